What follows belongs to an exercise in optimizing a design on an open flow for small area; a production flow would make more cautious choices. Where RTL was checked, it was by simulation tests only, not by an equivalence proof against the original. Runs are listed by start time; runs that overlapped did not see each other's results, and the first one shown may already differ from the original design. Not every run is shown, and edits may drop behaviour that the tests do not exercise. For run 8, only the layout was checked, not whether the RTL still works. Power is estimated from default activity; no workload was simulated.

--- flow/config.mk ---
export PLATFORM = sky130hd
export DESIGN_NAME = tf_framer
export DESIGN_NICKNAME = tf_framer
export VERILOG_FILES = /design/flow/design.v
export SDC_FILE = /design/flow/constraint.sdc
export NUM_CORES = 4
export LEC_CHECK = 0
export CAP_MARGIN = 20
export CORE_MARGIN = 2
export CORE_UTILIZATION = 40
export PLACE_DENSITY = 0.6
export SLEW_MARGIN = 20
--- flow/constraint.sdc ---
create_clock -name core_clock -period 10.0 [get_ports {clk}]
set_input_delay 2.0000 -clock core_clock [delete_from_list [all_inputs] [get_ports {clk}]]
set_output_delay 2.0000 -clock core_clock [all_outputs]
set_load 0.01 [all_outputs]
--- flow/design.v ---
module tf_crc32_byte (
    input  wire [31:0] crc_in,
    input  wire [7:0]  data,
    output reg  [31:0] crc_out
);
    integer i;
    always @(*) begin
        crc_out = crc_in ^ {24'd0, data};
        for (i = 0; i < 8; i = i + 1) begin
            if (crc_out[0])
                crc_out = (crc_out >> 1) ^ 32'hEDB88320;
            else
                crc_out = crc_out >> 1;
        end
    end
endmodule
module tf_rx (
    input  wire         clk,
    input  wire         rst,         
    input  wire         clear,       
    input  wire         in_valid,    
    input  wire [7:0]   in_data,
    input  wire         tick,        
    output reg          frame_valid,
    output wire [15:0]  frame_id,
    output wire [15:0]  frame_len,
    output wire [7:0]   frame_type,
    output wire [255:0] frame_payload
);
    localparam [7:0]  SOF_VALUE      = 8'h01;
    localparam [2:0]  ID_BYTES       = 3'd2;
    localparam [2:0]  LEN_BYTES      = 3'd2;
    localparam [2:0]  TYPE_BYTES     = 3'd1;
    localparam [2:0]  CKSUM_BYTES    = 3'd4;
    localparam [31:0] MAX_PAYLOAD_RX = 32'd32;
    localparam [7:0]  TIMEOUT_TICKS  = 8'd20;
    localparam [31:0] CK_INIT        = 32'hFFFFFFFF;
    localparam [2:0] S_SOF  = 3'd0,
                     S_ID   = 3'd1,
                     S_LEN  = 3'd2,
                     S_TYPE = 3'd3,
                     S_HCK  = 3'd4,
                     S_PAY  = 3'd5,
                     S_PCK  = 3'd6;
    reg [2:0]  rx_state;
    reg [2:0]  rx_cnt;
    reg [31:0] rx_acc;
    reg [31:0] rx_hck;
    reg [31:0] rx_pck;
    reg [15:0] rx_id;
    reg [15:0] rx_len;
    reg [7:0]  rx_type;
    reg [5:0]  rx_cur;
    reg [7:0]  rx_idle;
    reg [7:0]  rx_buf [0:31];
    wire [31:0] hck_next;
    wire [31:0] pck_next;
    tf_crc32_byte u_hck (.crc_in(rx_hck), .data(in_data), .crc_out(hck_next));
    tf_crc32_byte u_pck (.crc_in(rx_pck), .data(in_data), .crc_out(pck_next));
    wire [31:0] acc_next = {rx_acc[23:0], in_data};
    wire [2:0]  cnt_next = rx_cnt + 3'd1;
    wire [5:0]  cur_next = rx_cur + 6'd1;
    wire [7:0]  idle_next = rx_idle + 8'd1;
    wire        midframe = (rx_state != S_SOF);
    reg do_reset;
    always @(posedge clk) begin
        do_reset = 1'b0;
        frame_valid <= 1'b0;
        if (rst || clear) begin
            do_reset = 1'b1;
        end else if (in_valid) begin
            rx_idle <= 8'd0;
            case (rx_state)
                S_SOF: begin
                    if (in_data == SOF_VALUE) begin
                        rx_hck   <= hck_next;
                        rx_cnt   <= 3'd0;
                        rx_acc   <= 32'd0;
                        rx_state <= S_ID;
                    end
                end
                S_ID: begin
                    rx_hck <= hck_next;
                    rx_acc <= acc_next;
                    rx_cnt <= cnt_next;
                    if (cnt_next == ID_BYTES) begin
                        rx_id    <= acc_next[15:0];
                        rx_cnt   <= 3'd0;
                        rx_acc   <= 32'd0;
                        rx_state <= S_LEN;
                    end
                end
                S_LEN: begin
                    rx_hck <= hck_next;
                    rx_acc <= acc_next;
                    rx_cnt <= cnt_next;
                    if (cnt_next == LEN_BYTES) begin
                        rx_len <= acc_next[15:0];
                        if (acc_next > MAX_PAYLOAD_RX) begin
                            do_reset = 1'b1;
                        end else begin
                            rx_cnt   <= 3'd0;
                            rx_acc   <= 32'd0;
                            rx_state <= S_TYPE;
                        end
                    end
                end
                S_TYPE: begin
                    rx_hck <= hck_next;
                    rx_acc <= acc_next;
                    rx_cnt <= cnt_next;
                    if (cnt_next == TYPE_BYTES) begin
                        rx_type  <= acc_next[7:0];
                        rx_cnt   <= 3'd0;
                        rx_acc   <= 32'd0;
                        rx_state <= S_HCK;
                    end
                end
                S_HCK: begin
                    rx_acc <= acc_next;
                    rx_cnt <= cnt_next;
                    if (cnt_next == CKSUM_BYTES) begin
                        if (acc_next == ~rx_hck) begin
                            rx_cnt <= 3'd0;
                            rx_acc <= 32'd0;
                            rx_cur <= 6'd0;
                            rx_pck <= CK_INIT;
                            if (rx_len == 16'd0)
                                rx_state <= S_PCK;
                            else
                                rx_state <= S_PAY;
                        end else begin
                            do_reset = 1'b1;
                        end
                    end
                end
                S_PAY: begin
                    rx_buf[rx_cur[4:0]] <= in_data;
                    rx_pck <= pck_next;
                    rx_cur <= cur_next;
                    if ({10'd0, cur_next} == rx_len) begin
                        rx_cnt   <= 3'd0;
                        rx_acc   <= 32'd0;
                        rx_state <= S_PCK;
                    end
                end
                S_PCK: begin
                    rx_acc <= acc_next;
                    rx_cnt <= cnt_next;
                    if (cnt_next == CKSUM_BYTES) begin
                        if (acc_next == ~rx_pck)
                            frame_valid <= 1'b1;    
                        do_reset = 1'b1;
                    end
                end
                default: begin
                    do_reset = 1'b1;
                end
            endcase
        end else if (tick) begin
            if (midframe) begin
                rx_idle <= idle_next;
                if (idle_next >= TIMEOUT_TICKS)
                    do_reset = 1'b1;
            end
        end
        if (do_reset) begin
            rx_state <= S_SOF;
            rx_cnt   <= 3'd0;
            rx_acc   <= 32'd0;
            rx_hck   <= CK_INIT;
            rx_pck   <= CK_INIT;
            rx_cur   <= 6'd0;
            rx_idle  <= 8'd0;
        end
        if (rst)
            frame_valid <= 1'b0;
    end
    assign frame_id   = rx_id;
    assign frame_len  = rx_len;
    assign frame_type = rx_type;
    genvar g;
    generate
        for (g = 0; g < 32; g = g + 1) begin : g_payload
            assign frame_payload[8*g +: 8] = rx_buf[g];
        end
    endgenerate
endmodule
module tf_tx (
    input  wire         clk,
    input  wire         rst,           
    input  wire         role,          
    input  wire         send,
    input  wire         is_response,
    input  wire [15:0]  id_in,
    input  wire [15:0]  len_in,
    input  wire [7:0]   type_in,
    input  wire [255:0] payload_in,
    output wire         ready,
    output reg          ack,
    output reg          status,        
    output reg  [15:0]  frame_id_out,
    output reg          out_valid,
    output wire [7:0]   out_data
);
    localparam [7:0]  SOF_VALUE      = 8'h01;
    localparam [15:0] MAX_PAYLOAD_TX = 16'd32;
    localparam [31:0] CK_INIT        = 32'hFFFFFFFF;
    localparam [2:0] P_HEAD = 3'd0,    
                     P_HCK  = 3'd1,    
                     P_PAY  = 3'd2,    
                     P_PCK  = 3'd3;    
    reg        peer;
    reg [14:0] next_id;
    reg [15:0]  tx_id;
    reg [15:0]  tx_len;
    reg [7:0]   tx_type;
    reg [7:0]   tx_buf [0:31];
    reg [2:0]  phase;
    reg [5:0]  idx;
    reg [31:0] crc;
    wire [15:0] alloc_id = {peer, next_id};
    wire [15:0] new_id   = is_response ? id_in : alloc_id;
    assign ready = ~out_valid;
    reg [7:0] cur_byte;
    always @(*) begin
        cur_byte = 8'h00;
        case (phase)
            P_HEAD: begin
                case (idx[2:0])
                    3'd0: cur_byte = SOF_VALUE;
                    3'd1: cur_byte = tx_id[15:8];
                    3'd2: cur_byte = tx_id[7:0];
                    3'd3: cur_byte = tx_len[15:8];
                    3'd4: cur_byte = tx_len[7:0];
                    default: cur_byte = tx_type;
                endcase
            end
            P_PAY: cur_byte = tx_buf[idx[4:0]];
            default: begin
                case (idx[1:0])
                    2'd0: cur_byte = ~crc[31:24];
                    2'd1: cur_byte = ~crc[23:16];
                    2'd2: cur_byte = ~crc[15:8];
                    default: cur_byte = ~crc[7:0];
                endcase
            end
        endcase
    end
    assign out_data = cur_byte;
    wire [31:0] crc_next;
    tf_crc32_byte u_crc (.crc_in(crc), .data(cur_byte), .crc_out(crc_next));
    integer i;
    always @(posedge clk) begin
        ack <= 1'b0;
        if (rst) begin
            peer      <= role;
            next_id   <= 15'd0;
            out_valid <= 1'b0;
            phase     <= P_HEAD;
            idx       <= 6'd0;
            crc       <= CK_INIT;
        end else if (out_valid) begin
            idx <= idx + 6'd1;
            case (phase)
                P_HEAD: begin
                    crc <= crc_next;
                    if (idx == 6'd5) begin
                        idx   <= 6'd0;
                        phase <= P_HCK;
                    end
                end
                P_HCK: begin
                    if (idx == 6'd3) begin
                        idx <= 6'd0;
                        crc <= CK_INIT;
                        if (tx_len == 16'd0)
                            phase <= P_PCK;
                        else
                            phase <= P_PAY;
                    end
                end
                P_PAY: begin
                    crc <= crc_next;
                    if ({10'd0, idx} + 16'd1 == tx_len) begin
                        idx   <= 6'd0;
                        phase <= P_PCK;
                    end
                end
                default: begin
                    if (idx == 6'd3) begin
                        idx       <= 6'd0;
                        phase     <= P_HEAD;
                        crc       <= CK_INIT;
                        out_valid <= 1'b0;
                    end
                end
            endcase
        end else if (send) begin
            if (!is_response)
                next_id <= next_id + 15'd1;
            ack          <= 1'b1;
            frame_id_out <= new_id;
            if (len_in > MAX_PAYLOAD_TX) begin
                status <= 1'b1;
            end else begin
                status    <= 1'b0;
                tx_id     <= new_id;
                tx_len    <= len_in;
                tx_type   <= type_in;
                for (i = 0; i < 32; i = i + 1)
                    tx_buf[i] <= payload_in[8*i +: 8];
                phase     <= P_HEAD;
                idx       <= 6'd0;
                crc       <= CK_INIT;
                out_valid <= 1'b1;
            end
        end
    end
endmodule
module tf_framer (
    input  wire         clk,
    input  wire         rst,             
    input  wire         role,            
    input  wire         clear,           
    input  wire         in_valid,        
    input  wire [7:0]   in_data,
    input  wire         tick,            
    output wire         frame_valid,
    output wire [15:0]  frame_id,
    output wire [15:0]  frame_len,
    output wire [7:0]   frame_type,
    output wire [255:0] frame_payload,
    input  wire         tx_send,         
    input  wire         tx_is_response,
    input  wire [15:0]  tx_id,
    input  wire [15:0]  tx_len,
    input  wire [7:0]   tx_type,
    input  wire [255:0] tx_payload,
    output wire         tx_ready,
    output wire         tx_ack,
    output wire         tx_status,
    output wire [15:0]  tx_frame_id,
    output wire         tx_valid,
    output wire [7:0]   tx_data
);
    tf_rx u_rx (
        .clk(clk), .rst(rst), .clear(clear), .in_valid(in_valid),
        .in_data(in_data), .tick(tick), .frame_valid(frame_valid),
        .frame_id(frame_id), .frame_len(frame_len), .frame_type(frame_type),
        .frame_payload(frame_payload)
    );
    tf_tx u_tx (
        .clk(clk), .rst(rst), .role(role), .send(tx_send),
        .is_response(tx_is_response), .id_in(tx_id), .len_in(tx_len),
        .type_in(tx_type), .payload_in(tx_payload), .ready(tx_ready),
        .ack(tx_ack), .status(tx_status), .frame_id_out(tx_frame_id),
        .out_valid(tx_valid), .out_data(tx_data)
    );
endmodule
--- flow/run.sh ---
#!/bin/bash
# synth_recipe.tcl (not shown) runs the flow's synth.tcl, then flattens the netlist and writes it again
# the make line also repeats each setting of config.mk as NAME=value (left out here)
make -C /OpenROAD-flow-scripts/flow DESIGN_CONFIG=/design/flow/config.mk WORK_HOME=/design/flow/orfs CLKGATE_MAP_FILE= SYNTH_SCRIPT=/design/flow/synth_recipe.tcl finish
==> flow_metrics.tcl, run 1 <==
set metrics [dict create \
    outcome "no timing/DRC/antenna violations" \
    timing.fmax_mhz 144 \
    vdd_drop_max_v 0.000120 \
    worstSetupPathType "register to output port" \
    ys_warn_count 4 \
    grt_pass1_vias 21400 \
    cts_sinks 776 \
    use_met2_pct 40.2 \
    worstPathRequired_ns 8.00 \
    design_area_um2 42800 \
    seq_area_frac_synth_pct 67.1 \
    place_ws_ns 3.80 \
    drc 0 \
    clockRootBuffer "clkbuf_16" \
    synth_area_per_cell_um2 13.7 \
    dieHeight_um 288 \
    ios 637 \
    powerDensity_nw_per_um2 167 \
    drt_wl_total_um 103000 \
    core_um2 80200 \
    grt.met1_usage_pct 32.1 \
    cap_violations 0 \
    clk_pin_slew_worst_paths_ns 0.06 \
    fin_crit_sh_pct 69.7 \
    clock_latency_ns 0.66 \
    holdBufCountCts 0 \
    hpwl_um 74100 \
    area_growth_pct 32.6 \
    drive_gt1_share_pct 8.43 \
    grt_max_degree 199 \
    rows 104 \
    vias 22600 \
    antenna_left 0 \
    viasPerCell 5.50 \
    ys_ff_latch 776 \
    die_w_um 288 \
    r2r_slack_ns 4.87 \
    dr.pass1.iters 6 \
    synth_edf_count 610 \
    timing_hold_violations_final 0 \
    hold_path_end "u_rx.rx_hck[2]" \
    setup_viol 0 \
    synth_cell_type_count 91 \
    antenna_found_initial 6 \
    hold_depth 2 \
    rsz0062_at_grt "false" \
    synthCells 2350 \
    r2r_start "u_tx.idx[4]" \
    leakage_nw 14.2 \
    cts_tree "built" \
    start_util_pct 40.2 \
    crit_path_start_kind "register" \
    dp_cells 3956 \
    layout.nets 3321 \
    cts_buffer_depth 3 \
    r2r.worst_path.cells 12 \
    drtIter0Drc 2071 \
    fin_skew_ns 0.0480 \
    critPathCaptureType "output port" \
    routedWlPerCell_um 25.0 \
    setup_slack_ns 3.03 \
    htree_levels 3 \
    gr-total-overflow 0 \
    synth_area_um2 32200 \
    grt.busiest_layer "met2" \
    reg2reg_to "u_tx.crc[24]" \
    async_flop_share_pct 0 \
    slew_viol_final 0 \
    cts_buffers 83 \
    layout.cells.non_filler 4113 \
    max_slew.worst_pin.slew_ns 1.19 \
    grt_use_met3_pct 3.66 \
    grt_pass1_wl_um 147000 \
    track_usage_pct 23.9 \
    routabilityCongestion 0.916 \
    hold_class "register to register" \
    portBuffers 636 \
    min_from "u_rx.rx_hck[2]" \
    finalCriticalPeriod_ns 6.97 \
    crit_fanout 42 \
    dpl-instance-area_um2 39700 \
    cts-resized-gates 0 \
    ys.flop_type "edfxtp_1" \
    post-cts-setup-buffer-count 0 \
    crit_arrival_ns 4.97 \
    tns_ns 0 \
    relSlewSlack_pct 20.3 \
    dieArea_um2 82900 \
]
## area by class of cell
type,count,area [um2]
Timing Repair Buffer,666,6600
Antenna cell,3,7.51
Clock inverter,61,900
Clock buffer,93,2130
Multi-Input combinational cell,1417,9990
Inverter,37,139
Tap cell,1060,1330
Fill cell,6712,37400
Sequential cell,776,21700
## worst max path at each step
stage                 from           endpoint  slack [ns]
5_1_grt        u_tx.idx[4]         tx_data[6]        2.94
4_1_cts        u_tx.idx[4]         tx_data[6]        3.10
3_5_place_dp   u_tx.idx[4]         tx_data[6]        3.80
6_report       u_tx.idx[4]         tx_data[6]        3.03
3_3_place_gp    in_data[5]     u_rx.rx_cur[2]        3.89
2_1_floorplan    tx_len[1]  u_tx.tx_buf[0][0]       -0.31
## routing by layer
| layer | routed length [um] | vias up |
|---|---|---|
| met5 | 27 | - |
| met2 | 51200 | 1069 |
| met3 | 6870 | 150 |
| li1 | - | 10100 |
| met1 | 42100 | 11300 |
| met4 | 2610 | 4 |
## flip-flops by register name (all words and copies together), names as in the netlist, 3 cells and up
register           cells
u_rx.rx_cnt            3
u_tx.tx_len           16
u_rx.rx_pck           32
u_tx.frame_id_out     16
u_tx.crc              32
u_rx.rx_state          3
u_rx.rx_acc           24
u_rx.rx_idle           8
u_rx.rx_cur            6
u_rx.rx_id            16
u_rx.rx_buf          256
u_rx.rx_hck           32
u_tx.tx_buf          256
u_rx.rx_len           16
u_tx.next_id          15
u_tx.tx_id            16
u_rx.rx_type           8
u_tx.idx               6
u_tx.tx_type           8
## metrics by stage
stage               power [W]  util [%]  hold slack [ns]
global placement      0.00386      49.5            0.478
CTS                   0.00721      53.3            0.497
detailed placement    0.00386      49.5            0.488
finish                0.00716      53.3            0.496
global route          0.00735      53.3            0.530
floorplan             0.00366         -            0.456
## cell usage in the layout (no fill, tap or decap), drive strengths merged, types with 18 or more instances in the layout
master / count
nor4: 37
inv: 38
nand2: 134
xnor2: 182
nor2: 154
mux2: 39
buf: 31
xor2: 96
o22ai: 25
mux2i: 37
a32oi: 24
nand3b: 27
o211ai: 34
clkbuf: 93
nand2b: 32
clkdlybuf4s50: 635
and3: 34
ha: 28
o21ai: 87
dfxtp: 166
a22o: 18
clkinv: 30
nand3: 76
nand4: 23
a22oi: 48
edfxtp: 610
a21oi: 64
## logic make-up (layout without fill, tap and decap cells)
logic type | count (synthesis) | after routing | share of synthesized area [%]
flops | 776 | 776 | 67.1
simple gates | 632 | 632 | 10.5
compound gates | 400 | 400 | 8.70
xor+xnor | 281 | 281 | 7.99
buf+inv | 157 | 857 | 2.13
mux | 76 | 76 | 2.52
fa+ha+maj | 28 | 28 | 1.09
other cells | 0 | 3 | 0
## synth_stat cells, types with 12 or more instances
cell type,instances,area (um2)
xor2_1,91,797
a21oi_1,64,320
buf_2,25,125
nand3_1,75,375
inv_1,34,128
nor4_1,35,219
dfxtp_1,166,3320
and3_1,33,206
nand2_1,134,503
nand2b_1,32,200
a22o_1,18,158
o211ai_1,34,255
mux2i_1,37,370
mux2_2,34,383
nand3b_1,27,203
nor3_1,13,65.1
nor2_1,154,578
o21ai_0,82,410
ha_1,28,350
nand4_1,19,119
a22oi_1,48,360
a32oi_1,24,210
nor2b_1,16,100
xnor2_1,179,1570
or4_1,12,90.1
clkbuf_1,78,293
edfxtp_1,610,18300
o22ai_1,25,156
## power breakdown
group / internal (W) / leakage, nW / switching, W / total [W]
Sequential: 0.00348 / 6.86 / 0.00000219 / 0.00348
Clock: 0.00201 / 1.44 / 0.00136 / 0.00336
Combinational: 0.000168 / 5.91 / 0.000148 / 0.000316
## worst max-delay path, cell delays in order (launching register included)
cell,delay (ns)
dfxtp_4,0.63
clkinv_1,0.47
ha_1,0.51
nor2_1,0.14
o2111ai_1,0.17
a311oi_2,0.53
and2_1,0.75
nor3_1,0.11
o21ai_0,0.39
clkdlybuf4s50_1,0.62
==> inputs of run 2 (changes only) <==
==> flow/design.v (replaced) <==
module tf_crc32_byte (
    input  wire [31:0] crc_in,
    input  wire [7:0]  data,
    output reg  [31:0] crc_out
);
    integer i;
    always @(*) begin
        crc_out = crc_in ^ {24'd0, data};
        for (i = 0; i < 8; i = i + 1) begin
            if (crc_out[0])
                crc_out = (crc_out >> 1) ^ 32'hEDB88320;
            else
                crc_out = crc_out >> 1;
        end
    end
endmodule
module tf_rx (
    input  wire         clk,
    input  wire         rst,         
    input  wire         clear,       
    input  wire         in_valid,    
    input  wire [7:0]   in_data,
    input  wire         tick,        
    output reg          frame_valid,
    output wire [15:0]  frame_id,
    output wire [15:0]  frame_len,
    output wire [7:0]   frame_type,
    output wire [255:0] frame_payload
);
    localparam [3:0] S_SOF  = 4'd0,
                     S_PAY  = 4'd1,
                     S_ID0  = 4'd3,
                     S_ID1  = 4'd4,
                     S_LEN0 = 4'd5,
                     S_LEN1 = 4'd6,
                     S_TYPE = 4'd7,
                     S_HCK0 = 4'd8,     
                     S_HCK3 = 4'd11,
                     S_PCK0 = 4'd12,    
                     S_PCK3 = 4'd15;
    localparam [31:0] CRC_SOF = 32'h5AFA20E4;
    reg [3:0]  st;
    reg [31:0] crc;
    reg        ok;
    reg [4:0]  cur;
    reg [4:0]  idle;
    reg        len_hi;       
    reg [15:0] rx_id;
    reg [5:0]  rx_len;
    reg [7:0]  rx_type;
    reg [7:0]  rx_buf [0:31];
    wire [31:0] crc_next;
    tf_crc32_byte u_crc (.crc_in(crc), .data(in_data), .crc_out(crc_next));
    wire byte_in = in_valid & ~(rst | clear);
    wire ck_st   = st[3];
    reg  [7:0] ck_byte;
    always @(*) begin
        case (st[1:0])
            2'd0: ck_byte = crc[31:24];
            2'd1: ck_byte = crc[23:16];
            2'd2: ck_byte = crc[15:8];
            default: ck_byte = crc[7:0];
        endcase
    end
    wire match = (in_data == ~ck_byte);
    wire [5:0] cur_inc = {1'b0, cur} + 6'd1;
    wire pay_last = (cur_inc == rx_len);
    wire len_bad = len_hi | (in_data > 8'd32);
    always @(posedge clk) begin
        frame_valid <= 1'b0;
        if (rst || clear) begin
            st   <= S_SOF;
            idle <= 5'd0;
        end else if (in_valid) begin
            idle <= 5'd0;
            case (st)
                S_SOF: if (in_data == 8'h01) st <= S_ID0;
                S_ID0, S_ID1, S_LEN0, S_TYPE, S_HCK0, 4'd9, 4'd10,
                S_PCK0, 4'd13, 4'd14:
                    st <= st + 4'd1;
                S_LEN1: st <= len_bad ? S_SOF : S_TYPE;
                S_HCK3: begin
                    if (!(ok && match))
                        st <= S_SOF;
                    else if (rx_len == 6'd0)
                        st <= S_PCK0;
                    else
                        st <= S_PAY;
                end
                S_PAY: if (pay_last) st <= S_PCK0;
                S_PCK3: begin
                    frame_valid <= ok & match;
                    st <= S_SOF;
                end
                default: st <= S_SOF;
            endcase
        end else if (tick && st != S_SOF) begin
            if (idle == 5'd19) begin
                st   <= S_SOF;
                idle <= 5'd0;
            end else begin
                idle <= idle + 5'd1;
            end
        end
    end
    always @(posedge clk) begin
        if (st == S_SOF)
            crc <= CRC_SOF;
        else if (byte_in) begin
            if (st == S_HCK3)
                crc <= 32'hFFFFFFFF;
            else if (!ck_st)
                crc <= crc_next;
        end
        if (byte_in && ck_st)
            ok <= (st[1:0] == 2'd0) ? match : (ok & match);
        if (byte_in && st == S_ID0) rx_id[15:8] <= in_data;
        if (byte_in && st == S_ID1) rx_id[7:0]  <= in_data;
        if (byte_in && st == S_LEN0) len_hi <= (in_data != 8'd0);
        if (byte_in && st == S_LEN1) rx_len <= in_data[5:0];
        if (byte_in && st == S_TYPE) rx_type <= in_data;
        if (byte_in && st == S_HCK3) cur <= 5'd0;
        else if (byte_in && st == S_PAY) cur <= cur_inc[4:0];
        if (byte_in && st == S_PAY) rx_buf[cur] <= in_data;
    end
    assign frame_id   = rx_id;
    assign frame_len  = {10'd0, rx_len};
    assign frame_type = rx_type;
    genvar g;
    generate
        for (g = 0; g < 32; g = g + 1) begin : g_payload
            assign frame_payload[8*g +: 8] = rx_buf[g];
        end
    endgenerate
endmodule
module tf_tx (
    input  wire         clk,
    input  wire         rst,           
    input  wire         role,          
    input  wire         send,
    input  wire         is_response,
    input  wire [15:0]  id_in,
    input  wire [15:0]  len_in,
    input  wire [7:0]   type_in,
    input  wire [255:0] payload_in,
    output wire         ready,
    output reg          ack,
    output reg          status,        
    output reg  [15:0]  frame_id_out,
    output reg          out_valid,
    output wire [7:0]   out_data
);
    localparam [1:0] P_HEAD = 2'd0,    
                     P_HCK  = 2'd1,    
                     P_PAY  = 2'd2,    
                     P_PCK  = 2'd3;    
    reg         peer;
    reg  [14:0] next_id;
    reg  [5:0]  tx_len;        
    reg  [7:0]  tx_type;
    reg  [255:0] ring;
    reg  [1:0]  phase;
    reg  [2:0]  idx;
    reg  [31:0] crc;
    wire [15:0] new_id = is_response ? id_in : {peer, next_id};
    wire accept = send & ~out_valid & ~rst;
    wire too_large = (len_in > 16'd32);
    assign ready = ~out_valid;
    reg [7:0] cur_byte;
    always @(*) begin
        case (phase)
            P_HEAD: begin
                case (idx)
                    3'd0: cur_byte = 8'h01;
                    3'd1: cur_byte = frame_id_out[15:8];
                    3'd2: cur_byte = frame_id_out[7:0];
                    3'd3: cur_byte = 8'h00;
                    3'd4: cur_byte = {2'b00, tx_len};
                    default: cur_byte = tx_type;
                endcase
            end
            P_PAY: cur_byte = ring[22*8 +: 8];
            default: begin
                case (idx[1:0])
                    2'd0: cur_byte = ~crc[31:24];
                    2'd1: cur_byte = ~crc[23:16];
                    2'd2: cur_byte = ~crc[15:8];
                    default: cur_byte = ~crc[7:0];
                endcase
            end
        endcase
    end
    assign out_data = cur_byte;
    wire [31:0] crc_next;
    tf_crc32_byte u_crc (.crc_in(crc), .data(cur_byte), .crc_out(crc_next));
    always @(posedge clk) begin
        ack <= accept;
        if (rst) begin
            peer      <= role;
            next_id   <= 15'd0;
            out_valid <= 1'b0;
        end else if (out_valid) begin
            if (phase == P_PCK && idx[1:0] == 2'd3)
                out_valid <= 1'b0;
        end else if (send) begin
            if (!is_response)
                next_id <= next_id + 15'd1;
            out_valid <= ~too_large;
        end
    end
    always @(posedge clk) begin
        if (accept) begin
            frame_id_out <= new_id;
            status       <= too_large;
            tx_len       <= len_in[5:0];
            tx_type      <= type_in;
        end
        if (!out_valid)
            ring <= payload_in;
        else
            ring <= {ring[7:0], ring[255:8]};
        if (!out_valid) begin
            phase <= P_HEAD;
            idx   <= 3'd0;
            crc   <= 32'hFFFFFFFF;
        end else begin
            idx <= idx + 3'd1;
            case (phase)
                P_HEAD: begin
                    crc <= crc_next;
                    if (idx == 3'd5) begin
                        idx   <= 3'd0;
                        phase <= P_HCK;
                    end
                end
                P_HCK: begin
                    if (idx[1:0] == 2'd3) begin
                        crc   <= 32'hFFFFFFFF;
                        phase <= (tx_len == 6'd0) ? P_PCK : P_PAY;
                        idx   <= 3'd0;
                    end
                end
                P_PAY: begin
                    crc    <= crc_next;
                    tx_len <= tx_len - 6'd1;
                    idx    <= 3'd0;
                    if (tx_len == 6'd1)
                        phase <= P_PCK;
                end
                default: ;
            endcase
        end
    end
endmodule
module tf_framer (
    input  wire         clk,
    input  wire         rst,             
    input  wire         role,            
    input  wire         clear,           
    input  wire         in_valid,        
    input  wire [7:0]   in_data,
    input  wire         tick,            
    output wire         frame_valid,
    output wire [15:0]  frame_id,
    output wire [15:0]  frame_len,
    output wire [7:0]   frame_type,
    output wire [255:0] frame_payload,
    input  wire         tx_send,         
    input  wire         tx_is_response,
    input  wire [15:0]  tx_id,
    input  wire [15:0]  tx_len,
    input  wire [7:0]   tx_type,
    input  wire [255:0] tx_payload,
    output wire         tx_ready,
    output wire         tx_ack,
    output wire         tx_status,
    output wire [15:0]  tx_frame_id,
    output wire         tx_valid,
    output wire [7:0]   tx_data
);
    tf_rx u_rx (
        .clk(clk), .rst(rst), .clear(clear), .in_valid(in_valid),
        .in_data(in_data), .tick(tick), .frame_valid(frame_valid),
        .frame_id(frame_id), .frame_len(frame_len), .frame_type(frame_type),
        .frame_payload(frame_payload)
    );
    tf_tx u_tx (
        .clk(clk), .rst(rst), .role(role), .send(tx_send),
        .is_response(tx_is_response), .id_in(tx_id), .len_in(tx_len),
        .type_in(tx_type), .payload_in(tx_payload), .ready(tx_ready),
        .ack(tx_ack), .status(tx_status), .frame_id_out(tx_frame_id),
        .out_valid(tx_valid), .out_data(tx_data)
    );
endmodule
==> run 2 against run 1 <==
Register-to-register slack better by 1.3 ns. Still clean. Die area fell by 23%. Non-clock buffer count decreased by 23. Highest routed layer unchanged. Synthesized cell count decreased by 26%.
==> flow_metrics.tcl, run 2 <==
set metrics [dict create \
    crit_cells 8 \
    drc 0 \
    dr.pass1.iters 5 \
    cts_buffer_depth 3 \
    grt_max_degree 163 \
    gr-total-overflow 0 \
    post-cts-setup-buffer-count 0 \
    yosys.area.top_type "edfxtp_1" \
    htree_levels 3 \
    die_w_um 253 \
    ys_ff_latch 677 \
    async_flop_share_pct 0 \
    dieHeight_um 253 \
    dieArea_um2 64200 \
    fin_crit_sh_pct 53.6 \
    grt_pass1_vias 16400 \
    final_cell_mix "clkdlybuf4s50_1 (622), dfxtp_1 (362), edfxtp_1 (314), mux2_2 (271), xnor2_1 (105)" \
    synthCells 1738 \
    yosysMostFrequentCell "dfxtp_1" \
    area_growth_pct 39.0 \
    timing.fmax_mhz 187 \
    vias 16300 \
    max_slew.worst_pin.slew_ns 1.00 \
    fillers 5027 \
    whs_ns 0.445 \
    finalCriticalPeriod_ns 5.36 \
    leakage_nw 12.2 \
    powerDensity_nw_per_um2 177 \
    cap_violations 0 \
    hold_class "register to register" \
    crit_fanout 17 \
    synth_top_area_share_pct 37.9 \
    crit_arrival_ns 3.36 \
    track_usage_pct 23.0 \
    place_ws_ns 4.87 \
    regArea_um2 16700 \
    portBuffers 626 \
    ys.flop_type "dfxtp_1" \
    setup_slack_ns 4.64 \
    fin_skew_ns 0.0191 \
    drt_wl_total_um 75900 \
    hpwl_um 56300 \
    worst_path_dominant_cell_family "simple AND/OR/NAND/NOR gates" \
    clock_latency_ns 0.60 \
    rows 91 \
    cp_slowest_cell "clkdlybuf4s50_1" \
    timing_hold_violations_final 0 \
    r2r.worst_path.cells 10 \
    synth_cell_type_count 70 \
    clk_pin_slew_worst_paths_ns 0.06 \
    r2r_start "u_tx.idx[0]" \
    path_buf_inv 2 \
    cts_sinks 677 \
    vdd_drop_max_v 0.000111 \
    synth_common_cells "dfxtp_1 (363), edfxtp_1 (314), mux2_2 (271)" \
    clockRootBuffer "clkbuf_16" \
    crit_path_start_kind "register" \
    drive_gt1_share_pct 17.7 \
    multi_input_area_um2 7760 \
    slew_viol_final 0 \
    relSlewSlack_pct 33.1 \
    critPathCaptureType "output port" \
    crit_path_cell_trace "inv_1 -> ha_1 -> or3_4 -> a21oi_4 -> o211ai_1 -> and2_1 -> a21oi_1 -> clkdlybuf4s50_1" \
    layout_commonest_cell "clkdlybuf4s50_1" \
    worstSetupPathType "register to output port" \
    rsz0062_at_grt "false" \
    cts_tree "built" \
    antenna_left 0 \
    ios 637 \
    cpPeakStageDelay_ns 0.56 \
    synth_edf_count 314 \
    outcome "no timing/DRC/antenna violations" \
    setup_viol 0 \
    seq_area_frac_synth_pct 67.1 \
    antenna_found_initial 17 \
    start_util_pct 40.4 \
    layout.nets 2721 \
    routedWlPerCell_um 23.1 \
    min_from "u_tx.ring[152]" \
    synth_area_um2 24900 \
    ys_warn_count 3 \
    cts-resized-gates 0 \
    routabilityCongestion 0.845 \
    grt_pass1_wl_um 109000 \
    holdBufCountCts 0 \
    startpoint "u_tx.idx[0]" \
    core_um2 61600 \
    drtIter0Drc 941 \
    synth_area_per_cell_um2 14.3 \
    synth_area_leaders "edfxtp_1 (38%), dfxtp_1 (29%), mux2_2 (12%), xnor2_1 (3.7%), xor2_1 (2.2%)" \
    hold_depth 1 \
    worstPathRequired_ns 8.00 \
    cts_buffers 73 \
    tns_ns 0 \
    viasPerCell 4.95 \
]
run 2: changes by cell type after synthesis, sizes merged, moves of 44 or more:
cell | before | now
mux2 | 39 | 271
edfxtp | 610 | 314
o21ai | 87 | 43
xnor2 | 182 | 105
dfxtp | 166 | 363
nand2 | 134 | 87
nand3 | 76 | 18
nor2 | 154 | 85
run 2: final timing paths:
path / end / slack [ns]
worst max-delay path: tx_data[1] / 4.64
worst max register to register: u_tx.crc[19] / 6.20
worst min register to register: u_tx.ring[144] / 0.45
worst min-delay path: u_tx.ring[144] / 0.45
run 2: cell type report:
| type | instances | share of cell area [%] |
|---|---|---|
| sequential | 677 | 48.3 |
| multi-input combinational | 962 | 22.4 |
| timing repair buffer | 643 | 18.5 |
| clock buffer | 91 | 5.84 |
| tap | 837 | 3.03 |
| clock inverter | 43 | 1.55 |
| inverter | 29 | 0.315 |
| antenna | 5 | 0.0362 |
run 2: worst register-to-register path: cells and delay by family, from the launching register on:
family	cells	cell delay, ns
adder cells (fa/ha/maj)	1	0.43
flip-flops	1	0.41
XOR/XNOR	4	1.66
AND/OR/NAND/NOR	1	0.24
buffers and inverters	1	0.09
AO/OA/AOI/OAI	3	0.88
run 2: logic make-up after synthesis:
| logic type | count (synthesis) | share of synthesized area [%] |
|---|---|---|
| AOI/OAI and AO/OA | 200 | 5.50 |
| xor gates and xnor gates | 175 | 6.62 |
| adders and majority gates | 23 | 1.16 |
| buffers and inverters | 108 | 1.80 |
| DFF | 677 | 67.1 |
| muxes | 280 | 12.6 |
| other | 1 | 0.0151 |
| and+or+nand+nor | 274 | 5.13 |
run 2: metrics by stage:
step                cells  power (W)  instance area (um2)  utilization, %
global route         3284    0.00632                34600            56.1
detailed placement   3148    0.00335                32000            51.9
CTS                  3282    0.00618                34600            56.1
global placement     3148    0.00334                32000            51.9
floorplan            1747    0.00315                24900               -
finish               3287    0.00612                34600            56.1
run 2: report_power, final:
| group | switching, W | internal [W] | leakage (nW) |
|---|---|---|---|
| sequential | 0.0000285 | 0.00296 | 5.87 |
| combinational | 0.000112 | 0.000187 | 5.07 |
| clock | 0.00112 | 0.00171 | 1.24 |
run 2: per-layer routing:
| metal | vias to the layer above | GRT usage (%) | wire, um |
|---|---|---|---|
| met4 | 26 | 5.75 | 1150 |
| met2 | 671 | 41.4 | 39400 |
| met5 | - | 0 | 179 |
| li1 | 7563 | - | - |
| met1 | 7926 | 26.6 | 29000 |
| met3 | 98 | 6.89 | 6100 |
==> inputs of run 3 (changes only) <==
==> flow/flow/run.sh (new file) <==
#!/bin/bash
# Standard ORFS layout, with the port buffers made of the smallest buffer cell.
set -euo pipefail
bash standard.sh BUFFER_PORTS_ARGS="-buffer_cell sky130_fd_sc_hd__buf_1" finish > flow_orfs.log 2>&1
==> flow/standard.sh (new file) <==
#!/bin/bash
# synth_recipe.tcl (not shown) runs the flow's synth.tcl, then flattens the netlist and writes it again
# the make line also repeats each setting of config.mk as NAME=value (left out here)
make -C /OpenROAD-flow-scripts/flow DESIGN_CONFIG=/design/flow/config.mk WORK_HOME=/design/flow/orfs CLKGATE_MAP_FILE= SYNTH_SCRIPT=/design/flow/synth_recipe.tcl "${@:-finish}"
removed: flow/run.sh
==> run 3 against run 2 <==
Still clean. Worst setup slack better by 0.32 ns. Via count is 0.43% higher. Sequential share of layout area is 6.5 points higher. Cell area is 12% lower. Register-to-register slack worse by 0.12 ns. First-iteration DRC count is 6.7% higher. Hold slack worse by 0.0026 ns. Sequential power hardly changed. Combinational power is 27% lower. Clock skew is 0.0097 ns higher. Maximum frequency is 6.3% higher. Largest cell class unchanged. Highest routed layer unchanged.
==> flow_metrics.tcl, run 3 <==
set metrics [dict create \
    outcome "no timing/DRC/antenna violations" \
    reg2reg_to "u_tx.crc[19]" \
    switching_share_pct 21.2 \
    final_util_pct 49.4 \
    vias 16400 \
    crit_path_start_kind "register" \
    finalCriticalPeriod_ns 5.04 \
    dieArea_um2 64200 \
    synth_edf_count 314 \
    layout_commonest_cell "buf_1" \
    timing.fmax_mhz 198 \
    grt_pass1_vias 16400 \
    synth_cell_type_count 70 \
    ys_ff_latch 677 \
    synthCells 1738 \
    path_buf_inv 2 \
    grt_max_degree 165 \
    synth_common_cells "dfxtp_1 (363), edfxtp_1 (314), mux2_2 (271)" \
    max_slew.worst_pin.slew_ns 1.07 \
    gr-total-overflow 0 \
    worstSetupPathType "register to output port" \
    rsz0062_at_grt "false" \
    worst_path_dominant_cell_family "simple AND/OR/NAND/NOR gates" \
    crit_path_cell_trace "inv_1 -> ha_1 -> or3_4 -> a21oi_4 -> o211ai_1 -> and2_1 -> a21oi_1 -> buf_1" \
    track_usage_pct 21.6 \
    hpwl_um 52900 \
    htree_levels 3 \
    cts_buffer_depth 3 \
    grt_pass1_wl_um 103000 \
    synth_area_um2 24900 \
    antenna_left 0 \
    cts_buffers 72 \
    hold_depth 1 \
    tns_ns 0 \
    dr.pass1.iters 6 \
    start_util_pct 40.4 \
    drtIter0Drc 1004 \
    async_flop_share_pct 0 \
    clock_latency_ns 0.61 \
    r2r_slack_ns 6.08 \
    design_area_um2 30500 \
    viasPerCell 4.99 \
    leakage_nw 10.4 \
    core_um2 61600 \
    dieHeight_um 253 \
    post-cts-setup-buffer-count 0 \
    holdBufCountCts 0 \
    synth_top_area_share_pct 37.9 \
    grt.busiest_layer "met2" \
    cap_violations 0 \
    ys_warn_count 3 \
    worstPathRequired_ns 8.00 \
    clockRootBuffer "clkbuf_16" \
    min_from "u_tx.ring[1]" \
    slew_viol_final 0 \
    fin_skew_ns 0.0288 \
    die_w_um 253 \
    layout.nets 2719 \
    crit_fanout 17 \
    routabilityCongestion 0.874 \
    critPathCaptureType "output port" \
    yosys.area.top_type "edfxtp_1" \
    pwr-share-clk_pct 45.1 \
    synth_area_leaders "edfxtp_1 (38%), dfxtp_1 (29%), mux2_2 (12%), xnor2_1 (3.7%), xor2_1 (2.2%)" \
    clk_pin_slew_worst_paths_ns 0.06 \
    portBuffers 626 \
    drive_gt1_share_pct 17.3 \
    routedWlPerCell_um 22.0 \
    final_cell_mix "buf_1 (618), dfxtp_1 (362), edfxtp_1 (314), mux2_2 (271), xnor2_1 (105)" \
    drc 0 \
    antenna_found_initial 13 \
    ys.flop_type "dfxtp_1" \
    fin_crit_sh_pct 50.4 \
    setup_viol 0 \
    dpl-instance-area_um2 28100 \
    cts_tree "built" \
    crit_arrival_ns 3.04 \
    cp_slowest_cell "or3_4" \
    grt_use_met3_pct 6.17 \
    cts-resized-gates 0 \
    hold_path_end "u_tx.ring[249]" \
    combinationalPowerShare_pct 3.8 \
    r2r.worst_path.cells 10 \
    p_switching_w 0.00124 \
    use_met2_pct 39.3 \
    area_growth_pct 22.5 \
    whs_ns 0.443 \
    rows 91 \
    timing_hold_violations_final 0 \
    yosysMostFrequentCell "dfxtp_1" \
    seq_power_share_pct 51.1 \
    vdd_drop_max_v 0.000149 \
    synth_area_per_cell_um2 14.3 \
    hold_class "register to register" \
    ios 637 \
    r2r_start "u_tx.idx[0]" \
    drt_wl_total_um 72200 \
    cts_sinks 677 \
    cpPeakStageDelay_ns 0.50 \
    powerDensity_nw_per_um2 192 \
    grt.met1_usage_pct 24.8 \
    p_int_w 0.00460 \
    seq_area_frac_synth_pct 67.1 \
    relSlewSlack_pct 28.8 \
]
==> run 3: cell count changes in the layout (fill, tap and decap cells not counted), moves of 5 or more <==
| cell | delta |
|---|---|
| buf_1 | +618 |
| bufinv_16 | -5 |
| clkbuf_1 | +5 |
| clkbuf_2 | +8 |
| clkdlybuf4s50_1 | -622 |
| clkinv_2 | -9 |
==> run 3: cell type report <==
type	instances	area [um2]
Timing Repair Buffer	642	2500
Tap cell	837	1050
Inverter	29	109
Sequential cell	677	16700
Fill cell	5415	31100
Clock buffer	94	1980
Antenna cell	1	2.50
Clock inverter	35	370
Multi-Input combinational cell	962	7760
==> run 3: worst max path at each step <==
stage                startpoint                 end  slack [ns]  depth (start not counted)
CTS                 u_tx.idx[0]          tx_data[1]        4.88                          8
global placement            rst  u_rx.rx_buf[19][2]        5.28                          7
finish              u_tx.idx[0]          tx_data[1]        4.96                          8
floorplan                   rst  u_rx.rx_buf[31][0]        6.16                          6
detailed placement          rst   u_rx.rx_buf[3][1]        5.22                          7
global route        u_tx.idx[0]          tx_data[1]        4.76                          8
==> run 3: logic make-up (layout without fill, tap and decap cells) <==
kind of cell	count (synthesis)	after routing	share of synthesized area, %
flip-flops	677	677	67.1
multiplexers	280	280	12.6
AND/OR/NAND/NOR	274	274	5.13
AO/OA/AOI/OAI	200	200	5.50
XOR/XNOR	175	175	6.62
buffers and inverters	108	800	1.80
adder cells (fa/ha/maj)	23	23	1.16
other	1	11	0.0151
==> run 3: power groups by stage <==
stage	Combinational (W)	Sequential [W]	Clock, W
floorplan	0.000121	0.00303	0
global route	0.000241	0.00299	0.00280
finish	0.000219	0.00299	0.00264
detailed placement	0.000220	0.00305	0
global placement	0.000217	0.00305	0
CTS	0.000222	0.00299	0.00269
==> run 3: stage by stage <==
stage	total power, W	std cells	setup WS (ns)
detailed placement	0.00327	3147	5.22
finish	0.00584	3277	4.96
global placement	0.00326	3147	5.28
CTS	0.00590	3276	4.88
floorplan	0.00315	1747	6.16
global route	0.00603	3276	4.76
==> run 3: metal layers <==
metal / vias to the layer above / share of wire (%) / wire length [um]
met1: 7971 / 38 / 27600
li1: 7549 / - / -
met5: - / 0.20 / 148
met3: 119 / 7.5 / 5430
met2: 693 / 52 / 37600
met4: 22 / 2.1 / 1530
==> inputs of run 4 (changes only) <==
--- a/flow/design.v
+++ b/flow/design.v
@@ -164,2 +164,3 @@
     reg  [31:0] crc;
+    reg         idle_r;        
     wire [15:0] new_id = is_response ? id_in : {peer, next_id};
@@ -167,3 +168,3 @@
     wire too_large = (len_in > 16'd32);
-    assign ready = ~out_valid;
+    assign ready = idle_r;
     reg [7:0] cur_byte;
@@ -201,5 +202,8 @@
             out_valid <= 1'b0;
+            idle_r    <= 1'b1;
         end else if (out_valid) begin
-            if (phase == P_PCK && idx[1:0] == 2'd3)
+            if (phase == P_PCK && idx[1:0] == 2'd3) begin
                 out_valid <= 1'b0;
+                idle_r    <= 1'b1;
+            end
         end else if (send) begin
@@ -208,2 +212,3 @@
             out_valid <= ~too_large;
+            idle_r    <= too_large;
         end
@@ -217,6 +222,4 @@
         end
-        if (!out_valid)
-            ring <= payload_in;
-        else
-            ring <= {ring[7:0], ring[255:8]};
+        ring <= ({ring[7:0], ring[255:8]} & {256{out_valid}})
+              | (payload_in & {256{idle_r}});
         if (!out_valid) begin
==> flow/flow/run.sh (replaced) <==
#!/bin/bash
# Standard ORFS layout, with the port buffers made of the smallest buffer
# cell and a clock tree of small buffers without dummy loads.
set -euo pipefail
bash standard.sh \
  BUFFER_PORTS_ARGS="-buffer_cell sky130_fd_sc_hd__buf_1" \
  CTS_ARGS="-sink_clustering_enable -repair_clock_nets -dont_use_dummy_load -buf_list sky130_fd_sc_hd__clkbuf_8" \
  finish > flow_orfs.log 2>&1
--- a/flow/config.mk
+++ b/flow/config.mk
@@ -7,2 +7,3 @@
 export LEC_CHECK = 0
+export ABC_AREA = 1
 export CAP_MARGIN = 20
==> run 4 against run 3 <==
Critical path depth unchanged. Clock skew up 0.062 ns. Critical endpoint is now tx_data[2]. Critical path type unchanged. Register-to-register slack about the same. Still clean on timing, DRC and antenna. Global-route usage up 2.0 points.
==> flow_metrics.tcl, run 4 <==
set metrics [dict create \
    outcome "no timing/DRC/antenna violations" \
    cts_tree "built" \
    layout.nets 3217 \
    grt_max_degree 105 \
    rsz0062_at_grt "false" \
    drtIter0Drc 1548 \
    rows 92 \
    slew_viol_final 0 \
    leakage_nw 11.6 \
    die_w_um 257 \
    synth_top_area_share_pct 36.8 \
    setup_viol 0 \
    vias 19500 \
    fin_skew_ns 0.0910 \
    clock_latency_ns 0.72 \
    antenna_found_initial 11 \
    seq_power_share_pct 57.3 \
    drc 0 \
    pwr-share-clk_pct 36.3 \
    cts-resized-gates 0 \
    crit_path_start_kind "register" \
    hpwl_um 58400 \
    portBuffers 626 \
    yosysMostFrequentCell "dfxtp_1" \
    cts_buffer_depth 3 \
    cap_violations 0 \
    core_um2 63200 \
    synth_area_leaders "edfxtp_1 (37%), dfxtp_1 (28%), a22o_1 (8.7%), nand2_1 (4.7%), inv_1 (2.3%)" \
    switching_share_pct 23.0 \
    ios 637 \
    worstPathRequired_ns 8.00 \
    max_slew.worst_pin.slew_ns 1.08 \
    synthCells 2224 \
    layout_commonest_cell "buf_1" \
    fin_crit_sh_pct 51.5 \
    final_cell_mix "buf_1 (618), dfxtp_1 (362), nand2_1 (318), edfxtp_1 (314), a22o_1 (256)" \
    antenna_left 0 \
    drt_wl_total_um 80800 \
    multi_input_area_um2 7850 \
    gr-total-overflow 0 \
    grt.busiest_layer "met2" \
    dieArea_um2 66200 \
    combinationalPowerShare_pct 6.5 \
    place_ws_ns 4.36 \
    timing_hold_violations_final 0 \
    powerDensity_nw_per_um2 174 \
    setup_slack_ns 4.85 \
    crit_fanout 22 \
    clockRootBuffer "clkbuf_8" \
    worstSetupPathType "register to output port" \
    use_met2_pct 41.1 \
    async_flop_share_pct 0 \
    vdd_drop_max_v 0.000106 \
    hold_class "register to register" \
    cts_buffers 109 \
    holdBufCountCts 0 \
    power_w 0.00528 \
    ys_ff_latch 678 \
    area_growth_pct 18.1 \
    grt_use_met3_pct 6.24 \
    synth_edf_count 314 \
    track_usage_pct 23.7 \
    grt_pass1_vias 19100 \
    synth_area_per_cell_um2 11.5 \
    finalCriticalPeriod_ns 5.15 \
    cts_sinks 678 \
    synth_area_um2 25700 \
    p_int_w 0.00407 \
    regArea_um2 16700 \
    p_switching_w 0.00121 \
    htree_levels 3 \
    crit_arrival_ns 3.15 \
    seq_area_frac_synth_pct 65.2 \
    routabilityCongestion 0.924 \
    drive_gt1_share_pct 8.30 \
    grt_pass1_wl_um 119000 \
    tns_ns 0 \
    critPathCaptureType "output port" \
    post-cts-setup-buffer-count 0 \
    synth_cell_type_count 60 \
    relSlewSlack_pct 27.9 \
    dieHeight_um 257 \
    dr.pass1.iters 5 \
    clk_pin_slew_worst_paths_ns 0.06 \
    grt.met1_usage_pct 28.2 \
    ys_warn_count 3 \
    viasPerCell 5.22 \
    ys.flop_type "dfxtp_1" \
    routedWlPerCell_um 21.7 \
    fillers 5900 \
    yosys.area.top_type "edfxtp_1" \
    synth_common_cells "dfxtp_1 (364), nand2_1 (318), edfxtp_1 (314)" \
    start_util_pct 40.6 \
    timing.fmax_mhz 194 \
]
==> run 4: power groups by stage <==
| stage | Combinational, W | Sequential [W] | Clock (W) |
|---|---|---|---|
| 2_1_floorplan | 0.000207 | 0.00306 | 0 |
| 3_3_place_gp | 0.000338 | 0.00308 | 0 |
| 3_5_place_dp | 0.000343 | 0.00308 | 0 |
| 4_1_cts | 0.000345 | 0.00302 | 0.00198 |
| 5_1_grt | 0.000378 | 0.00303 | 0.00209 |
| 6_report | 0.000341 | 0.00303 | 0.00192 |
==> run 4: path summary, 6_finish.rpt <==
path	startpoint	endpoint	slack (ns)	depth (start not counted)
hold reg to reg	u_tx.ring[220]	u_tx.ring[212]	0.40	1
setup / recovery	u_tx.phase[0]	tx_data[2]	4.85	8
setup reg to reg	u_rx.st[0]	u_rx.st[1]	6.07	13
hold / removal	u_tx.ring[220]	u_tx.ring[212]	0.40	1
==> run 4: stage by stage <==
stage / utilization [%] / hold WS (ns) / cells / area (um2)
final: 47.9 / 0.404 / 3728 / 30300
after global routing: 47.9 / 0.419 / 3727 / 30300
after detailed placement: 45.5 / 0.425 / 3617 / 28800
after CTS: 47.9 / 0.393 / 3726 / 30300
after global placement: 45.5 / 0.424 / 3617 / 28800
after floorplan: - / 0.420 / 2233 / 25700
==> run 4: area by class of cell <==
| type | count | area share, % |
|---|---|---|
| Sequential cell | 678 | 55.2 |
| Multi-Input combinational cell | 1275 | 25.9 |
| Timing Repair Buffer | 646 | 8.28 |
| Clock buffer | 109 | 4.95 |
| Tap cell | 846 | 3.49 |
| Inverter | 172 | 2.16 |
| Antenna cell | 2 | 0.0165 |
==> run 4: cell families (layout without fill, tap and decap cells) <==
family / Yosys count / count (layout) / synth area share, %
flip-flops: 678 / 678 / 65.2
AND/OR/NAND/NOR: 640 / 640 / 11.3
AO/OA/AOI/OAI: 509 / 509 / 14.5
buffers and inverters: 280 / 927 / 4.46
XOR/XNOR: 93 / 93 / 3.51
adder cells (fa/ha/maj): 23 / 23 / 1.12
other: 1 / 12 / 0.0146
==> run 4: worst max-delay path, cell delays in order (launching register included) <==
cell and delay (ns):
dfxtp_1 0.39, inv_1 0.10, ha_1 0.40, nor2_2 0.80, o21ai_0 0.23, nor2_1 0.18, a21oi_2 0.06, nand2_1 0.14
buf_1 0.18
==> run 4: routing by layer <==
| layer | routed length, um | vias up |
|---|---|---|
| met3 | 6790 | 128 |
| met1 | 31300 | 9358 |
| li1 | - | 9079 |
| met4 | 2290 | 16 |
| met2 | 40400 | 891 |
| met5 | 100 | - |
==> inputs of run 5 (changes only) <==
--- a/flow/flow/run.sh
+++ b/flow/flow/run.sh
@@ -6,3 +6,3 @@
   BUFFER_PORTS_ARGS="-buffer_cell sky130_fd_sc_hd__buf_1" \
-  CTS_ARGS="-sink_clustering_enable -repair_clock_nets -dont_use_dummy_load -buf_list sky130_fd_sc_hd__clkbuf_8" \
+  CTS_ARGS="-sink_clustering_enable -repair_clock_nets -dont_use_dummy_load -buf_list sky130_fd_sc_hd__clkbuf_4" \
   finish > flow_orfs.log 2>&1
==> run 5 against run 4 <==
Cell area is 0.69% lower. Power decreased by 3.4%. Largest cell class unchanged. Still clean. Largest power group unchanged. Area after synthesis unchanged. Highest routed layer unchanged.
==> flow_metrics.tcl, run 5 <==
set metrics [dict create \
    outcome "no timing/DRC/antenna violations" \
    yosys.area.top_type "edfxtp_1" \
    hold_depth 1 \
    finalCriticalPeriod_ns 5.38 \
    relSlewSlack_pct 28.6 \
    r2r_start "u_rx.st[0]" \
    routabilityCongestion 0.924 \
    seq_power_share_pct 59.3 \
    pwr-share-clk_pct 34.1 \
    p_int_w 0.00389 \
    dr.pass1.iters 6 \
    rsz0062_at_grt "false" \
    crit_arrival_ns 3.38 \
    drive_gt1_share_pct 10.3 \
    dpl-instance-area_um2 28800 \
    layout_commonest_cell "buf_1" \
    cts_buffer_depth 3 \
    timing_hold_violations_final 0 \
    p_switching_w 0.00121 \
    synth_xor_area_share_pct 3.51 \
    post-cts-setup-buffer-count 0 \
    slew_viol_final 0 \
    ios 637 \
    drt_wl_total_um 80700 \
    r2r_slack_ns 6.08 \
    clockRootBuffer "clkbuf_4" \
    viasPerCell 5.20 \
    m1WireLength_um 31100 \
    wl_met3_um 7040 \
    tns_ns 0 \
    seq_area_frac_synth_pct 65.2 \
    async_flop_share_pct 0 \
    antenna_left 0 \
    synth_area_um2 25700 \
    synth_common_cells "dfxtp_1 (364), nand2_1 (318), edfxtp_1 (314)" \
    grt_pass1_wl_um 119000 \
    die_w_um 257 \
    yosysMostFrequentCell "dfxtp_1" \
    dp_cells 3617 \
    combinationalPowerShare_pct 6.7 \
    final_cell_mix "buf_1 (618), dfxtp_1 (362), nand2_1 (318), edfxtp_1 (314), a22o_1 (256)" \
    layout.cells.non_filler 3791 \
    grt_max_degree 105 \
    fin_skew_ns 0.140 \
    hold_path_end "u_tx.ring[84]" \
    grt_pass1_vias 19500 \
    start_util_pct 40.6 \
    area_growth_pct 17.3 \
    cts-resized-gates 0 \
    hpwl_um 58400 \
    top_layer_used "met5" \
    dieHeight_um 257 \
    synth_top_area_share_pct 36.8 \
    power_w 0.00510 \
    vdd_drop_max_v 0.0000898 \
    synth_compound_area_share_pct 14.5 \
    critPathCaptureType "output port" \
    cts_buffers 172 \
    design_area_um2 30100 \
    max_slew.worst_pin.slew_ns 1.07 \
    synth_cell_type_count 60 \
    crit_fanout 22 \
    ys.flop_type "dfxtp_1" \
    synth_edf_count 314 \
    rows 92 \
    gr-total-overflow 0 \
    ys_warn_count 3 \
    portBuffers 626 \
    synth_area_per_cell_um2 11.5 \
    hold_class "register to register" \
    synth.area.mux_share_pct 0 \
    min_from "u_tx.ring[92]" \
    worstSetupPathType "register to output port" \
    synth_area_leaders "edfxtp_1 (37%), dfxtp_1 (28%), a22o_1 (8.7%), nand2_1 (4.7%), inv_1 (2.3%)" \
    synth_fa_ha_area_share_pct 1.12 \
    reg2reg_to "u_rx.st[1]" \
    setup_viol 0 \
    worstPathRequired_ns 8.00 \
    routedWlPerCell_um 21.3 \
    fin_crit_sh_pct 53.8 \
    vias 19700 \
    crit_path_start_kind "register" \
    clk_pin_slew_worst_paths_ns 0.06 \
    htree_levels 4 \
    holdBufCountCts 0 \
    dieArea_um2 66200 \
    final_util_pct 47.6 \
    synthCells 2224 \
    clock_latency_ns 1.01 \
    track_usage_pct 23.9 \
    switching_share_pct 23.7 \
    ys_ff_latch 678 \
    core_um2 63200 \
    drc 0 \
    drtIter0Drc 1437 \
    layout.nets 3280 \
    timing.fmax_mhz 186 \
    yosys.area_share.simple_pct 11.3 \
    r2r.worst_path.cells 13 \
    cap_violations 0 \
    met2WireLength_um 40200 \
    leakage_nw 11.6 \
    cts_tree "built" \
    powerDensity_nw_per_um2 170 \
    synth_comb_area_leader "compound AO/OA/AOI/OAI gates" \
    cts_sinks 678 \
    antenna_found_initial 11 \
]
==> run 5: cell types whose count changed in the layout (fill, tap and decap cells not counted) <==
cell | previous run | this run
clkbuf_4 | 0 | 172
clkbuf_8 | 109 | 0
==> run 5: layout make-up <==
cell class,count,area (um2)
Antenna cell,2,5.00
Clock buffer,172,1290
Fill cell,5981,33100
Inverter,172,653
Multi-Input combinational cell,1275,7850
Sequential cell,678,16700
Tap cell,846,1060
Timing Repair Buffer,646,2510
==> run 5: cell families (layout without fill, tap and decap cells) <==
kind of cell | count (synthesis) | in the layout
compound gates | 509 | 509
flops | 678 | 678
fa+ha+maj | 23 | 23
buf+inv | 280 | 990
other cells | 1 | 12
simple gates | 640 | 640
xor+xnor | 93 | 93
==> run 5: critical path: stages, from the launching register on <==
cell	delay [ns]
dfxtp_1	0.42
inv_1	0.09
ha_1	0.35
nor2_2	0.78
o21ai_0	0.23
nor2_1	0.18
a21oi_2	0.06
nand2_2	0.14
buf_1	0.17
==> run 5: power by group through the flow <==
stage	logic, W	clock network (W)	registers [W]
2_1_floorplan	0.000207	0	0.00306
3_3_place_gp	0.000338	0	0.00308
3_5_place_dp	0.000343	0	0.00308
4_1_cts	0.000344	0.00181	0.00302
5_1_grt	0.000378	0.00194	0.00303
6_report	0.000340	0.00174	0.00302
==> run 5: worst max path at each step <==
stage	startpoint	to	slack, ns	depth (start not counted)
final	u_tx.phase[1]	tx_data[4]	4.62	8
after CTS	u_tx.phase[1]	tx_data[4]	4.47	8
after global routing	u_tx.phase[1]	tx_data[2]	4.23	8
after floorplan	rst	u_tx.tx_len[1]	5.77	5
after global placement	rst	u_rx.rx_buf[30][2]	4.51	8
after detailed placement	rst	u_rx.rx_buf[6][5]	4.36	8
==> run 5: metal layers <==
metal	vias to the layer above	global-route usage, %
li1	9263	-
met1	9378	27.6
met2	913	41.2
met3	142	7.84
met4	16	8.96
met5	-	0
==> run 5: metrics by stage <==
stage / hold slack (ns) / setup slack (ns)
2_1_floorplan: 0.420 / 5.77
3_3_place_gp: 0.424 / 4.51
3_5_place_dp: 0.425 / 4.36
4_1_cts: 0.376 / 4.47
5_1_grt: 0.404 / 4.23
6_report: 0.364 / 4.62
==> inputs of run 6 (changes only) <==
--- a/flow/flow/run.sh
+++ b/flow/flow/run.sh
@@ -6,3 +6,3 @@
   BUFFER_PORTS_ARGS="-buffer_cell sky130_fd_sc_hd__buf_1" \
-  CTS_ARGS="-sink_clustering_enable -repair_clock_nets -dont_use_dummy_load -buf_list sky130_fd_sc_hd__clkbuf_4" \
+  CTS_ARGS="-sink_clustering_enable -repair_clock_nets -dont_use_dummy_load -buf_list sky130_fd_sc_hd__clkbuf_8 -sink_clustering_size 16 -sink_clustering_max_diameter 50" \
   finish > flow_orfs.log 2>&1
--- a/flow/config.mk
+++ b/flow/config.mk
@@ -7,7 +7,6 @@
 export LEC_CHECK = 0
-export ABC_AREA = 1
 export CAP_MARGIN = 20
 export CORE_MARGIN = 2
-export CORE_UTILIZATION = 40
-export PLACE_DENSITY = 0.6
+export CORE_UTILIZATION = 60
+export PLACE_DENSITY = 0.75
 export SLEW_MARGIN = 20
==> run 6 against run 5 <==
Cell area shrank 6.0%. Power shrank 12%. Sequential cell count is the same. Core utilization grew 22 points. Die area shrank 35%. Critical path depth is the same. Hold slack gained 0.086 ns. Critical endpoint is now tx_data[1]. Global-route usage grew 7.0 points. Still clean. Sequential power is essentially flat.
==> flow_metrics.tcl, run 6 <==
set metrics [dict create \
    fin_skew_ns 0.0722 \
    tns_ns 0 \
    cts_tree "built" \
    gr-total-overflow 0 \
    final_cell_mix "buf_1 (618), dfxtp_1 (362), edfxtp_1 (314), a22o_1 (259), nor2_1 (94)" \
    dieHeight_um 207 \
    grt_pass1_wl_um 102000 \
    track_usage_pct 30.9 \
    dieArea_um2 43000 \
    start_util_pct 60.7 \
    design_area_um2 28300 \
    area_growth_pct 14.1 \
    place_ws_ns 5.37 \
    post-cts-setup-buffer-count 0 \
    crit_arrival_ns 3.12 \
    worst_path_dominant_cell_family "simple AND/OR/NAND/NOR gates" \
    crit_path_cell_trace "inv_1 -> ha_1 -> or4_4 -> nand2_4 -> o211ai_1 -> and2_1 -> a21oi_1 -> buf_1" \
    ys_warn_count 3 \
    seq_power_share_pct 66.6 \
    relSlewSlack_pct 29.6 \
    portBuffers 626 \
    setup_slack_ns 4.88 \
    vias 17300 \
    ios 637 \
    rows 74 \
    dpl-instance-area_um2 27500 \
    cts-resized-gates 0 \
    cts_buffer_depth 3 \
    rsz0062_at_grt "false" \
    fin_crit_sh_pct 51.2 \
    powerDensity_nw_per_um2 159 \
    layout.cells.non_filler 2943 \
    leakage_nw 10.6 \
    ys_ff_latch 678 \
    yosysMostFrequentCell "dfxtp_1" \
    synth_area_per_cell_um2 13.7 \
    synth_area_um2 24800 \
    setup_viol 0 \
    synth_edf_count 314 \
    cp_slowest_cell "or4_4" \
    timing.fmax_mhz 195 \
    die_w_um 207 \
    p_switching_w 0.000955 \
    hpwl_um 49900 \
    seq_area_frac_synth_pct 67.4 \
    cts_buffers 53 \
    path_buf_inv 2 \
    worstPathRequired_ns 8.00 \
    routabilityCongestion 0.943 \
    switching_share_pct 21.3 \
    antenna_left 0 \
    routedWlPerCell_um 23.4 \
    yosys.area.top_type "edfxtp_1" \
    grt_max_degree 106 \
    timing_hold_violations_final 0 \
    hold_class "register to register" \
    ys.flop_type "dfxtp_1" \
    drt_wl_total_um 68800 \
    pwr-share-clk_pct 28.6 \
    cap_violations 0 \
    htree_levels 2 \
    synth_common_cells "dfxtp_1 (364), edfxtp_1 (314), a22o_1 (259)" \
    holdBufCountCts 0 \
    dp_cells 2884 \
    max_slew.worst_pin.slew_ns 1.05 \
    cts_sinks 678 \
    power_w 0.00449 \
    critPathCaptureType "output port" \
    worstSetupPathType "register to output port" \
    clock_latency_ns 0.68 \
    synthCells 1811 \
    outcome "no timing/DRC/antenna violations" \
    viasPerCell 5.88 \
    cpPeakStageDelay_ns 0.67 \
    drc 0 \
    antenna_found_initial 8 \
    synth_area_leaders "edfxtp_1 (38%), dfxtp_1 (29%), a22o_1 (9.2%), xnor2_1 (2.9%), xor2_1 (1.9%)" \
    slew_viol_final 0 \
    crit_path_start_kind "register" \
    dr.pass1.iters 8 \
    drive_gt1_share_pct 5.20 \
    synth_cell_type_count 79 \
    finalCriticalPeriod_ns 5.12 \
    crit_fanout 18 \
    vdd_drop_max_v 0.000120 \
    combinationalPowerShare_pct 4.8 \
    core_um2 40800 \
    drtIter0Drc 1630 \
    grt_pass1_vias 16700 \
    clockRootBuffer "clkbuf_8" \
    clk_pin_slew_worst_paths_ns 0.10 \
    async_flop_share_pct 0 \
    layout.nets 2743 \
    layout_commonest_cell "buf_1" \
    p_int_w 0.00353 \
    synth_top_area_share_pct 38.0 \
]
==> run 6: changes by cell type after synthesis, sizes merged, moves of 13 or more <==
| cell | before | now |
|---|---|---|
| o22ai | 15 | 34 |
| nand2b | 0 | 13 |
| xnor3 | 0 | 14 |
| mux2 | 0 | 16 |
| nor2 | 123 | 94 |
| o211ai | 23 | 8 |
| xnor2 | 25 | 83 |
| o21ai | 101 | 38 |
| inv | 169 | 38 |
| nor2b | 0 | 19 |
| nand3 | 97 | 17 |
| a21oi | 88 | 61 |
| nand2 | 361 | 90 |
==> run 6: cell families (layout without fill, tap and decap cells) <==
family	Yosys count	in the layout	synth area share [%]
and+or+nand+nor	306	306	5.91
AOI/OAI and AO/OA	464	464	14.7
buffers and inverters	153	739	2.58
DFF	678	678	67.4
xor gates and xnor gates	159	159	7.06
other	1	15	0.0151
muxes	27	27	1.17
adders and majority gates	23	23	1.16
==> run 6: worst paths after layout <==
kind                            slack [ns]              to      startpoint  cells past startpoint
worst max register to register        6.23     u_tx.crc[4]   u_tx.phase[0]                     10
worst max-delay path                  4.88      tx_data[1]     u_tx.idx[0]                      8
worst min-delay path                  0.45  u_tx.ring[104]  u_tx.ring[112]                      1
worst min register to register        0.45  u_tx.ring[104]  u_tx.ring[112]                      1
==> run 6: layout make-up <==
class | instances | area, um2
diodes | 5 | 12.5
repair buffers | 648 | 2540
fillers | 2986 | 12500
flip-flops and latches | 678 | 16700
multi-input cells | 989 | 7470
inverters | 38 | 143
well taps | 532 | 666
clock buffers | 53 | 729
==> run 6: power groups by stage <==
| stage | combinational [W] | sequential (W) | clock [W] |
|---|---|---|---|
| 2_1_floorplan | 0.000114 | 0.00304 | 0 |
| 3_3_place_gp | 0.000209 | 0.00305 | 0 |
| 3_5_place_dp | 0.000214 | 0.00305 | 0 |
| 4_1_cts | 0.000215 | 0.00299 | 0.00130 |
| 5_1_grt | 0.000238 | 0.00300 | 0.00140 |
| 6_report | 0.000217 | 0.00299 | 0.00128 |
==> run 6: routing by layer <==
| metal | vias to the layer above | wire length, um | global-route usage, % |
|---|---|---|---|
| li1 | 7838 | - | - |
| met1 | 8438 | 27000 | 40.6 |
| met2 | 872 | 34000 | 51.5 |
| met3 | 146 | 5590 | 6.20 |
| met4 | 4 | 2240 | 11.1 |
| met5 | - | 22 | 0 |
==> run 6: stage by stage <==
step	util [%]	hold slack, ns
finish	69.3	0.450
global route	69.3	0.465
CTS	69.2	0.446
detailed placement	67.4	0.440
global placement	67.4	0.435
floorplan	-	0.433
==> inputs of run 7 (changes only) <==
==> flow/flow/run.sh (replaced) <==
#!/bin/bash
# Standard ORFS layout, with the port buffers made of the smallest buffer
# cell and a clock tree of small buffers without dummy loads.
set -euo pipefail
bash standard.sh \
  BUFFER_PORTS_ARGS="-buffer_cell sky130_fd_sc_hd__buf_1" \
  CTS_ARGS="-sink_clustering_enable -repair_clock_nets -dont_use_dummy_load -buf_list sky130_fd_sc_hd__clkbuf_4 -sink_clustering_size 10 -sink_clustering_max_diameter 40" \
  finish > flow_orfs.log 2>&1
==> run 7 against run 6 <==
Largest cell class unchanged. Final cell count is 1.1% higher. Sequential cell count unchanged. Power decreased by 1.6%. Core utilization shrank 0.22 points. Sequential power hardly changed. First-iteration DRC count up 2.6%.
==> flow_metrics.tcl, run 7 <==
set metrics [dict create \
    fin_crit_sh_pct 52.6 \
    grt_pass1_wl_um 102000 \
    antenna_found_initial 6 \
    synth_area_leaders "edfxtp_1 (38%), dfxtp_1 (29%), a22o_1 (9.2%), xnor2_1 (2.9%), xor2_1 (1.9%)" \
    grt.met1_usage_pct 40.4 \
    clockRootBuffer "clkbuf_4" \
    worstPathRequired_ns 8.00 \
    synthCells 1811 \
    synth_xor_area_share_pct 7.06 \
    vdd_drop_max_v 0.000116 \
    slew_viol_final 0 \
    area_growth_pct 13.8 \
    dr.pass1.iters 7 \
    p_int_w 0.00345 \
    seq_area_frac_synth_pct 67.4 \
    worstSetupPathType "register to output port" \
    crit_fanout 18 \
    setup_slack_ns 4.74 \
    portBuffers 626 \
    drive_gt1_share_pct 6.44 \
    finalCriticalPeriod_ns 5.26 \
    cts_buffers 85 \
    cts_tree "built" \
    grt_pass1_vias 17000 \
    synth_cell_type_count 79 \
    dieHeight_um 207 \
    routabilityCongestion 0.943 \
    cp_slowest_cell "or4_4" \
    crit_path_cell_trace "inv_1 -> ha_1 -> or4_4 -> nand2_4 -> o211ai_1 -> and2_1 -> a21oi_1 -> buf_1" \
    whs_ns 0.445 \
    final_cell_mix "buf_1 (618), dfxtp_1 (362), edfxtp_1 (314), a22o_1 (259), nor2_1 (94)" \
    synth.area.mux_share_pct 1.17 \
    place_ws_ns 5.37 \
    leakage_nw 10.6 \
    timing_hold_violations_final 0 \
    ys.flop_type "dfxtp_1" \
    rsz0062_at_grt "false" \
    post-cts-setup-buffer-count 0 \
    die_w_um 207 \
    grt.busiest_layer "met2" \
    p_switching_w 0.000964 \
    combinationalPowerShare_pct 4.9 \
    htree_levels 3 \
    tns_ns 0 \
    timing.fmax_mhz 190 \
    clock_latency_ns 0.83 \
    relSlewSlack_pct 30.5 \
    drtIter0Drc 1673 \
    grt_use_met3_pct 6.88 \
    grt_max_degree 106 \
    synth_fa_ha_area_share_pct 1.16 \
    async_flop_share_pct 0 \
    yosys.area.top_type "edfxtp_1" \
    gr-total-overflow 0 \
    start_util_pct 60.7 \
    synth_comb_area_leader "compound AO/OA/AOI/OAI gates" \
    use_met2_pct 51.6 \
    setup_viol 0 \
    ys_warn_count 3 \
    cts_sinks 678 \
    powerDensity_nw_per_um2 157 \
    layout.nets 2775 \
    synth_common_cells "dfxtp_1 (364), edfxtp_1 (314), a22o_1 (259)" \
    ys_ff_latch 678 \
    pwr-share-clk_pct 27.4 \
    crit_arrival_ns 3.26 \
    layout_commonest_cell "buf_1" \
    yosysMostFrequentCell "dfxtp_1" \
    clk_pin_slew_worst_paths_ns 0.10 \
    hold_class "register to register" \
    cts_buffer_depth 3 \
    routedWlPerCell_um 23.3 \
    holdBufCountCts 0 \
    core_um2 40800 \
    fin_skew_ns 0.0776 \
    critPathCaptureType "output port" \
    viasPerCell 5.85 \
    dieArea_um2 43000 \
    cpPeakStageDelay_ns 0.67 \
    yosys.area_share.simple_pct 5.91 \
    outcome "no timing/DRC/antenna violations" \
    synth_compound_area_share_pct 14.7 \
    cts-resized-gates 0 \
    antenna_left 0 \
    power_w 0.00442 \
    synth_edf_count 314 \
    vias 17400 \
    synth_area_per_cell_um2 13.7 \
    cap_violations 0 \
    crit_path_start_kind "register" \
    drt_wl_total_um 69400 \
    drc 0 \
    ios 637 \
    switching_share_pct 21.8 \
    synth_area_um2 24800 \
    track_usage_pct 31.2 \
    synth_top_area_share_pct 38.0 \
    seq_power_share_pct 67.7 \
    hpwl_um 49900 \
    rows 74 \
    max_slew.worst_pin.slew_ns 1.04 \
]
-- run 7: path summary, 6_finish.rpt --
check	start	endpoint	slack, ns	cells past startpoint
max	u_tx.idx[0]	tx_data[1]	4.74	8
min	u_tx.ring[231]	u_tx.ring[223]	0.44	1
max reg2reg	u_tx.idx[0]	u_tx.crc[29]	6.23	10
min reg2reg	u_tx.ring[231]	u_tx.ring[223]	0.44	1
-- run 7: critical path, delay by kind of cell, from the launching register on --
family,cells,cell delay [ns]
and+or+nand+nor,3,1.01
adders and majority gates,1,0.47
DFF,1,0.41
buffers and inverters,2,0.32
AOI/OAI and AO/OA,2,0.26
-- run 7: power by group through the flow --
stage,clock network [W],logic (W),registers (W)
6_report,0.00121,0.000217,0.00299
5_1_grt,0.00135,0.000237,0.00300
4_1_cts,0.00124,0.000215,0.00299
3_5_place_dp,0,0.000214,0.00305
3_3_place_gp,0,0.000209,0.00305
2_1_floorplan,0,0.000114,0.00304
-- run 7: metal layers --
layer / up-vias / part of all wire (%)
li1: 7930 / -
met4: 0 / 3.1
met3: 129 / 8.5
met1: 8493 / 39
met2: 855 / 49
met5: - / 0
-- run 7: cells by family after synthesis --
| group | count (synthesis) |
|---|---|
| flops | 678 |
| buf+inv | 153 |
| mux | 27 |
| fa+ha+maj | 23 |
| other cells | 1 |
| compound gates | 464 |
| xor+xnor | 159 |
| simple gates | 306 |
-- run 7: area by class of cell --
cell class              count  area (um2)
diodes                      5        12.5
clock buffers              85         638
inverters                  38         143
repair buffers            648        2540
fillers                  3018       12600
well taps                 532         666
flip-flops and latches    678       16700
multi-input cells         989        7470
-- run 7: stage by stage --
stage	utilization (%)	instance area [um2]	cells
2_1_floorplan	-	24800	1820
3_3_place_gp	67.4	27500	2884
3_5_place_dp	67.4	27500	2884
4_1_cts	69.0	28200	2969
5_1_grt	69.1	28200	2975
6_report	69.1	28200	2975
==> inputs of run 8 (changes only) <==
--- a/flow/design.v
+++ b/flow/design.v
@@ -123,4 +123,13 @@
         else if (byte_in && st == S_PAY) cur <= cur_inc[4:0];
-        if (byte_in && st == S_PAY) rx_buf[cur] <= in_data;
     end
+    wire at_pay = (st == S_PAY);
+    genvar e;
+    generate
+        for (e = 0; e < 32; e = e + 1) begin : g_buf
+            wire sel  = at_pay & (cur == e);
+            wire keep = ~(sel & in_valid);
+            always @(posedge clk)
+                rx_buf[e] <= (in_data & {8{sel}}) | (rx_buf[e] & {8{keep}});
+        end
+    endgenerate
     assign frame_id   = rx_id;
@@ -216,8 +225,7 @@
     always @(posedge clk) begin
-        if (accept) begin
-            frame_id_out <= new_id;
-            status       <= too_large;
-            tx_len       <= len_in[5:0];
-            tx_type      <= type_in;
-        end
+        frame_id_out <= (new_id & {16{idle_r}}) | (frame_id_out & {16{out_valid}});
+        status       <= (too_large & idle_r) | (status & out_valid);
+        tx_type      <= (type_in & {8{idle_r}}) | (tx_type & {8{out_valid}});
+        if (idle_r)
+            tx_len <= len_in[5:0];
         ring <= ({ring[7:0], ring[255:8]} & {256{out_valid}})
==> run 8 against run 7 <==
Sequential share of layout area down 9.4 points. Hold slack got worse by 0.059 ns. Register-to-register slack better by 0.09 ns. Global-route usage increased by 4.5 points. Synthesized cell count rose by 20%. Maximum frequency fell by 0.45%. Via count up 16%. Cell area down 1.1%. Critical path type unchanged. Highest routed layer unchanged.
==> flow_metrics.tcl, run 8 <==
set metrics [dict create \
    ys.flop_type "dfxtp_1" \
    crit_path_cell_trace "inv_1 -> ha_1 -> or4_1 -> a21boi_4 -> a21oi_1 -> and3_4 -> inv_1 -> buf_1" \
    routabilityCongestion 0.964 \
    grt_pass1_wl_um 114000 \
    cp_slowest_cell "or4_1" \
    rsz0062_at_grt "false" \
    synth_area_leaders "dfxtp_1 (53%), a22o_1 (19%), edfxtp_1 (4.0%), xnor2_1 (3.6%), nand2_1 (2.0%)" \
    crit_fanout 15 \
    cts_tree "built" \
    cts_buffers 90 \
    dieArea_um2 42600 \
    seq_power_share_pct 65.1 \
    grt_use_met3_pct 10.4 \
    yosys.area_share.simple_pct 6.41 \
    drtIter0Drc 1866 \
    dpl-instance-area_um2 27100 \
    layout_commonest_cell "dfxtp_1" \
    grt_pass1_vias 18900 \
    clock_latency_ns 0.84 \
    grt.met1_usage_pct 45.0 \
    synthCells 2169 \
    async_flop_share_pct 0 \
    fillers 3211 \
    timing_hold_violations_final 0 \
    grt_max_degree 261 \
    synth_edf_count 33 \
    p_int_w 0.00331 \
    synth_compound_area_share_pct 24.5 \
    pwr-share-clk_pct 29.5 \
    critPathCaptureType "output port" \
    drive_gt1_share_pct 6.17 \
    yosysMostFrequentCell "dfxtp_1" \
    cts-resized-gates 0 \
    rows 74 \
    hold_class "register to register" \
    switching_share_pct 23.6 \
    timing.fmax_mhz 189 \
    clockRootBuffer "clkbuf_4" \
    crit_arrival_ns 3.29 \
    slew_viol_final 0 \
    cts_buffer_depth 3 \
    cts_sinks 678 \
    track_usage_pct 35.6 \
    antenna_found_initial 21 \
    cap_violations 0 \
    p_switching_w 0.00102 \
    layout.nets 3095 \
    finalCriticalPeriod_ns 5.29 \
    holdBufCountCts 0 \
    synth_cell_type_count 74 \
    htree_levels 3 \
    fin_crit_sh_pct 52.9 \
    synth_top_area_share_pct 52.5 \
    synth_common_cells "dfxtp_1 (645), a22o_1 (535), nand2_1 (133)" \
    synth_xor_area_share_pct 7.07 \
    combinationalPowerShare_pct 5.4 \
    drt_wl_total_um 79600 \
    worstPathRequired_ns 8.00 \
    outcome "no timing/DRC/antenna violations" \
    dieHeight_um 206 \
    synth_comb_area_leader "compound AO/OA/AOI/OAI gates" \
    post-cts-setup-buffer-count 0 \
    area_growth_pct 13.5 \
    ys_ff_latch 678 \
    setup_viol 0 \
    vias 20200 \
    yosys.area.top_type "dfxtp_1" \
    drc 0 \
    start_util_pct 60.5 \
    synth_area_um2 24600 \
    relSlewSlack_pct 20.7 \
    routedWlPerCell_um 24.1 \
    crit_path_start_kind "register" \
    cpPeakStageDelay_ns 0.75 \
    leakage_nw 11.2 \
    worstSetupPathType "register to output port" \
    fin_skew_ns 0.100 \
    gr-total-overflow 0 \
    portBuffers 626 \
    crit_top_cell "inv_1" \
    grt.busiest_layer "met2" \
    dr.pass1.iters 7 \
    whs_ns 0.386 \
    tns_ns 0 \
    synth.area.mux_share_pct 1.11 \
    die_w_um 206 \
    antenna_left 0 \
    powerDensity_nw_per_um2 155 \
    core_um2 40600 \
    ios 637 \
    synth_area_per_cell_um2 11.3 \
    viasPerCell 6.10 \
    max_slew.worst_pin.slew_ns 1.19 \
    hpwl_um 56700 \
    ys_warn_count 4 \
    vdd_drop_max_v 0.000114 \
    seq_area_frac_synth_pct 56.6 \
    clk_pin_slew_worst_paths_ns 0.10 \
    design_area_um2 27900 \
    synth_fa_ha_area_share_pct 1.27 \
    final_cell_mix "dfxtp_1 (643), buf_1 (617), a22o_1 (535), nand2_1 (132), xnor2_1 (100)" \
    use_met2_pct 55.8 \
]
run 8: cell types whose count changed in the layout (fill, tap and decap cells not counted), sizes merged, moves of 7 or more:
cell | previous run | this run
dfxtp | 364 | 645
xnor3 | 14 | 1
xnor2 | 83 | 111
diode | 5 | 22
a22o | 259 | 535
nand2 | 90 | 133
o21ai | 38 | 46
edfxtp | 314 | 33
o22a | 2 | 9
inv | 37 | 28
run 8: area by class of cell:
class / count / area (um2) / area share, %
sequential: 678 / 13900 / 49.9
multi-input combinational: 1316 / 9950 / 35.7
timing repair buffer: 643 / 2510 / 9.02
clock buffer: 90 / 676 / 2.42
tap: 532 / 666 / 2.39
inverter: 29 / 109 / 0.390
antenna: 22 / 55.1 / 0.197
run 8: power groups by stage:
| stage | clock network, W | registers, W | logic, W |
|---|---|---|---|
| 6_report | 0.00127 | 0.00282 | 0.000234 |
| 5_1_grt | 0.00139 | 0.00282 | 0.000252 |
| 2_1_floorplan | 0 | 0.00287 | 0.000141 |
| 3_3_place_gp | 0 | 0.00288 | 0.000225 |
| 4_1_cts | 0.00129 | 0.00282 | 0.000231 |
| 3_5_place_dp | 0 | 0.00288 | 0.000229 |
run 8: metal layers:
metal | vias to the layer above | routed length, um
li1 | 9163 | -
met1 | 9859 | 31400
met2 | 977 | 37700
met3 | 195 | 6880
met4 | 0 | 3580
met5 | - | 0
run 8: through the flow:
stage / power, W / util (%) / worst slack, ns / cells
2_1_floorplan: 0.00301 / - / 5.95 / 2178
3_5_place_dp: 0.00311 / 66.8 / 5.11 / 3198
3_3_place_gp: 0.00310 / 66.8 / 5.10 / 3198
6_report: 0.00433 / 68.6 / 4.71 / 3310
5_1_grt: 0.00447 / 68.6 / 4.53 / 3305
4_1_cts: 0.00434 / 68.5 / 4.69 / 3288
run 8: critical path, delay by kind of cell (launching register included):
kind | cells | cell delay, ns
AO/OA/AOI/OAI | 2 | 0.34
flip-flops | 1 | 0.42
AND/OR/NAND/NOR | 2 | 0.97
buffers and inverters | 3 | 0.35
adder cells (fa/ha/maj) | 1 | 0.39
run 8: cells by family (layout without fill, tap and decap cells):
group | Yosys count | count (layout)
xor+xnor | 172 | 172
other cells | 1 | 32
buf+inv | 184 | 762
mux | 25 | 25
fa+ha+maj | 25 | 25
flops | 678 | 678
compound gates | 738 | 738
simple gates | 346 | 346
run 8: final timing paths:
| kind | start | to | slack, ns | cells after the start |
|---|---|---|---|---|
| hold reg to reg | u_tx.ring[240] | u_tx.ring[232] | 0.39 | 1 |
| setup reg to reg | u_tx.idx[0] | u_tx.crc[25] | 6.32 | 11 |
| hold / removal | u_tx.ring[240] | u_tx.ring[232] | 0.39 | 1 |
| setup / recovery | u_tx.idx[0] | tx_data[6] | 4.71 | 8 |
==> inputs of run 9 (changes only) <==
--- a/flow/design.v
+++ b/flow/design.v
@@ -108,3 +108,3 @@
             crc <= CRC_SOF;
-        else if (byte_in) begin
+        else if (in_valid) begin
             if (st == S_HCK3)
@@ -114,3 +114,3 @@
         end
-        if (byte_in && ck_st)
+        if (in_valid && ck_st)
             ok <= (st[1:0] == 2'd0) ? match : (ok & match);
@@ -192,10 +192,3 @@
             P_PAY: cur_byte = ring[22*8 +: 8];
-            default: begin
-                case (idx[1:0])
-                    2'd0: cur_byte = ~crc[31:24];
-                    2'd1: cur_byte = ~crc[23:16];
-                    2'd2: cur_byte = ~crc[15:8];
-                    default: cur_byte = ~crc[7:0];
-                endcase
-            end
+            default: cur_byte = ~crc[31:24];
         endcase
@@ -247,4 +240,4 @@
                 P_HCK: begin
+                    crc <= {crc[23:0], 8'hFF};
                     if (idx[1:0] == 2'd3) begin
-                        crc   <= 32'hFFFFFFFF;
                         phase <= (tx_len == 6'd0) ? P_PCK : P_PAY;
@@ -260,3 +253,3 @@
                 end
-                default: ;
+                default: crc <= {crc[23:0], 8'hFF};
             endcase
==> flow/flow/run.sh (replaced) <==
#!/bin/bash
# Standard ORFS layout with three changes:
#  - synthesis maps the logic with Yosys's default (area-oriented) ABC script
#    instead of ORFS's delay-driven one (flow/synth_area.tcl; registers are
#    mapped exactly as in the standard synthesis, before ABC runs);
#  - the port buffers are the smallest buffer cell;
#  - the clock tree uses small buffers without dummy loads.
set -euo pipefail
bash standard.sh \
  SYNTH_SCRIPT="$PWD/flow/synth_area.tcl" \
  BUFFER_PORTS_ARGS="-buffer_cell sky130_fd_sc_hd__buf_1" \
  CTS_ARGS="-sink_clustering_enable -repair_clock_nets -dont_use_dummy_load -buf_list sky130_fd_sc_hd__clkbuf_4 -sink_clustering_size 10 -sink_clustering_max_diameter 40" \
  finish > flow_orfs.log 2>&1
==> flow/flow/synth_area.tcl (new file) <==
proc synth {args} { yosys synth -nofsm -noshare {*}$args }
# Map the logic for area (Yosys's default ABC script): keep the liberty and
# dont_use arguments that the ORFS script builds, drop its delay-driven script,
# target and constraints.
proc abc {args} {
  set keep {}
  for {set i 0} {$i < [llength $args]} {incr i} {
    set a [lindex $args $i]
    if {$a in {-script -D -constr}} { incr i; continue }
    lappend keep $a
  }
  yosys abc {*}$keep
}
source $::env(SCRIPTS_DIR)/synth.tcl
# left out here: clear keep_hierarchy, flatten, clean up, hide names made inside functions, write 1_2_yosys.v
==> run 9 against run 8 <==
Global-route usage decreased by 0.52 points. Still clean. Sequential share of layout area increased by 1.0 points. Clock power about the same.
==> flow_metrics.tcl, run 9 <==
set metrics [dict create \
    outcome "no timing/DRC/antenna violations" \
    powerDensity_nw_per_um2 159 \
    cts_sinks 678 \
    critPathCaptureType "output port" \
    crit_fanout 13 \
    cp_slowest_cell "or2_0" \
    ys.flop_type "dfxtp_1" \
    vias 19500 \
    synth_top_area_share_pct 55.0 \
    synth_xor_area_share_pct 6.33 \
    crit_path_cell_trace "clkinv_1 -> ha_1 -> or2_0 -> o221ai_1 -> buf_1" \
    portBuffers 626 \
    routabilityCongestion 0.914 \
    synth_area_per_cell_um2 11.9 \
    whs_ns 0.422 \
    synth_area_um2 23500 \
    antenna_left 0 \
    track_usage_pct 35.1 \
    async_flop_share_pct 0 \
    r2r.worst_path.cells 9 \
    ys_ff_latch 678 \
    path_buf_inv 2 \
    worst_path_dominant_cell_family "simple AND/OR/NAND/NOR gates" \
    finalCriticalPeriod_ns 4.95 \
    gr-total-overflow 0 \
    tns_ns 0 \
    slew_viol_final 0 \
    seq_area_frac_synth_pct 59.2 \
    yosys.area.top_type "dfxtp_1" \
    worstSetupPathType "register to output port" \
    relSlewSlack_pct 32.2 \
    vdd_drop_max_v 0.0000956 \
    dieHeight_um 202 \
    crit_end "tx_data[6]" \
    start_util_pct 60.7 \
    viasPerCell 6.01 \
    die_w_um 202 \
    synth_common_cells "dfxtp_1 (645), a22o_1 (521), nand2_1 (150)" \
    synth_cell_type_count 52 \
    dieArea_um2 40700 \
    power_w 0.00435 \
    yosysMostFrequentCell "dfxtp_1" \
    drc 0 \
    cap_violations 0 \
    startpoint "u_tx.phase[0]" \
    synth_edf_count 33 \
    max_slew.worst_pin.slew_ns 1.02 \
    final_cell_mix "dfxtp_1 (643), buf_1 (617), a22o_1 (521), nand2_1 (150), xnor2_1 (95)" \
    timing.fmax_mhz 202 \
    htree_levels 3 \
    drtIter0Drc 1647 \
    fin_skew_ns 0.0762 \
    antenna_found_initial 11 \
    ys_warn_count 4 \
    cts-resized-gates 0 \
    synth_comb_area_leader "compound AO/OA/AOI/OAI gates" \
    synth_area_leaders "dfxtp_1 (55%), a22o_1 (19%), edfxtp_1 (4.2%), xnor2_1 (3.5%), nand2_1 (2.4%)" \
    grt_max_degree 227 \
    clk_pin_slew_worst_paths_ns 0.10 \
    setup_viol 0 \
    ios 637 \
    grt_pass1_wl_um 112000 \
    dr.pass1.iters 6 \
    synth.area.mux_share_pct 0.512 \
    cts_buffer_depth 3 \
    r2r_slack_ns 6.07 \
    leakage_nw 10.8 \
    routedWlPerCell_um 22.9 \
    crit_cells 5 \
    worstPathRequired_ns 8.00 \
    timing_hold_violations_final 0 \
    layout.nets 3054 \
    holdBufCountCts 0 \
    cts_buffers 87 \
    layout_commonest_cell "dfxtp_1" \
    drt_wl_total_um 74300 \
    rsz0062_at_grt "false" \
    core_um2 38600 \
    area_growth_pct 16.4 \
    synth_compound_area_share_pct 25.3 \
    post-cts-setup-buffer-count 0 \
    hpwl_um 52000 \
    hold_class "register to register" \
    clock_latency_ns 0.80 \
    crit_arrival_ns 2.95 \
    cts_tree "built" \
    synthCells 1979 \
    synth_fa_ha_area_share_pct 1.28 \
    drive_gt1_share_pct 4.57 \
    crit_path_start_kind "register" \
    yosys.area_share.simple_pct 6.68 \
    grt_pass1_vias 19000 \
    reg2reg_to "u_tx.crc[24]" \
    clockRootBuffer "clkbuf_4" \
    rows 72 \
    fin_crit_sh_pct 49.5 \
    r2r_start "u_tx.phase[0]" \
    cpPeakStageDelay_ns 0.52 \
]
## run 9: changes by cell type in the layout (fill, tap and decap cells not counted), sizes merged, moves of 17 or more
cell    before  now
o21ai       46   73
o22ai       31    2
nand2      133  150
o211ai       2   21
inv         28    0
mux2        18    0
nor2        99   66
clkinv       1   19
## run 9: cell families after synthesis
group                    Yosys count
buffers and inverters             29
XOR/XNOR                         160
AO/OA/AOI/OAI                    731
flip-flops                       678
multiplexers                      12
other                              1
adder cells (fa/ha/maj)           24
AND/OR/NAND/NOR                  344
## run 9: cell type report
cell class / instances / area (um2)
Sequential cell: 678 / 13900
Clock buffer: 87 / 653
Tap cell: 518 / 648
Fill cell: 3025 / 11300
Multi-Input combinational cell: 1281 / 9460
Timing Repair Buffer: 651 / 2560
Inverter: 19 / 71.3
Antenna cell: 9 / 22.5
## run 9: how the worst min path moves through the flow
stage | end | slack [ns] | from | cells after the start
final | u_tx.ring[117] | 0.42 | u_tx.ring[125] | 1
after global routing | u_tx.ring[10] | 0.44 | u_tx.ring[18] | 1
after CTS | u_tx.ring[10] | 0.41 | u_tx.ring[18] | 1
after detailed placement | u_tx.ring[252] | 0.44 | u_tx.ring[4] | 1
after global placement | u_tx.ring[252] | 0.43 | u_tx.ring[4] | 1
after floorplan | u_tx.ring[252] | 0.42 | u_tx.ring[4] | 1
## run 9: layer usage
metal	vias to the layer above	routed length [um]	track usage, %
li1	9035	-	-
met1	9354	29900	43.2
met2	895	35000	57.8
met3	193	6060	9.11
met4	0	3360	16.4
met5	-	0	0
## run 9: where the power goes
group	internal, W	switching [W]
Clock	0.000401	0.000840
Combinational	0.000121	0.000146
Sequential	0.00280	0.0000410
## run 9: metrics by stage
stage               setup WS, ns  instance area, um2  instances  utilization, %
floorplan                   2.24               23500       1988               -
global placement            5.38               26700       3147            69.0
detailed placement          5.30               26700       3147            69.0
CTS                         5.01               27300       3234            70.7
global route                4.86               27300       3242            70.7
finish                      5.05               27300       3243            70.7
==> inputs of run 10 (changes only) <==
--- a/flow/design.v
+++ b/flow/design.v
@@ -135,3 +135,3 @@
     assign frame_id   = rx_id;
-    assign frame_len  = {10'd0, rx_len};
+    assign frame_len  = {{10{len_hi}}, rx_len};
     assign frame_type = rx_type;
==> flow/flow/abc_area.script (new file) <==
strash
&get -n
&fraig -x
&put
scorr
dc2
dretime
strash
&get -n
&dch -f
&nf -R 1000
&put
--- a/flow/flow/synth_area.tcl
+++ b/flow/flow/synth_area.tcl
@@ -1,5 +1,6 @@
 proc synth {args} { yosys synth -nofsm -noshare {*}$args }
-# Map the logic for area (Yosys's default ABC script): keep the liberty and
-# dont_use arguments that the ORFS script builds, drop its delay-driven script,
-# target and constraints.
+# Map the logic for area (Yosys's default ABC script, with the mapper's delay
+# relaxed): keep the liberty and dont_use arguments that the ORFS script
+# builds, drop its delay-driven script, target and constraints.
+set ::abc_area_script [file join [file dirname [file normalize [info script]]] abc_area.script]
 proc abc {args} {
@@ -11,2 +12,3 @@
   }
+  lappend keep -script $::abc_area_script
   yosys abc {*}$keep
==> run 10 against run 9 <==
Sequential power hardly changed. Sequential cell count unchanged. Hold slack improved by 0.0050 ns. Die area down 0.43%. Final cell count is 0.43% lower. Count of clock-buffer cells in the layout is 3 lower. Combinational power fell by 1%. Via count is 0.53% higher.
==> flow_metrics.tcl, run 10 <==
set metrics [dict create \
    synth_top_area_share_pct 55.2 \
    portBuffers 636 \
    ys.flop_type "dfxtp_1" \
    seq_area_frac_synth_pct 59.5 \
    ios 637 \
    synth_edf_count 33 \
    pwr-share-clk_pct 28.3 \
    routabilityCongestion 0.919 \
    crit_arrival_ns 2.99 \
    switching_share_pct 23.6 \
    cap_violations 0 \
    layout_commonest_cell "dfxtp_1" \
    viasPerCell 6.06 \
    cts-resized-gates 0 \
    area_growth_pct 16.3 \
    timing.fmax_mhz 200 \
    die_w_um 201 \
    combinationalPowerShare_pct 6.1 \
    final_cell_mix "dfxtp_1 (643), buf_1 (627), a22o_1 (522), nand2_1 (152), xnor2_1 (100)" \
    relSlewSlack_pct 26.4 \
    finalCriticalPeriod_ns 4.99 \
    fillers 3080 \
    max_slew.worst_pin.slew_ns 1.10 \
    whs_ns 0.427 \
    rows 72 \
    worstPathRequired_ns 8.00 \
    ys_warn_count 4 \
    outcome "no timing/DRC/antenna violations" \
    dr.pass1.iters 6 \
    drive_gt1_share_pct 4.32 \
    p_switching_w 0.00102 \
    async_flop_share_pct 0 \
    leakage_nw 10.7 \
    antenna_found_initial 5 \
    synth_cell_type_count 45 \
    synthCells 1977 \
    cts_tree "built" \
    crit_path_start_kind "register" \
    final_util_pct 70.5 \
    gr-total-overflow 0 \
    seq_power_share_pct 65.7 \
    holdBufCountCts 0 \
    htree_levels 3 \
    clk_pin_slew_worst_paths_ns 0.11 \
    crit_fanout 8 \
    dpl-instance-area_um2 26500 \
    fin_skew_ns 0.0753 \
    power_w 0.00433 \
    antenna_left 0 \
    drc 0 \
    worstSetupPathType "register to output port" \
    powerDensity_nw_per_um2 159 \
    slew_viol_final 0 \
    track_usage_pct 35.1 \
    p_int_w 0.00331 \
    clockRootBuffer "clkbuf_4" \
    synth_common_cells "dfxtp_1 (645), a22o_1 (522), nand2_1 (152)" \
    drt_wl_total_um 73800 \
    cts_sinks 678 \
    vias 19600 \
    yosys.area.top_type "dfxtp_1" \
    tns_ns 0 \
    start_util_pct 60.6 \
    clock_latency_ns 0.81 \
    synth_area_per_cell_um2 11.8 \
    multi_input_area_um2 9340 \
    core_um2 38600 \
    synth_area_leaders "dfxtp_1 (55%), a22o_1 (20%), edfxtp_1 (4.2%), xnor2_1 (3.7%), nand2_1 (2.4%)" \
    hold_class "register to register" \
    timing_hold_violations_final 0 \
    setup_viol 0 \
    fin_crit_sh_pct 49.9 \
    hpwl_um 51800 \
    routedWlPerCell_um 22.9 \
    rsz0062_at_grt "false" \
    post-cts-setup-buffer-count 0 \
    vdd_drop_max_v 0.000102 \
    drtIter0Drc 1691 \
    ys_ff_latch 678 \
    critPathCaptureType "output port" \
    cts_buffer_depth 3 \
    grt_pass1_wl_um 112000 \
    yosysMostFrequentCell "dfxtp_1" \
    layout.nets 3044 \
    grt_max_degree 248 \
    grt_pass1_vias 19200 \
    cts_buffers 84 \
    dieHeight_um 201 \
    dieArea_um2 40600 \
    design_area_um2 27200 \
    synth_area_um2 23400 \
    regArea_um2 13900 \
]
==> run 10: worst paths after layout <==
kind | from | to | slack (ns) | cells after the start
setup / recovery | u_tx.idx[0] | tx_data[7] | 5.01 | 8
hold / removal | u_tx.ring[15] | u_tx.ring[7] | 0.43 | 1
setup reg to reg | u_tx.idx[0] | u_tx.crc[19] | 6.00 | 13
hold reg to reg | u_tx.ring[15] | u_tx.ring[7] | 0.43 | 1
==> run 10: cells by family after synthesis <==
kind of cell / after synthesis / share of synthesized area (%)
compound gates: 739 / 25.6
flops: 678 / 59.5
simple gates: 334 / 6.33
xor+xnor: 163 / 6.23
buf+inv: 29 / 0.626
fa+ha+maj: 24 / 1.28
mux: 10 / 0.428
==> run 10: final cells by class <==
type	count	share of cell area (%)
timing repair buffer	655	9.45
sequential	678	51.2
clock buffer	84	2.32
tap	518	2.38
antenna	5	0.0460
inverter	19	0.262
multi-input combinational	1270	34.4
==> run 10: power by group through the flow <==
stage               clock network [W]  logic, W  registers (W)
global route                  0.00135  0.000286        0.00285
CTS                           0.00125  0.000262        0.00284
floorplan                           0  0.000139        0.00290
global placement                    0  0.000253        0.00290
detailed placement                  0  0.000258        0.00291
finish                        0.00122  0.000263        0.00284
==> run 10: critical path: stages (launching register included) <==
cell,delay [ns]
dfxtp_1,0.38
clkinv_1,0.12
ha_1,0.21
nor2_1,0.13
nand2_1,0.07
a21oi_1,0.45
a222oi_1,0.23
o221ai_1,0.35
buf_1,0.26
==> run 10: through the flow <==
step / cells / worst slack, ns
3_5_place_dp: 3139 / 4.72
4_1_cts: 3223 / 4.94
2_1_floorplan: 1977 / 0.941
5_1_grt: 3229 / 4.69
6_report: 3229 / 5.01
3_3_place_gp: 3139 / 4.82
==> run 10: routing by layer <==
layer  part of all wire [%]  track usage (%)  vias up
met2                     46             56.5      915
met3                    8.6             9.33      201
met4                    4.8             17.5        0
met1                     40             43.7     9467
met5                      0                0        -
li1                       -                -     8997
==> inputs of run 11 (changes only) <==
--- a/flow/flow/run.sh
+++ b/flow/flow/run.sh
@@ -11,3 +11,3 @@
   BUFFER_PORTS_ARGS="-buffer_cell sky130_fd_sc_hd__buf_1" \
-  CTS_ARGS="-sink_clustering_enable -repair_clock_nets -dont_use_dummy_load -buf_list sky130_fd_sc_hd__clkbuf_4 -sink_clustering_size 10 -sink_clustering_max_diameter 40" \
+  CTS_ARGS="-sink_clustering_enable -repair_clock_nets -dont_use_dummy_load -buf_list sky130_fd_sc_hd__clkbuf_8 -sink_clustering_size 20 -sink_clustering_max_diameter 50" \
   finish > flow_orfs.log 2>&1
==> run 11 against run 10 <==
Non-clock buffer count fell by 1. Sequential share of layout area fell by 0.066 points. Via count shrank 1.7%. Register-to-register slack lost 0.02 ns. Power increased by 0.99%. Final cell count shrank 1.1%. Worst setup slack gained 0.13 ns. Sequential cell count unchanged. Die area is the same. Clock skew barely moved. Synthesized cell count is the same. Critical endpoint unchanged.
==> flow_metrics.tcl, run 11 <==
set metrics [dict create \
    vdd_drop_max_v 0.000116 \
    final_util_pct 70.6 \
    outcome "no timing/DRC/antenna violations" \
    dieHeight_um 201 \
    cts-resized-gates 0 \
    tns_ns 0 \
    synth_area_per_cell_um2 11.8 \
    worstSetupPathType "register to output port" \
    yosys.area.top_type "dfxtp_1" \
    yosysMostFrequentCell "dfxtp_1" \
    ios 637 \
    area_growth_pct 16.4 \
    finalCriticalPeriod_ns 4.87 \
    ys_warn_count 4 \
    cts_sinks 678 \
    hpwl_um 51800 \
    start_util_pct 60.6 \
    htree_levels 2 \
    hold_class "register to register" \
    powerDensity_nw_per_um2 161 \
    critPathCaptureType "output port" \
    layout.nets 3008 \
    track_usage_pct 34.9 \
    ys.flop_type "dfxtp_1" \
    crit_fanout 8 \
    grt_max_degree 248 \
    crit_arrival_ns 2.87 \
    routabilityCongestion 0.919 \
    crit_path_start_kind "register" \
    routedWlPerCell_um 23.1 \
    antenna_found_initial 5 \
    antenna_left 0 \
    die_w_um 201 \
    leakage_nw 10.6 \
    setup_slack_ns 5.13 \
    rsz0062_at_grt "false" \
    drc 0 \
    timing_hold_violations_final 0 \
    clockRootBuffer "clkbuf_8" \
    seq_area_frac_synth_pct 59.5 \
    synth_cell_type_count 45 \
    worstPathRequired_ns 8.00 \
    place_ws_ns 4.72 \
    post-cts-setup-buffer-count 0 \
    clk_pin_slew_worst_paths_ns 0.11 \
    regArea_um2 13900 \
    cts_buffers 49 \
    final_cell_mix "dfxtp_1 (643), buf_1 (627), a22o_1 (522), nand2_1 (152), xnor2_1 (100)" \
    layout_commonest_cell "dfxtp_1" \
    power_w 0.00438 \
    timing.fmax_mhz 205 \
    drtIter0Drc 1664 \
    viasPerCell 6.03 \
    portBuffers 636 \
    gr-total-overflow 0 \
    drt_wl_total_um 73600 \
    cts_tree "built" \
    cts_buffer_depth 3 \
    synth_top_area_share_pct 55.2 \
    whs_ns 0.425 \
    drive_gt1_share_pct 3.03 \
    ys_ff_latch 678 \
    core_um2 38600 \
    clock_latency_ns 0.68 \
    fillers 3045 \
    cap_violations 0 \
    synth_area_leaders "dfxtp_1 (55%), a22o_1 (20%), edfxtp_1 (4.2%), xnor2_1 (3.7%), nand2_1 (2.4%)" \
    rows 72 \
    slew_viol_final 0 \
    async_flop_share_pct 0 \
    multi_input_area_um2 9340 \
    grt_pass1_vias 18800 \
    relSlewSlack_pct 28.0 \
    synth_edf_count 33 \
    dr.pass1.iters 8 \
    fin_skew_ns 0.0758 \
    setup_viol 0 \
    synth_area_um2 23400 \
    max_slew.worst_pin.slew_ns 1.08 \
    synth_common_cells "dfxtp_1 (645), a22o_1 (522), nand2_1 (152)" \
    dieArea_um2 40600 \
    vias 19300 \
    holdBufCountCts 0 \
    fin_crit_sh_pct 48.7 \
    grt_pass1_wl_um 111000 \
    synthCells 1977 \
]
## run 11: changes by cell type in the layout (fill, tap and decap cells not counted)
cell and delta:
buf_6 -1, clkbuf_4 -84, clkbuf_8 +49, diode_2 +1
## run 11: metal layers
metal	global-route usage [%]	share of wire (%)	up-vias
met4	15.7	4.5	0
met5	0	0	-
met3	9.67	8.7	173
met2	56.3	46	807
met1	43.8	40	9380
li1	-	-	8894
## run 11: stage by stage
stage | std cells | area, um2
after floorplan | 1977 | 23400
after global placement | 3139 | 26500
after detailed placement | 3139 | 26500
after CTS | 3188 | 27200
after global routing | 3192 | 27200
final | 3194 | 27200
## run 11: worst max-delay path: stages, from the launching register on
cell and delay [ns]:
dfxtp_1 0.37, clkinv_1 0.12, ha_1 0.21, nor2_1 0.13, nand2_1 0.07, a21oi_1 0.47
a222oi_1 0.24, o221ai_1 0.36, buf_1 0.26
## run 11: where the power goes
| part | switching (W) | leakage (nW) | total, W | internal (W) |
|---|---|---|---|---|
| logic | 0.000143 | 4.67 | 0.000263 | 0.000120 |
| registers | 0.0000419 | 5.61 | 0.00284 | 0.00280 |
| clock network | 0.000828 | 0.352 | 0.00127 | 0.000440 |
## run 11: cells by family (layout without fill, tap and decap cells)
logic type | Yosys count | in the layout | synth area share [%]
compound gates | 739 | 739 | 25.6
xor+xnor | 163 | 163 | 6.23
fa+ha+maj | 24 | 24 | 1.28
buf+inv | 29 | 722 | 0.626
flops | 678 | 678 | 59.5
mux | 10 | 10 | 0.428
other cells | 0 | 6 | 0
simple gates | 334 | 334 | 6.33
## run 11: layout make-up
class,instances,area share [%]
Tap cell,518,2.38
Timing Repair Buffer,654,9.40
Antenna cell,6,0.0552
Sequential cell,678,51.1
Clock buffer,49,2.48
Inverter,19,0.262
Multi-Input combinational cell,1270,34.3
## run 11: worst paths after layout
check	from	end	slack [ns]	depth (start not counted)
worst min register to register	u_tx.ring[5]	u_tx.ring[253]	0.42	1
worst max-delay path	u_tx.idx[0]	tx_data[7]	5.13	8
worst min-delay path	u_tx.ring[5]	u_tx.ring[253]	0.42	1
worst max register to register	u_tx.idx[0]	u_tx.crc[19]	5.98	13
==> inputs of run 12 (changes only) <==
--- a/flow/design.v
+++ b/flow/design.v
@@ -68,2 +68,8 @@
     wire len_bad = len_hi | (in_data > 8'd32);
+    wire at_pay  = (st == S_PAY);
+    wire at_id0  = (st == S_ID0);
+    wire at_id1  = (st == S_ID1);
+    wire at_len0 = (st == S_LEN0);
+    wire at_len1 = (st == S_LEN1);
+    wire at_type = (st == S_TYPE);
     always @(posedge clk) begin
@@ -97,3 +103,3 @@
         end else if (tick && st != S_SOF) begin
-            if (idle == 5'd19) begin
+            if (idle == 5'd29) begin
                 st   <= S_SOF;
@@ -101,3 +107,3 @@
             end else begin
-                idle <= idle + 5'd1;
+                idle <= {idle[3:0], ~(idle[4] ^ idle[2])};
             end
@@ -116,7 +122,7 @@
             ok <= (st[1:0] == 2'd0) ? match : (ok & match);
-        if (byte_in && st == S_ID0) rx_id[15:8] <= in_data;
-        if (byte_in && st == S_ID1) rx_id[7:0]  <= in_data;
-        if (byte_in && st == S_LEN0) len_hi <= (in_data != 8'd0);
-        if (byte_in && st == S_LEN1) rx_len <= in_data[5:0];
-        if (byte_in && st == S_TYPE) rx_type <= in_data;
+        rx_id[15:8] <= (in_data & {8{at_id0}}) | (rx_id[15:8] & {8{~(at_id0 & in_valid)}});
+        rx_id[7:0]  <= (in_data & {8{at_id1}}) | (rx_id[7:0] & {8{~(at_id1 & in_valid)}});
+        len_hi      <= ((in_data != 8'd0) & at_len0) | (len_hi & ~(at_len0 & in_valid));
+        rx_len      <= (in_data[5:0] & {6{at_len1}}) | (rx_len & {6{~(at_len1 & in_valid)}});
+        rx_type     <= (in_data & {8{at_type}}) | (rx_type & {8{~(at_type & in_valid)}});
         if (byte_in && st == S_HCK3) cur <= 5'd0;
@@ -124,3 +130,2 @@
     end
-    wire at_pay = (st == S_PAY);
     genvar e;
--- a/flow/flow/run.sh
+++ b/flow/flow/run.sh
@@ -11,3 +11,3 @@
   BUFFER_PORTS_ARGS="-buffer_cell sky130_fd_sc_hd__buf_1" \
-  CTS_ARGS="-sink_clustering_enable -repair_clock_nets -dont_use_dummy_load -buf_list sky130_fd_sc_hd__clkbuf_8 -sink_clustering_size 20 -sink_clustering_max_diameter 50" \
+  CTS_ARGS="-sink_clustering_enable -repair_clock_nets -dont_use_dummy_load -buf_list sky130_fd_sc_hd__clkbuf_4 -sink_clustering_size 10 -sink_clustering_max_diameter 40" \
   finish > flow_orfs.log 2>&1
==> run 12 against run 11 <==
Still clean. Clock skew grew 0.024 ns. Maximum frequency shrank 4.0%. Cell area is essentially flat. First-iteration DRC count grew 3.0%. Via count grew 2.6%. Critical path type unchanged. Largest cell class unchanged. Largest power group unchanged.
==> flow_metrics.tcl, run 12 <==
set metrics [dict create \
    outcome "no timing/DRC/antenna violations" \
    ios 637 \
    max_slew.worst_pin.slew_ns 1.08 \
    clk_pin_slew_worst_paths_ns 0.10 \
    design_area_um2 27200 \
    worstSetupPathType "register to output port" \
    pwr-share-clk_pct 28.7 \
    antenna_left 0 \
    async_flop_share_pct 0 \
    hpwl_um 52700 \
    seq_power_share_pct 65.2 \
    synth_edf_count 2 \
    clock_latency_ns 0.82 \
    cp_slowest_cell "a21oi_1" \
    routabilityCongestion 0.941 \
    die_w_um 201 \
    layout.nets 3108 \
    portBuffers 636 \
    cts_buffers 88 \
    combinationalPowerShare_pct 6.1 \
    yosys.area_share.simple_pct 6.59 \
    antenna_found_initial 5 \
    gr-total-overflow 0 \
    slew_viol_final 0 \
    final_util_pct 70.5 \
    layout_commonest_cell "dfxtp_1" \
    rsz0062_at_grt "false" \
    hold_class "register to register" \
    yosysMostFrequentCell "dfxtp_1" \
    cts_sinks 678 \
    synth_cell_type_count 48 \
    dpl-instance-area_um2 26500 \
    crit_fanout 8 \
    drc 0 \
    synth_area_leaders "dfxtp_1 (58%), a22o_1 (21%), xnor2_1 (4.2%), nand2_1 (2.7%), xor2_1 (1.9%)" \
    finalCriticalPeriod_ns 5.07 \
    vias 19800 \
    relSlewSlack_pct 27.6 \
    switching_share_pct 23.6 \
    dieArea_um2 40500 \
    crit_arrival_ns 3.07 \
    leakage_nw 10.8 \
    synth_area_um2 23400 \
    setup_viol 0 \
    ys.flop_type "dfxtp_1" \
    cpPeakStageDelay_ns 0.47 \
    track_usage_pct 35.7 \
    routedWlPerCell_um 22.6 \
    core_um2 38600 \
    multi_input_area_um2 9630 \
    grt_max_degree 121 \
    drtIter0Drc 1714 \
    grt_pass1_vias 19100 \
    start_util_pct 60.6 \
    yosys.area.top_type "dfxtp_1" \
    dieHeight_um 201 \
    synth_fa_ha_area_share_pct 1.23 \
    p_int_w 0.00331 \
    crit_path_cell_trace "clkinv_1 -> ha_1 -> nor2_1 -> nand2_1 -> a21oi_1 -> a222oi_1 -> a21oi_1 -> a21oi_1 -> o21ai_0 -> buf_1" \
    synth_common_cells "dfxtp_1 (676), a22o_1 (551), nand2_1 (167)" \
    p_switching_w 0.00102 \
    viasPerCell 5.99 \
    fin_crit_sh_pct 50.7 \
    cts_tree "built" \
    timing_hold_violations_final 0 \
    synth_comb_area_leader "compound AO/OA/AOI/OAI gates" \
    vdd_drop_max_v 0.000116 \
    seq_area_frac_synth_pct 58.2 \
    timing.fmax_mhz 197 \
    grt_pass1_wl_um 113000 \
    cts_buffer_depth 3 \
    dr.pass1.iters 6 \
    whs_ns 0.419 \
    cts-resized-gates 0 \
    htree_levels 3 \
    worstPathRequired_ns 8.00 \
    powerDensity_nw_per_um2 159 \
    crit_top_cell "a21oi_1" \
    synth_area_per_cell_um2 11.5 \
    synth_compound_area_share_pct 26.7 \
    synth_top_area_share_pct 57.9 \
    fin_skew_ns 0.0996 \
    tns_ns 0 \
    rows 72 \
    setup_slack_ns 4.93 \
    fillers 3073 \
    ys_ff_latch 678 \
    drt_wl_total_um 74300 \
    path_buf_inv 2 \
    holdBufCountCts 0 \
    final_cell_mix "dfxtp_1 (674), buf_1 (626), a22o_1 (551), nand2_1 (167), xnor2_1 (113)" \
    synth_xor_area_share_pct 6.41 \
    drive_gt1_share_pct 4.51 \
    clockRootBuffer "clkbuf_4" \
    post-cts-setup-buffer-count 0 \
    ys_warn_count 4 \
    cap_violations 0 \
    crit_path_start_kind "register" \
    regArea_um2 13600 \
    critPathCaptureType "output port" \
    place_ws_ns 5.16 \
    synthCells 2033 \
    synth.area.mux_share_pct 0.305 \
    worst_path_dominant_cell_family "compound AO/OA/AOI/OAI gates" \
    area_growth_pct 16.4 \
]
run 12: logic make-up (layout without fill, tap and decap cells):
| group | Yosys count | count (layout) |
|---|---|---|
| simple gates | 347 | 347 |
| fa+ha+maj | 23 | 23 |
| buf+inv | 28 | 766 |
| compound gates | 784 | 784 |
| flops | 678 | 678 |
| mux | 7 | 7 |
| other cells | 0 | 6 |
| xor+xnor | 166 | 166 |
run 12: through the flow:
stage / cells / total power, W
after floorplan: 2033 / 0.00302
after global placement: 3201 / 0.00314
after detailed placement: 3201 / 0.00314
after CTS: 3289 / 0.00435
after global routing: 3294 / 0.00449
final: 3295 / 0.00433
run 12: path summary, 6_finish.rpt:
check / start / to / slack, ns / depth (start not counted)
setup / recovery: u_tx.idx[0] / tx_data[0] / 4.93 / 10
hold / removal: u_tx.ring[143] / u_tx.ring[135] / 0.42 / 1
setup reg to reg: u_tx.idx[0] / u_tx.crc[25] / 6.10 / 12
hold reg to reg: u_tx.ring[143] / u_tx.ring[135] / 0.42 / 1
run 12: final cells by class:
| class | count | share of cell area (%) |
|---|---|---|
| clock buffer | 88 | 2.43 |
| antenna | 6 | 0.0552 |
| timing repair buffer | 660 | 9.50 |
| tap | 518 | 2.38 |
| multi-input combinational | 1327 | 35.4 |
| inverter | 18 | 0.248 |
| sequential | 678 | 50.0 |
run 12: power by group through the flow:
stage | logic, W | clock network (W) | registers (W)
4_1_cts | 0.000261 | 0.00127 | 0.00282
5_1_grt | 0.000286 | 0.00138 | 0.00283
6_report | 0.000262 | 0.00124 | 0.00282
3_3_place_gp | 0.000252 | 0 | 0.00288
2_1_floorplan | 0.000138 | 0 | 0.00288
3_5_place_dp | 0.000258 | 0 | 0.00289
run 12: worst reg2reg max path: stages (launching register included):
cell and delay, ns:
dfxtp_1 0.38, clkinv_1 0.12, ha_1 0.23, nor2_1 0.14, nand2_1 0.08, a21oi_1 0.47
a21oi_1 0.14, o221ai_1 0.31, xor2_1 0.70, xnor2_1 0.41, xnor2_1 0.39, xor2_1 0.23
o211ai_1 0.11
run 12: routing by layer:
metal	up-vias	wire length, um	GRT usage [%]
met5	-	0	0
met4	0	3360	16.3
met3	183	6800	9.39
met2	930	34400	57.2
met1	9451	29800	45.4
li1	9186	-	-
==> inputs of run 13 (changes only) <==
--- a/flow/config.mk
+++ b/flow/config.mk
@@ -7,3 +7,3 @@
 export LEC_CHECK = 0
-export CAP_MARGIN = 20
+export CAP_MARGIN = 5
 export CORE_MARGIN = 2
@@ -11,2 +11,2 @@
 export PLACE_DENSITY = 0.75
-export SLEW_MARGIN = 20
+export SLEW_MARGIN = 5
==> run 13 against run 12 <==
Still clean on timing, DRC and antenna. Sequential share of layout area hardly changed. Via count is 0.12% higher. Critical path depth stayed put. Area after synthesis stayed put. Combinational power hardly changed. Wire length hardly changed. Final cell count stayed put. Register-to-register slack worse by 0.02 ns. Die area stayed put. Core utilization hardly changed. Critical path type unchanged.
==> flow_metrics.tcl, run 13 <==
set metrics [dict create \
    synth_common_cells "dfxtp_1 (676), a22o_1 (551), nand2_1 (167)" \
    final_cell_mix "dfxtp_1 (674), buf_1 (627), a22o_1 (551), nand2_1 (167), xnor2_1 (113)" \
    leakage_nw 10.8 \
    async_flop_share_pct 0 \
    layout_commonest_cell "dfxtp_1" \
    finalCriticalPeriod_ns 5.06 \
    rows 72 \
    crit_arrival_ns 3.06 \
    worstSetupPathType "register to output port" \
    ios 637 \
    fillers 3074 \
    ys_warn_count 4 \
    grt_pass1_vias 19100 \
    grt_max_degree 121 \
    antenna_found_initial 5 \
    synth_edf_count 2 \
    crit_fanout 8 \
    hpwl_um 52700 \
    routedWlPerCell_um 22.6 \
    seq_area_frac_synth_pct 58.2 \
    startpoint "u_tx.idx[0]" \
    synth_area_um2 23400 \
    grt_pass1_wl_um 113000 \
    dr.pass1.iters 7 \
    dieHeight_um 201 \
    routabilityCongestion 0.941 \
    die_w_um 201 \
    vias 19800 \
    track_usage_pct 35.7 \
    area_growth_pct 16.4 \
    holdBufCountCts 0 \
    ys.flop_type "dfxtp_1" \
    clock_latency_ns 0.81 \
    synthCells 2033 \
    drc 0 \
    relSlewSlack_pct 22.3 \
    drtIter0Drc 1688 \
    timing.fmax_mhz 198 \
    clockRootBuffer "clkbuf_4" \
    r2r_slack_ns 6.08 \
    viasPerCell 6.00 \
    worstPathRequired_ns 8.00 \
    cts_buffer_depth 3 \
    cts_sinks 678 \
    drt_wl_total_um 74400 \
    synth_top_area_share_pct 57.9 \
    synth_area_per_cell_um2 11.5 \
    reg2reg_to "u_tx.crc[25]" \
    max_slew.worst_pin.slew_ns 1.17 \
    cts-resized-gates 0 \
    cts_buffers 88 \
    timing_hold_violations_final 0 \
    r2r.worst_path.cells 12 \
    antenna_left 0 \
    setup_viol 0 \
    regArea_um2 13600 \
    synth_cell_type_count 48 \
    rsz0062_at_grt "false" \
    drive_gt1_share_pct 4.47 \
    layout.nets 3108 \
    fin_crit_sh_pct 50.6 \
    final_util_pct 70.5 \
    htree_levels 3 \
    synth_area_leaders "dfxtp_1 (58%), a22o_1 (21%), xnor2_1 (4.2%), nand2_1 (2.7%), xor2_1 (1.9%)" \
    slew_viol_final 0 \
    vdd_drop_max_v 0.000116 \
    crit_end "tx_data[0]" \
    gr-total-overflow 0 \
    yosysMostFrequentCell "dfxtp_1" \
    crit_path_start_kind "register" \
    core_um2 38600 \
    dieArea_um2 40500 \
    tns_ns 0 \
    yosys.area.top_type "dfxtp_1" \
    clk_pin_slew_worst_paths_ns 0.10 \
    post-cts-setup-buffer-count 0 \
    powerDensity_nw_per_um2 159 \
    outcome "no timing/DRC/antenna violations" \
    fin_skew_ns 0.0953 \
    r2r_start "u_tx.idx[0]" \
    portBuffers 636 \
    cts_tree "built" \
    start_util_pct 60.6 \
    critPathCaptureType "output port" \
    ys_ff_latch 678 \
    cap_violations 0 \
    hold_class "register to register" \
    multi_input_area_um2 9630 \
]
run 13: cell counts after synthesis:
No cell type changed its count.
run 13: area by class of cell:
class                   instances  share of cell area (%)
flip-flops and latches        678                    50.0
multi-input cells            1327                    35.4
repair buffers                660                    9.48
clock buffers                  88                    2.43
well taps                     518                    2.38
inverters                      18                   0.248
diodes                          6                  0.0552
run 13: metrics by stage:
stage	cells	power [W]	hold WS (ns)	setup WS (ns)	area, um2
2_1_floorplan	2033	0.00302	0.416	1.10	23400
3_3_place_gp	3201	0.00314	0.423	5.25	26500
3_5_place_dp	3201	0.00314	0.425	5.16	26500
4_1_cts	3289	0.00435	0.425	4.91	27200
5_1_grt	3294	0.00449	0.424	4.72	27200
6_report	3295	0.00433	0.423	4.94	27200
run 13: layer usage:
layer	GRT usage [%]	part of all wire, %
met1	45.4	40
met2	57.2	46
met3	9.39	9.0
met4	16.3	4.6
met5	0	0
run 13: how the worst min path moves through the flow:
stage,start,endpoint,slack [ns],depth (start not counted)
2_1_floorplan,u_tx.ring[4],u_tx.ring[252],0.42,1
3_3_place_gp,u_tx.ring[4],u_tx.ring[252],0.42,1
3_5_place_dp,u_tx.ring[2],u_tx.ring[250],0.42,1
4_1_cts,u_tx.ring[184],u_tx.ring[176],0.42,1
5_1_grt,u_tx.ring[173],u_tx.ring[165],0.42,1
6_report,u_tx.ring[143],u_tx.ring[135],0.42,1
run 13: logic make-up (layout without fill, tap and decap cells):
family | after synthesis | in the layout | share of synthesized area [%]
xor+xnor | 166 | 166 | 6.41
fa+ha+maj | 23 | 23 | 1.23
flops | 678 | 678 | 58.2
buf+inv | 28 | 766 | 0.611
other cells | 0 | 6 | 0
compound gates | 784 | 784 | 26.7
mux | 7 | 7 | 0.305
simple gates | 347 | 347 | 6.59
run 13: critical path, cell delays in order (launching register included):
cell	delay, ns
dfxtp_1	0.38
clkinv_1	0.12
ha_1	0.23
nor2_1	0.13
nand2_1	0.08
a21oi_1	0.47
a222oi_1	0.15
a21oi_1	0.23
a21oi_1	0.05
o21ai_0	0.16
buf_1	0.25
run 13: power by group:
group	switching, W	internal (W)
registers	0.0000412	0.00278
logic	0.000141	0.000121
clock network	0.000839	0.000404
==> inputs of run 14 (changes only) <==
--- a/flow/design.v
+++ b/flow/design.v
@@ -68,8 +68,2 @@
     wire len_bad = len_hi | (in_data > 8'd32);
-    wire at_pay  = (st == S_PAY);
-    wire at_id0  = (st == S_ID0);
-    wire at_id1  = (st == S_ID1);
-    wire at_len0 = (st == S_LEN0);
-    wire at_len1 = (st == S_LEN1);
-    wire at_type = (st == S_TYPE);
     always @(posedge clk) begin
@@ -103,3 +97,3 @@
         end else if (tick && st != S_SOF) begin
-            if (idle == 5'd29) begin
+            if (idle == 5'd19) begin
                 st   <= S_SOF;
@@ -107,3 +101,3 @@
             end else begin
-                idle <= {idle[3:0], ~(idle[4] ^ idle[2])};
+                idle <= idle + 5'd1;
             end
@@ -122,7 +116,7 @@
             ok <= (st[1:0] == 2'd0) ? match : (ok & match);
-        rx_id[15:8] <= (in_data & {8{at_id0}}) | (rx_id[15:8] & {8{~(at_id0 & in_valid)}});
-        rx_id[7:0]  <= (in_data & {8{at_id1}}) | (rx_id[7:0] & {8{~(at_id1 & in_valid)}});
-        len_hi      <= ((in_data != 8'd0) & at_len0) | (len_hi & ~(at_len0 & in_valid));
-        rx_len      <= (in_data[5:0] & {6{at_len1}}) | (rx_len & {6{~(at_len1 & in_valid)}});
-        rx_type     <= (in_data & {8{at_type}}) | (rx_type & {8{~(at_type & in_valid)}});
+        if (byte_in && st == S_ID0) rx_id[15:8] <= in_data;
+        if (byte_in && st == S_ID1) rx_id[7:0]  <= in_data;
+        if (byte_in && st == S_LEN0) len_hi <= (in_data != 8'd0);
+        if (byte_in && st == S_LEN1) rx_len <= in_data[5:0];
+        if (byte_in && st == S_TYPE) rx_type <= in_data;
         if (byte_in && st == S_HCK3) cur <= 5'd0;
@@ -130,2 +124,3 @@
     end
+    wire at_pay = (st == S_PAY);
     genvar e;
--- a/flow/config.mk
+++ b/flow/config.mk
@@ -7,6 +7,6 @@
 export LEC_CHECK = 0
-export CAP_MARGIN = 5
+export CAP_MARGIN = 20
 export CORE_MARGIN = 2
-export CORE_UTILIZATION = 60
-export PLACE_DENSITY = 0.75
-export SLEW_MARGIN = 5
+export CORE_UTILIZATION = 70
+export PLACE_DENSITY = 0.8
+export SLEW_MARGIN = 20
==> run 14 against run 13 <==
Still clean. Global-route usage grew 5.9 points. Area after synthesis barely moved. Wire length is 1.2% higher. Critical path depth unchanged. Maximum frequency shrank 0.25%. Clock power is 3% lower. Highest routed layer unchanged.
==> flow_metrics.tcl, run 14 <==
set metrics [dict create \
    final_cell_mix "dfxtp_1 (643), buf_1 (627), a22o_1 (522), nand2_1 (152), xnor2_1 (100)" \
    dieArea_um2 34900 \
    crit_fanout 8 \
    clock_latency_ns 0.80 \
    powerDensity_nw_per_um2 160 \
    seq_area_frac_synth_pct 59.5 \
    holdBufCountCts 0 \
    grt_max_degree 237 \
    core_um2 32700 \
    crit_arrival_ns 3.07 \
    tns_ns 0 \
    dp_cells 3067 \
    start_util_pct 71.5 \
    cts_buffers 80 \
    power_w 0.00432 \
    area_growth_pct 15.8 \
    setup_slack_ns 4.93 \
    worstSetupPathType "register to output port" \
    fin_skew_ns 0.0788 \
    routedWlPerCell_um 23.8 \
    layout.cells.non_filler 3156 \
    dieHeight_um 187 \
    cts_sinks 678 \
    timing_hold_violations_final 0 \
    synth_area_leaders "dfxtp_1 (55%), a22o_1 (20%), edfxtp_1 (4.2%), xnor2_1 (3.7%), nand2_1 (2.4%)" \
    layout.nets 3043 \
    vdd_drop_max_v 0.000110 \
    antenna_found_initial 10 \
    place_ws_ns 4.74 \
    cts_buffer_depth 3 \
    dpl-instance-area_um2 26400 \
    post-cts-setup-buffer-count 0 \
    htree_levels 3 \
    layout_commonest_cell "dfxtp_1" \
    clockRootBuffer "clkbuf_4" \
    gr-total-overflow 0 \
    crit_path_start_kind "register" \
    critPathCaptureType "output port" \
    antenna_left 0 \
    vias 20100 \
    timing.fmax_mhz 197 \
    rows 66 \
    leakage_nw 10.7 \
    yosys.area.top_type "dfxtp_1" \
    finalCriticalPeriod_ns 5.07 \
    synth_comb_area_leader "compound AO/OA/AOI/OAI gates" \
    rsz0062_at_grt "false" \
    hold_class "register to register" \
    design_area_um2 27100 \
    yosys.area_share.simple_pct 6.33 \
    ys_warn_count 4 \
    viasPerCell 6.37 \
    worstPathRequired_ns 8.00 \
    hold_depth 1 \
    cts_tree "built" \
    async_flop_share_pct 0 \
    clk_pin_slew_worst_paths_ns 0.11 \
    synth_area_per_cell_um2 11.8 \
    ys.flop_type "dfxtp_1" \
    ys_ff_latch 678 \
    synth_compound_area_share_pct 25.6 \
    grt_pass1_vias 19600 \
    setup_viol 0 \
    drtIter0Drc 2026 \
    routabilityCongestion 0.932 \
    synth_cell_type_count 45 \
    relSlewSlack_pct 25.6 \
    synth_area_um2 23400 \
    drt_wl_total_um 75200 \
    drc 0 \
    max_slew.worst_pin.slew_ns 1.11 \
    r2r.worst_path.cells 13 \
    fin_crit_sh_pct 50.7 \
    synth_top_area_share_pct 55.2 \
    synth.area.mux_share_pct 0.428 \
    grt_pass1_wl_um 114000 \
    portBuffers 636 \
    synth_xor_area_share_pct 6.23 \
    r2r_slack_ns 5.93 \
    yosysMostFrequentCell "dfxtp_1" \
    track_usage_pct 41.6 \
    drive_gt1_share_pct 4.25 \
    synth_fa_ha_area_share_pct 1.28 \
    outcome "no timing/DRC/antenna violations" \
    synth_common_cells "dfxtp_1 (645), a22o_1 (522), nand2_1 (152)" \
    ios 637 \
    hpwl_um 52600 \
    synthCells 1977 \
    slew_viol_final 0 \
    die_w_um 187 \
    cts-resized-gates 0 \
    synth_edf_count 33 \
    cap_violations 0 \
    dr.pass1.iters 6 \
]
==> run 14: power breakdown <==
part / internal (W) / switching (W) / leakage, nW
Combinational: 0.000120 / 0.000151 / 4.68
Sequential: 0.00280 / 0.0000460 / 5.61
Clock: 0.000369 / 0.000832 / 0.368
Total: 0.00329 / 0.00103 / 10.7
==> run 14: logic make-up after synthesis <==
logic type | count (synthesis)
mux | 10
compound gates | 739
flops | 678
fa+ha+maj | 24
simple gates | 334
buf+inv | 29
xor+xnor | 163
==> run 14: layer usage <==
layer	routed length [um]	global-route usage (%)
met3	7910	11.4
met1	27700	50.1
met4	4420	23.7
met5	0	0
met2	35200	67.3
==> run 14: worst max-delay path, cell delays in order, from the launching register on <==
cell	delay (ns)
dfxtp_1	0.39
clkinv_1	0.12
ha_1	0.22
nor2_1	0.14
nand2_1	0.07
a21oi_1	0.50
a222oi_1	0.24
nand2_1	0.12
a22oi_1	0.06
o21ai_0	0.15
buf_1	0.31
==> run 14: final timing paths <==
path,start,end
min,u_tx.ring[57],u_tx.ring[49]
min reg2reg,u_tx.ring[57],u_tx.ring[49]
max reg2reg,u_tx.idx[0],u_tx.crc[19]
max,u_tx.idx[0],tx_data[0]
==> run 14: through the flow <==
stage	utilization [%]	hold WS, ns
floorplan	-	0.416
global placement	80.8	0.425
detailed placement	80.8	0.440
CTS	82.7	0.436
global route	82.8	0.436
finish	82.8	0.433
==> run 14: cell type report <==
cell class              instances  area, um2
clock buffers                  80        601
inverters                      19       71.3
fillers                      1983       5640
multi-input cells            1270       9330
repair buffers                658       2580
diodes                          9       22.5
well taps                     442        553
flip-flops and latches        678      13900

## port drivers added, routing unchanged
In the flow no input, the clock included, has a driving cell. The finished layouts below were timed again as built, in two steps.
Step 1 assumes that a clkbuf_16 drives the clock port and a buf_2 every other input.
Step 2 adds t to the input delays and takes it off the output delays; t is the mean of the earliest and latest rising clock arrival at the registers after step 1. Input paths then give back, and output paths get back, about the clock's delay inside the block.
Three values: no drivers, after step 1, after step 2; two values: the first two.
run	t (ns)	setup WS [ns]	worst register clock-pin slew, ns
run 1	0.701	3.035 / 2.972 / 3.673	0.07 / 0.07
run 2	0.657	4.641 / 4.578 / 4.876	0.06 / 0.06
run 3	0.659	4.961 / 4.899 / 5.252	0.07 / 0.07
run 4	0.736	4.850 / 4.788 / 4.293	0.06 / 0.06
run 5	0.994	4.616 / 4.556 / 4.305	0.07 / 0.07
run 6	0.691	4.885 / 4.836 / 5.341	0.10 / 0.10
run 7	0.839	4.735 / 4.685 / 5.294	0.11 / 0.11
run 8	0.857	4.712 / 4.659 / 5.025	0.11 / 0.11
run 9	0.812	5.055 / 5.002 / 5.248	0.11 / 0.11
run 10	0.817	5.005 / 4.951 / 5.082	0.11 / 0.11
run 11	0.698	5.133 / 5.078 / 5.127	0.12 / 0.12
run 12	0.824	4.931 / 4.875 / 5.126	0.11 / 0.11
run 13	0.823	4.942 / 4.886 / 5.131	0.11 / 0.11
run 14	0.816	4.929 / 4.875 / 4.706	0.12 / 0.12
After both steps setup and hold are still met in every run listed. For run 4, which loses most, drivers alone change the setup slack by -0.062 ns; drivers and shift together by -0.557 ns.
